This is an optimization exercise on Yosys and OpenROAD, whose aim is small area, not a production implementation. Where RTL was checked, it was by simulation tests only, not by an equivalence proof against the original. Runs are listed by start time; runs that overlapped did not see each other's results, and the first one shown may already differ from the original design. Not every run is shown, and edits may drop behaviour that the tests do not exercise. Only the layout flow was run in runs 2 to 4; the RTL was not checked for function there. Power is estimated from default activity; no workload was simulated.

===== design/flow/config.mk =====
export PLATFORM = sky130hd
export DESIGN_NAME = jr_core
export DESIGN_NICKNAME = jr_core
export VERILOG_FILES = /design/flow/design.v
export SDC_FILE = /design/flow/constraint.sdc
export NUM_CORES = 4
export LEC_CHECK = 0
export CAP_MARGIN = 20
export CORE_MARGIN = 2
export CORE_UTILIZATION = 40
export SLEW_MARGIN = 20

===== design/flow/constraint.sdc =====
create_clock -name core_clock -period 40.0 [get_ports {clk}]
set_input_delay 8.0000 -clock core_clock [delete_from_list [all_inputs] [get_ports {clk}]]
set_output_delay 8.0000 -clock core_clock [all_outputs]
set_load 0.01 [all_outputs]

===== design/flow/design.v =====
module jr_encoder (
    input  wire [7:0] x,
    input  wire [7:0] y,
    input  wire       left,
    input  wire       dir,
    output wire       dir_new,
    output wire [7:0] byte_out
);
    reg [5:0] my;
    reg [4:0] xa;
    always @* begin
        case (y)
            8'd0: my = 6'd44;
            8'd1: my = 6'd44;
            8'd2: my = 6'd43;
            8'd3: my = 6'd43;
            8'd4: my = 6'd43;
            8'd5: my = 6'd42;
            8'd6: my = 6'd42;
            8'd7: my = 6'd42;
            8'd8: my = 6'd41;
            8'd9: my = 6'd41;
            8'd10: my = 6'd41;
            8'd11: my = 6'd40;
            8'd12: my = 6'd40;
            8'd13: my = 6'd40;
            8'd14: my = 6'd39;
            8'd15: my = 6'd39;
            8'd16: my = 6'd39;
            8'd17: my = 6'd38;
            8'd18: my = 6'd38;
            8'd19: my = 6'd38;
            8'd20: my = 6'd37;
            8'd21: my = 6'd37;
            8'd22: my = 6'd37;
            8'd23: my = 6'd36;
            8'd24: my = 6'd36;
            8'd25: my = 6'd36;
            8'd26: my = 6'd35;
            8'd27: my = 6'd35;
            8'd28: my = 6'd34;
            8'd29: my = 6'd34;
            8'd30: my = 6'd34;
            8'd31: my = 6'd33;
            8'd32: my = 6'd33;
            8'd33: my = 6'd33;
            8'd34: my = 6'd32;
            8'd35: my = 6'd32;
            8'd36: my = 6'd32;
            8'd37: my = 6'd31;
            8'd38: my = 6'd31;
            8'd39: my = 6'd31;
            8'd40: my = 6'd30;
            8'd41: my = 6'd30;
            8'd42: my = 6'd30;
            8'd43: my = 6'd29;
            8'd44: my = 6'd29;
            8'd45: my = 6'd29;
            8'd46: my = 6'd28;
            8'd47: my = 6'd28;
            8'd48: my = 6'd28;
            8'd49: my = 6'd27;
            8'd50: my = 6'd27;
            8'd51: my = 6'd27;
            8'd52: my = 6'd26;
            8'd53: my = 6'd26;
            8'd54: my = 6'd26;
            8'd55: my = 6'd25;
            8'd56: my = 6'd25;
            8'd57: my = 6'd24;
            8'd58: my = 6'd24;
            8'd59: my = 6'd24;
            8'd60: my = 6'd23;
            8'd61: my = 6'd23;
            8'd62: my = 6'd23;
            8'd63: my = 6'd22;
            8'd64: my = 6'd22;
            8'd65: my = 6'd22;
            8'd66: my = 6'd21;
            8'd67: my = 6'd21;
            8'd68: my = 6'd21;
            8'd69: my = 6'd20;
            8'd70: my = 6'd20;
            8'd71: my = 6'd20;
            8'd72: my = 6'd19;
            8'd73: my = 6'd19;
            8'd74: my = 6'd19;
            8'd75: my = 6'd18;
            8'd76: my = 6'd18;
            8'd77: my = 6'd18;
            8'd78: my = 6'd17;
            8'd79: my = 6'd17;
            8'd80: my = 6'd17;
            8'd81: my = 6'd16;
            8'd82: my = 6'd16;
            8'd83: my = 6'd16;
            8'd84: my = 6'd15;
            8'd85: my = 6'd15;
            8'd86: my = 6'd14;
            8'd87: my = 6'd14;
            8'd88: my = 6'd14;
            8'd89: my = 6'd13;
            8'd90: my = 6'd13;
            8'd91: my = 6'd13;
            8'd92: my = 6'd12;
            8'd93: my = 6'd12;
            8'd94: my = 6'd12;
            8'd95: my = 6'd11;
            8'd96: my = 6'd11;
            8'd97: my = 6'd11;
            8'd98: my = 6'd10;
            8'd99: my = 6'd10;
            8'd100: my = 6'd10;
            8'd101: my = 6'd9;
            8'd102: my = 6'd9;
            8'd103: my = 6'd9;
            8'd104: my = 6'd8;
            8'd105: my = 6'd8;
            8'd106: my = 6'd8;
            8'd107: my = 6'd7;
            8'd108: my = 6'd7;
            8'd109: my = 6'd7;
            8'd110: my = 6'd6;
            8'd111: my = 6'd6;
            8'd112: my = 6'd6;
            8'd113: my = 6'd5;
            8'd114: my = 6'd5;
            8'd115: my = 6'd4;
            8'd116: my = 6'd4;
            8'd117: my = 6'd4;
            8'd118: my = 6'd3;
            8'd119: my = 6'd3;
            8'd120: my = 6'd3;
            8'd121: my = 6'd2;
            8'd122: my = 6'd0;
            8'd123: my = 6'd0;
            8'd124: my = 6'd0;
            8'd125: my = 6'd0;
            8'd126: my = 6'd0;
            8'd127: my = 6'd0;
            8'd128: my = 6'd0;
            8'd129: my = 6'd0;
            8'd130: my = 6'd0;
            8'd131: my = 6'd0;
            8'd132: my = 6'd0;
            8'd133: my = 6'd0;
            8'd134: my = 6'd0;
            8'd135: my = 6'd0;
            8'd136: my = 6'd0;
            8'd137: my = 6'd0;
            8'd138: my = 6'd0;
            8'd139: my = 6'd3;
            8'd140: my = 6'd3;
            8'd141: my = 6'd3;
            8'd142: my = 6'd4;
            8'd143: my = 6'd4;
            8'd144: my = 6'd4;
            8'd145: my = 6'd5;
            8'd146: my = 6'd5;
            8'd147: my = 6'd5;
            8'd148: my = 6'd6;
            8'd149: my = 6'd6;
            8'd150: my = 6'd6;
            8'd151: my = 6'd7;
            8'd152: my = 6'd7;
            8'd153: my = 6'd8;
            8'd154: my = 6'd8;
            8'd155: my = 6'd8;
            8'd156: my = 6'd9;
            8'd157: my = 6'd9;
            8'd158: my = 6'd9;
            8'd159: my = 6'd10;
            8'd160: my = 6'd10;
            8'd161: my = 6'd10;
            8'd162: my = 6'd11;
            8'd163: my = 6'd11;
            8'd164: my = 6'd12;
            8'd165: my = 6'd12;
            8'd166: my = 6'd12;
            8'd167: my = 6'd13;
            8'd168: my = 6'd13;
            8'd169: my = 6'd13;
            8'd170: my = 6'd14;
            8'd171: my = 6'd14;
            8'd172: my = 6'd14;
            8'd173: my = 6'd15;
            8'd174: my = 6'd15;
            8'd175: my = 6'd15;
            8'd176: my = 6'd16;
            8'd177: my = 6'd16;
            8'd178: my = 6'd17;
            8'd179: my = 6'd17;
            8'd180: my = 6'd17;
            8'd181: my = 6'd18;
            8'd182: my = 6'd18;
            8'd183: my = 6'd18;
            8'd184: my = 6'd19;
            8'd185: my = 6'd19;
            8'd186: my = 6'd19;
            8'd187: my = 6'd20;
            8'd188: my = 6'd20;
            8'd189: my = 6'd20;
            8'd190: my = 6'd21;
            8'd191: my = 6'd21;
            8'd192: my = 6'd22;
            8'd193: my = 6'd22;
            8'd194: my = 6'd22;
            8'd195: my = 6'd23;
            8'd196: my = 6'd23;
            8'd197: my = 6'd23;
            8'd198: my = 6'd24;
            8'd199: my = 6'd24;
            8'd200: my = 6'd24;
            8'd201: my = 6'd25;
            8'd202: my = 6'd25;
            8'd203: my = 6'd25;
            8'd204: my = 6'd26;
            8'd205: my = 6'd26;
            8'd206: my = 6'd27;
            8'd207: my = 6'd27;
            8'd208: my = 6'd27;
            8'd209: my = 6'd28;
            8'd210: my = 6'd28;
            8'd211: my = 6'd28;
            8'd212: my = 6'd29;
            8'd213: my = 6'd29;
            8'd214: my = 6'd29;
            8'd215: my = 6'd30;
            8'd216: my = 6'd30;
            8'd217: my = 6'd31;
            8'd218: my = 6'd31;
            8'd219: my = 6'd31;
            8'd220: my = 6'd32;
            8'd221: my = 6'd32;
            8'd222: my = 6'd32;
            8'd223: my = 6'd33;
            8'd224: my = 6'd33;
            8'd225: my = 6'd33;
            8'd226: my = 6'd34;
            8'd227: my = 6'd34;
            8'd228: my = 6'd34;
            8'd229: my = 6'd35;
            8'd230: my = 6'd35;
            8'd231: my = 6'd36;
            8'd232: my = 6'd36;
            8'd233: my = 6'd36;
            8'd234: my = 6'd37;
            8'd235: my = 6'd37;
            8'd236: my = 6'd37;
            8'd237: my = 6'd38;
            8'd238: my = 6'd38;
            8'd239: my = 6'd38;
            8'd240: my = 6'd39;
            8'd241: my = 6'd39;
            8'd242: my = 6'd39;
            8'd243: my = 6'd40;
            8'd244: my = 6'd40;
            8'd245: my = 6'd41;
            8'd246: my = 6'd41;
            8'd247: my = 6'd41;
            8'd248: my = 6'd42;
            8'd249: my = 6'd42;
            8'd250: my = 6'd42;
            8'd251: my = 6'd43;
            8'd252: my = 6'd43;
            8'd253: my = 6'd43;
            8'd254: my = 6'd44;
            8'd255: my = 6'd44;
            default: my = 6'd0;
        endcase
        case (x)
            8'd0: xa = 5'd18;
            8'd1: xa = 5'd18;
            8'd2: xa = 5'd18;
            8'd3: xa = 5'd18;
            8'd4: xa = 5'd18;
            8'd5: xa = 5'd18;
            8'd6: xa = 5'd18;
            8'd7: xa = 5'd18;
            8'd8: xa = 5'd17;
            8'd9: xa = 5'd17;
            8'd10: xa = 5'd17;
            8'd11: xa = 5'd17;
            8'd12: xa = 5'd17;
            8'd13: xa = 5'd17;
            8'd14: xa = 5'd17;
            8'd15: xa = 5'd16;
            8'd16: xa = 5'd16;
            8'd17: xa = 5'd16;
            8'd18: xa = 5'd16;
            8'd19: xa = 5'd16;
            8'd20: xa = 5'd16;
            8'd21: xa = 5'd15;
            8'd22: xa = 5'd15;
            8'd23: xa = 5'd15;
            8'd24: xa = 5'd15;
            8'd25: xa = 5'd15;
            8'd26: xa = 5'd15;
            8'd27: xa = 5'd15;
            8'd28: xa = 5'd15;
            8'd29: xa = 5'd14;
            8'd30: xa = 5'd14;
            8'd31: xa = 5'd14;
            8'd32: xa = 5'd14;
            8'd33: xa = 5'd14;
            8'd34: xa = 5'd14;
            8'd35: xa = 5'd13;
            8'd36: xa = 5'd13;
            8'd37: xa = 5'd13;
            8'd38: xa = 5'd13;
            8'd39: xa = 5'd13;
            8'd40: xa = 5'd13;
            8'd41: xa = 5'd13;
            8'd42: xa = 5'd12;
            8'd43: xa = 5'd12;
            8'd44: xa = 5'd12;
            8'd45: xa = 5'd12;
            8'd46: xa = 5'd12;
            8'd47: xa = 5'd12;
            8'd48: xa = 5'd12;
            8'd49: xa = 5'd12;
            8'd50: xa = 5'd11;
            8'd51: xa = 5'd11;
            8'd52: xa = 5'd11;
            8'd53: xa = 5'd11;
            8'd54: xa = 5'd11;
            8'd55: xa = 5'd11;
            8'd56: xa = 5'd10;
            8'd57: xa = 5'd10;
            8'd58: xa = 5'd10;
            8'd59: xa = 5'd10;
            8'd60: xa = 5'd10;
            8'd61: xa = 5'd10;
            8'd62: xa = 5'd9;
            8'd63: xa = 5'd9;
            8'd64: xa = 5'd9;
            8'd65: xa = 5'd9;
            8'd66: xa = 5'd9;
            8'd67: xa = 5'd9;
            8'd68: xa = 5'd9;
            8'd69: xa = 5'd9;
            8'd70: xa = 5'd9;
            8'd71: xa = 5'd8;
            8'd72: xa = 5'd8;
            8'd73: xa = 5'd8;
            8'd74: xa = 5'd8;
            8'd75: xa = 5'd8;
            8'd76: xa = 5'd8;
            8'd77: xa = 5'd7;
            8'd78: xa = 5'd7;
            8'd79: xa = 5'd7;
            8'd80: xa = 5'd7;
            8'd81: xa = 5'd7;
            8'd82: xa = 5'd7;
            8'd83: xa = 5'd6;
            8'd84: xa = 5'd6;
            8'd85: xa = 5'd6;
            8'd86: xa = 5'd6;
            8'd87: xa = 5'd6;
            8'd88: xa = 5'd6;
            8'd89: xa = 5'd6;
            8'd90: xa = 5'd6;
            8'd91: xa = 5'd5;
            8'd92: xa = 5'd5;
            8'd93: xa = 5'd5;
            8'd94: xa = 5'd5;
            8'd95: xa = 5'd5;
            8'd96: xa = 5'd5;
            8'd97: xa = 5'd5;
            8'd98: xa = 5'd4;
            8'd99: xa = 5'd4;
            8'd100: xa = 5'd4;
            8'd101: xa = 5'd4;
            8'd102: xa = 5'd4;
            8'd103: xa = 5'd4;
            8'd104: xa = 5'd3;
            8'd105: xa = 5'd3;
            8'd106: xa = 5'd3;
            8'd107: xa = 5'd3;
            8'd108: xa = 5'd3;
            8'd109: xa = 5'd3;
            8'd110: xa = 5'd3;
            8'd111: xa = 5'd3;
            8'd112: xa = 5'd2;
            8'd113: xa = 5'd2;
            8'd114: xa = 5'd2;
            8'd115: xa = 5'd2;
            8'd116: xa = 5'd2;
            8'd117: xa = 5'd2;
            8'd118: xa = 5'd1;
            8'd119: xa = 5'd1;
            8'd120: xa = 5'd1;
            8'd121: xa = 5'd1;
            8'd122: xa = 5'd1;
            8'd123: xa = 5'd1;
            8'd124: xa = 5'd1;
            8'd125: xa = 5'd0;
            8'd126: xa = 5'd0;
            8'd127: xa = 5'd0;
            8'd128: xa = 5'd0;
            8'd129: xa = 5'd0;
            8'd130: xa = 5'd0;
            8'd131: xa = 5'd0;
            8'd132: xa = 5'd0;
            8'd133: xa = 5'd0;
            8'd134: xa = 5'd0;
            8'd135: xa = 5'd0;
            8'd136: xa = 5'd0;
            8'd137: xa = 5'd0;
            8'd138: xa = 5'd0;
            8'd139: xa = 5'd0;
            8'd140: xa = 5'd0;
            8'd141: xa = 5'd0;
            8'd142: xa = 5'd1;
            8'd143: xa = 5'd1;
            8'd144: xa = 5'd1;
            8'd145: xa = 5'd1;
            8'd146: xa = 5'd1;
            8'd147: xa = 5'd2;
            8'd148: xa = 5'd2;
            8'd149: xa = 5'd2;
            8'd150: xa = 5'd2;
            8'd151: xa = 5'd2;
            8'd152: xa = 5'd2;
            8'd153: xa = 5'd3;
            8'd154: xa = 5'd3;
            8'd155: xa = 5'd3;
            8'd156: xa = 5'd3;
            8'd157: xa = 5'd3;
            8'd158: xa = 5'd3;
            8'd159: xa = 5'd3;
            8'd160: xa = 5'd3;
            8'd161: xa = 5'd4;
            8'd162: xa = 5'd4;
            8'd163: xa = 5'd4;
            8'd164: xa = 5'd4;
            8'd165: xa = 5'd4;
            8'd166: xa = 5'd5;
            8'd167: xa = 5'd5;
            8'd168: xa = 5'd5;
            8'd169: xa = 5'd5;
            8'd170: xa = 5'd5;
            8'd171: xa = 5'd5;
            8'd172: xa = 5'd6;
            8'd173: xa = 5'd6;
            8'd174: xa = 5'd6;
            8'd175: xa = 5'd6;
            8'd176: xa = 5'd6;
            8'd177: xa = 5'd6;
            8'd178: xa = 5'd6;
            8'd179: xa = 5'd6;
            8'd180: xa = 5'd7;
            8'd181: xa = 5'd7;
            8'd182: xa = 5'd7;
            8'd183: xa = 5'd7;
            8'd184: xa = 5'd7;
            8'd185: xa = 5'd8;
            8'd186: xa = 5'd8;
            8'd187: xa = 5'd8;
            8'd188: xa = 5'd8;
            8'd189: xa = 5'd8;
            8'd190: xa = 5'd8;
            8'd191: xa = 5'd9;
            8'd192: xa = 5'd9;
            8'd193: xa = 5'd9;
            8'd194: xa = 5'd9;
            8'd195: xa = 5'd9;
            8'd196: xa = 5'd9;
            8'd197: xa = 5'd9;
            8'd198: xa = 5'd9;
            8'd199: xa = 5'd10;
            8'd200: xa = 5'd10;
            8'd201: xa = 5'd10;
            8'd202: xa = 5'd10;
            8'd203: xa = 5'd10;
            8'd204: xa = 5'd10;
            8'd205: xa = 5'd11;
            8'd206: xa = 5'd11;
            8'd207: xa = 5'd11;
            8'd208: xa = 5'd11;
            8'd209: xa = 5'd11;
            8'd210: xa = 5'd12;
            8'd211: xa = 5'd12;
            8'd212: xa = 5'd12;
            8'd213: xa = 5'd12;
            8'd214: xa = 5'd12;
            8'd215: xa = 5'd12;
            8'd216: xa = 5'd12;
            8'd217: xa = 5'd12;
            8'd218: xa = 5'd13;
            8'd219: xa = 5'd13;
            8'd220: xa = 5'd13;
            8'd221: xa = 5'd13;
            8'd222: xa = 5'd13;
            8'd223: xa = 5'd13;
            8'd224: xa = 5'd14;
            8'd225: xa = 5'd14;
            8'd226: xa = 5'd14;
            8'd227: xa = 5'd14;
            8'd228: xa = 5'd14;
            8'd229: xa = 5'd15;
            8'd230: xa = 5'd15;
            8'd231: xa = 5'd15;
            8'd232: xa = 5'd15;
            8'd233: xa = 5'd15;
            8'd234: xa = 5'd15;
            8'd235: xa = 5'd15;
            8'd236: xa = 5'd15;
            8'd237: xa = 5'd16;
            8'd238: xa = 5'd16;
            8'd239: xa = 5'd16;
            8'd240: xa = 5'd16;
            8'd241: xa = 5'd16;
            8'd242: xa = 5'd16;
            8'd243: xa = 5'd17;
            8'd244: xa = 5'd17;
            8'd245: xa = 5'd17;
            8'd246: xa = 5'd17;
            8'd247: xa = 5'd17;
            8'd248: xa = 5'd18;
            8'd249: xa = 5'd18;
            8'd250: xa = 5'd18;
            8'd251: xa = 5'd18;
            8'd252: xa = 5'd18;
            8'd253: xa = 5'd18;
            8'd254: xa = 5'd18;
            8'd255: xa = 5'd18;
            default: xa = 5'd0;
        endcase
    end
    wire y_neutral = (y >= 8'd122) && (y <= 8'd138);
    wire y_pos     = y > 8'd138;
    wire reduces   = left ? (x > 8'd133) : (x < 8'd133);
    wire [6:0] diff = {1'b0, my} - {2'b00, (reduces ? xa : 5'd0)};
    wire [5:0] mag  = diff[6] ? 6'd0 : diff[5:0];
    assign dir_new  = y_neutral ? dir : y_pos;
    assign byte_out = {mag, dir_new, left};
endmodule
module jr_core (
    input  wire        clk,
    input  wire        rst,
    input  wire [7:0]  cmd,
    input  wire        cmd_valid,
    output wire        cmd_ready,
    input  wire [7:0]  opd_x,
    input  wire [7:0]  opd_y,
    input  wire [15:0] opd_d,
    input  wire [15:0] opd_ax,
    input  wire [15:0] opd_ay,
    input  wire [15:0] opd_az,
    output wire [63:0] res,
    output reg         res_valid,
    input  wire        echo,
    output wire        trig,
    input  wire        tick0,
    input  wire        tick1,
    output reg  [7:0]  tx_data,
    output reg         tx_valid,
    input  wire        tx_ready,
    input  wire        rx_avail,
    input  wire [7:0]  rx_data,
    output wire        rx_take,
    input  wire        confirm,
    output wire [1:0]  act_dir_L,
    output wire [1:0]  act_dir_R,
    output wire [7:0]  act_duty_L,
    output wire [7:0]  act_duty_R,
    output reg  [1:0]  disp
);
    localparam [22:0] K = 23'd4563403;
    reg [61:0] s0, s1;           
    reg        p0, p1;           
    reg        run0, run1;
    reg        echo_lvl;
    reg        dir, obs, hs, rfsm;
    reg        nL, fL, nR, fR;   
    reg [5:0]  duL, duR;         
    reg        rng;              
    reg [4:0]  rc;               
    reg        sat;              
    reg        r0, r1, sb, sf, rg;   
    assign cmd_ready = !tx_valid && !rng && !res_valid;
    wire       acc = cmd_valid && cmd_ready;
    wire [3:0] op  = cmd[7:4];
    wire       ci  = cmd[0];
    wire o_start = acc && op == 4'h1;
    wire o_stop  = acc && op == 4'h2;
    wire o_reset = acc && op == 4'h3;
    wire o_read  = acc && op == 4'h4;
    wire o_range = acc && op == 4'h5;
    wire o_enc   = acc && op == 4'h6;
    wire o_send  = acc && op == 4'h7;
    wire o_fault = acc && op == 4'h8;
    wire o_coll  = acc && op == 4'h9;
    wire o_robot = acc && op == 4'hA;
    wire o_remote= acc && op == 4'hB;
    wire o_conf  = acc && op == 4'hC;
    wire o_load  = acc && op == 4'hD;
    wire samp = rng && rc == 5'd11;
    wire step = rng && (rc[4] || (rc[3] && rc[2]));
    wire done = rng && rc == 5'd31;
    wire mv   = res_valid && rg;
    assign trig = rng && rc >= 5'd2 && rc <= 5'd11;
    wire echo_rise = echo && !echo_lvl;
    wire echo_fall = !echo && echo_lvl;
    wire [61:0] ldv = {opd_d[5:0], opd_az, opd_ay, opd_ax, opd_x};
    wire [44:0] lo_inc = {1'b0, s0[43:0]} + {44'd0, p0};
    wire        hi_cin = (step || mv) ? p0 : lo_inc[44];
    wire [17:0] hi_inc = s0[61:44] + {17'd0, hi_cin};
    wire [24:0] msum   = {1'b0, s0[43:20]} + (s0[0] ? {2'b00, K} : 25'd0);
    wire [61:0] s1_inc = s1 + {61'd0, p1};
    always @(posedge clk) begin
        if (rst) begin
            echo_lvl <= 1'b0;
            run0 <= 1'b0; p0 <= 1'b0; s0 <= 62'd0;
            run1 <= 1'b0; p1 <= 1'b0; s1 <= 62'd0;
        end else begin
            echo_lvl <= echo;
            if (samp)
                run0 <= 1'b0;
            else if (o_start && !ci)
                run0 <= 1'b1;
            else if ((o_stop || o_reset) && !ci)
                run0 <= 1'b0;
            else if (echo_rise)
                run0 <= 1'b1;
            else if (echo_fall)
                run0 <= 1'b0;
            p0 <= tick0 && run0 && !samp && !((o_reset || o_load) && !ci);
            if (o_reset && !ci)
                s0 <= 62'd0;
            else if (o_load && !ci)
                s0 <= ldv;
            else if (step)
                s0 <= {hi_inc, msum, s0[19:1]};
            else if (mv)
                s0 <= {56'd0, hi_inc[5:0]};
            else if (samp)
                s0 <= {18'd0, lo_inc[43:38], 1'b1, lo_inc[36:0]};
            else
                s0 <= {hi_inc, lo_inc[43:0]};
            if (o_start && ci)
                run1 <= 1'b1;
            else if ((o_stop || o_reset) && ci)
                run1 <= 1'b0;
            p1 <= tick1 && run1 && !((o_reset || o_load) && ci);
            if (o_reset && ci)
                s1 <= 62'd0;
            else if (o_load && ci)
                s1 <= ldv;
            else
                s1 <= s1_inc;
        end
        if (samp)
            sat <= |{hi_inc, lo_inc[43:20]};
    end
    assign rx_take = (o_robot || (o_remote && !rfsm)) && rx_avail;
    wire coll = ($signed(opd_ax) > 16'sd500) || ($signed(opd_ax) < -16'sd500) ||
                ($signed(opd_ay) > 16'sd500) || ($signed(opd_ay) < -16'sd500) ||
                ($signed(opd_az) > 16'sd1500) || ($signed(opd_az) < 16'sd500);
    wire lt30 = opd_d < 16'd30;
    wire       enc_dir;
    wire [7:0] enc_byte;
    jr_encoder u_enc (
        .x(opd_x), .y(opd_y), .left(cmd[1:0] != 2'b00), .dir(dir),
        .dir_new(enc_dir), .byte_out(enc_byte)
    );
    wire enc_go  = o_enc || (o_send && !rfsm);
    wire tx_go   = (o_send && !rfsm) || (o_fault && !hs && (lt30 != obs)) ||
                   (o_coll && !hs && coll) || (o_conf && rfsm && confirm);
    wire rb_act  = o_robot && rx_avail && !hs;
    always @(posedge clk) begin
        if (rst) begin
            dir <= 1'b0; obs <= 1'b0; hs <= 1'b0; rfsm <= 1'b0;
            nL <= 1'b1; fL <= 1'b0; duL <= 6'd0;
            nR <= 1'b1; fR <= 1'b0; duR <= 6'd0;
            disp <= 2'd0;
            tx_valid <= 1'b0;
            rng <= 1'b0;
            res_valid <= 1'b0;
        end else begin
            if (enc_go)
                dir <= enc_dir;
            if (o_fault && !hs)
                obs <= lt30;
            if (o_coll && !hs && coll) begin
                hs <= 1'b1;
                nL <= 1'b1; fL <= 1'b0; duL <= 6'd0;
                nR <= 1'b1; fR <= 1'b0; duR <= 6'd0;
            end
            if (o_robot && rx_avail && hs && rx_data == 8'h31)
                hs <= 1'b0;
            if (rb_act && rx_data[0]) begin
                nL <= 1'b0; fL <= rx_data[1]; duL <= rx_data[7:2];
            end
            if (rb_act && !rx_data[0]) begin
                nR <= 1'b0; fR <= rx_data[1]; duR <= rx_data[7:2];
            end
            if (o_remote && !rfsm && rx_avail) begin
                case (rx_data)
                    8'h30:   disp <= 2'd0;
                    8'h31:   begin disp <= 2'd1; rfsm <= 1'b1; end
                    8'h32:   disp <= 2'd2;
                    default: disp <= 2'd3;
                endcase
            end
            if (o_conf && rfsm && confirm) begin
                disp <= 2'd0;
                rfsm <= 1'b0;
            end
            if (tx_go)
                tx_valid <= 1'b1;
            else if (tx_ready)
                tx_valid <= 1'b0;
            if (o_range && !hs)
                rng <= 1'b1;
            else if (done)
                rng <= 1'b0;
            res_valid <= (acc && !(op == 4'h5 && !hs)) || done;
        end
        if (acc) begin
            if (op == 4'h8)
                tx_data <= lt30 ? 8'h32 : 8'h30;
            else if (op == 4'h9 || op == 4'hC)
                tx_data <= 8'h31;
            else if (op == 4'hA || op == 4'hB)
                tx_data <= rx_data;
            else
                tx_data <= enc_byte;
        end
        rc <= o_range ? 5'd0 : rc + 5'd1;
        r0 <= o_read && !ci;
        r1 <= o_read && ci;
        sb <= enc_go || rx_take;
        sf <= rx_take;
        rg <= done;
    end
    assign act_dir_L  = {nL, !nL && fL};
    assign act_dir_R  = {nR, !nR && fR};
    assign act_duty_L = {duL, 2'b00};
    assign act_duty_R = {duR, 2'b00};
    wire [15:0] dist_cm = (sat || s0[42]) ? 16'hFFFF : s0[41:26];
    assign res = ({64{r0}} & {s0, 2'b00}) |
                 ({64{r1}} & {s1, 2'b00}) |
                 ({64{sb}} & {56'd0, tx_data}) |
                 ({64{sf}} & 64'h100) |
                 ({64{rg}} & {48'd0, dist_cm});
endmodule

===== design/flow/run.sh =====
#!/bin/bash
# synth_recipe.tcl (not shown) runs the flow's synth.tcl, then flattens the netlist and writes it again
# the make line also repeats each setting of config.mk as NAME=value (left out here)
make -C /OpenROAD-flow-scripts/flow DESIGN_CONFIG=/design/flow/config.mk WORK_HOME=/design/flow/orfs CLKGATE_MAP_FILE= SYNTH_SCRIPT=/design/flow/synth_recipe.tcl finish

==> results of run 1 <==
[flip-flops by register name, summed over array words and instances, names as in the netlist, 2 cells and up]
name     flops
tx_data      8
rc           5
duR          6
disp         2
s1          62
duL          6
s0          62
[worst paths after layout]
kind,end,start,slack [ps],cells after the start
max,rx_take,cmd_valid,22060,6
max reg2reg,sat$_DFFE_PP_,s0[0]$_SDFF_PP0_,34250,16
min reg2reg,p1$_SDFF_PP0_,run1$_SDFFE_PP0P_,440,2
min,p1$_SDFF_PP0_,run1$_SDFFE_PP0P_,440,2
[cell families (layout without fill, tap and decap cells)]
kind of cell             count (synthesis)  count (layout)
AND/OR/NAND/NOR                        715             715
AO/OA/AOI/OAI                          528             528
buffers and inverters                  189             292
flip-flops                             173             173
XOR/XNOR                               149             149
adder cells (fa/ha/maj)                 36              36
multiplexers                            11              11
other                                    1               4
[power breakdown]
group	internal [mW]	total, mW	switching, mW	leakage [nW]
registers	0.180	0.187	0.00734	1.41
logic	0.0332	0.0750	0.0417	3.93
clock network	0.102	0.179	0.0768	0.303
total	0.316	0.442	0.126	5.65
[area by class of cell]
cell class | count | area share (%)
Tap cell | 442 | 3.459
Timing Repair Buffer | 220 | 13.41
Multi-Input combinational cell | 1443 | 56.09
Inverter | 40 | 0.9392
Sequential cell | 173 | 22.24
Clock buffer | 19 | 2.841
Clock inverter | 13 | 1.010
[layer usage]
| layer | vias to the layer above | track usage [%] | routed length (µm) |
|---|---|---|---|
| met5 | - | 0 | 0 |
| li1 | 6764 | - | - |
| met4 | 0 | 10.11 | 1593 |
| met2 | 561 | 43.67 | 20990 |
| met3 | 79 | 6.731 | 4133 |
| met1 | 6721 | 34.99 | 20250 |
[Yosys cell counts, types with 20 or more instances]
cell type | instances | area (µm²)
a22oi_1 | 37 | 277.8
nand3_1 | 83 | 415.4
clkbuf_1 | 117 | 439.2
a21oi_1 | 114 | 570.6
xnor2_1 | 72 | 630.6
a211oi_1 | 81 | 608.1
and3_1 | 33 | 206.5
nor2_1 | 226 | 848.3
inv_1 | 38 | 142.6
xor2_1 | 77 | 674.4
nand4_1 | 34 | 212.7
ha_1 | 33 | 412.9
nand2_1 | 171 | 641.9
dfxtp_1 | 164 | 3283
a22o_1 | 50 | 437.9
a31oi_1 | 20 | 125.1
nor3_1 | 43 | 215.2
o21ai_0 | 99 | 495.5
[stage by stage]
stage,power [mW],area (µm²),cells,util (%)
after floorplan,0.2345,13260,1805,-
final,0.4415,15990,2350,49.13
after global routing,0.4595,15990,2350,49.13
after detailed placement,0.2655,15370,2318,47.24
after CTS,0.4433,15980,2350,49.13
after global placement,0.2648,15370,2318,47.24
[worst max-delay path, cell delays in order]
cell             delay, ps
clkdlybuf4s50_1        460
nand2_1                130
inv_1                  360
nand3_1                220
nor2_1                 180
clkdlybuf4s50_1        580
==> impl_metrics.yaml, run 1 <==
min_path:
  min_path_type: "reg2reg"
placed_design:
  io_buffers: 197
  pre_cts_ws_ps: 22050
  dp_hpwl_um: 33750
  gp_congestion: 0.9328
sta:
  hold_viol_final: 0
  slew_headroom_pct: 35.80
  rsz0062_at_grt: "false"
  post-route-period-util_pct: 44.85
  fmax_mhz: 55.75
  hold-worst-slack_ps: 442.2
  tightest_slew_ps: 960.0
  setup_violations: 0
  fin_tns_setup_ps: 0
  slew_viol_final: 0
  layout_setup_ws_ps: 22060
  min_period_ps: 17940
  skew_ps: 17.60
yosys:
  synth-xor-area-share_pct: 9.853
  synth_area_um2: 13250
  synth_comb_area_leader: "compound AO/OA/AOI/OAI gates"
  synthMuxAreaShare_pct: 0.9446
  synth_edf_count: 9
  yosysWarnings: 2
  ys.flop_type: "dfxtp_1"
  synth-async-reset-ratio_pct: 0
  synth-compound-area-share_pct: 26.87
  syn-instance-count: 1802
  synthAdderAreaFrac_pct: 3.495
  synthSimpleGateAreaFrac_pct: 26.32
  ys_types: 81
  avgSynthCellArea_um2: 7.350
  ys_ff_latch: 173
  yosysSeqAreaShare_pct: 26.83
global_route:
  grt_start_max_net_pins: 63
  antenna_found_initial: 0
  gr-total-overflow: 0
  grt_pass1_wl_um: 73310
  grt_usage_pct: 27.12
  grt_pass1_vias: 13370
cells_and_area:
  syn_to_final_growth_pct: 20.70
  multiInputGateArea_um2: 8967
  layout_common_cells: "nor2_1 (225), clkdlybuf4s50_1 (197), nand2_1 (171), dfxtp_1 (162), a21oi_1 (114)"
  drive_above_1_share_pct: 4.822
  num_antenna_cells: 0
  nets: 2035
  fillers: 3284
  layout_commonest_cell: "nor2_1"
  seq_area_um2: 3556
clock_network:
  post-cts-setup-buffers: 0
  clk_latency_ps: 450
  cts_tree: "built"
  clockBufferDepth: 2
  cts.sinks: 173
  holdBufCountCts: 0
  clock-root-buffer: "clkbuf_16"
  clk_pin_slew_ps: 60
  numCtsBuffers: 17
  htreeDepth: 4
  post_cts_resize_count: 0
floorplan:
  initial_core_util_pct: 40.71
  rows: 66
  die_w_um: 186.0
  pin_count: 204
  core_area_um2: 32540
  die_area_um2: 34580
  die_h_um: 186.0
pwr:
  cellPowerDensity_nw_per_um2: 27.62
  p_leak_nw: 5.646
  worst_ir_drop_vdd_v: 0.00002752
outcome:
  run_status: "no timing/DRC/antenna violations"
run:
  cap_viol_max_count: 0
route:
  firstDrtPassIters: 6
  postRouteAntennaNets: 0
  wl_um: 46960
  num_vias: 14130
  post_drt_wl_per_cell_um: 19.98
  drtIter0Drc: 968
  vias_per_cell: 6.011
  route.detailed.drc: 0
critical_path:
  endpoint_kind: "output pin"
  crit_arrival_ps: 9940
  cp_max_fo: 12
  crit_required_ps: 32000
  criticalPathCategory: "in2out"
  cp-start-kind: "input pin"
==> run 2: changes to the inputs <==
--- a/design/flow/design.v
+++ b/design/flow/design.v
@@ -606,7 +606,16 @@
     wire [61:0] ldv = {opd_d[5:0], opd_az, opd_ay, opd_ax, opd_x};
-    wire [44:0] lo_inc = {1'b0, s0[43:0]} + {44'd0, p0};
-    wire        hi_cin = (step || mv) ? p0 : lo_inc[44];
-    wire [17:0] hi_inc = s0[61:44] + {17'd0, hi_cin};
+    wire [44:0] c0l;
+    assign c0l[0]    = p0;
+    assign c0l[44:1] = c0l[43:0] & s0[43:0];
+    wire [43:0] lo_inc = s0[43:0] ^ c0l[43:0];
+    wire        hi_cin = (step || mv) ? p0 : c0l[44];
+    wire [18:0] c0h;
+    assign c0h[0]    = hi_cin;
+    assign c0h[18:1] = c0h[17:0] & s0[61:44];
+    wire [17:0] hi_inc = s0[61:44] ^ c0h[17:0];
+    wire [61:0] c1;
+    assign c1[0]    = p1;
+    assign c1[61:1] = c1[60:0] & s1[60:0];
+    wire [61:0] s1_inc = s1 ^ c1;
     wire [24:0] msum   = {1'b0, s0[43:20]} + (s0[0] ? {2'b00, K} : 25'd0);
-    wire [61:0] s1_inc = s1 + {61'd0, p1};
     always @(posedge clk) begin
--- a/design/flow/config.mk
+++ b/design/flow/config.mk
@@ -10,2 +10,3 @@
 export CORE_UTILIZATION = 40
+export CTS_BUF_LIST = sky130_fd_sc_hd__clkbuf_8
 export SLEW_MARGIN = 20
==> impl_metrics.yaml, run 2 <==
sta:
  min_period_ps: 18160
  slew_viol_final: 0
  rsz0062_at_grt: "false"
  hold_viol_final: 0
  fmax_mhz: 55.08
  slew_headroom_pct: 28.73
  fin_tns_setup_ps: 0
  post-route-period-util_pct: 45.39
  setup_violations: 0
  skew_ps: 21.06
  tightest_slew_ps: 1061
yosys:
  synth_top_area_share_pct: 25.87
  synth_area_leader_cell: "dfxtp_1"
  synth-async-reset-ratio_pct: 0
  avgSynthCellArea_um2: 7.843
  netlist_top_cells_count: "nand2_1 (265), dfxtp_1 (164), a21oi_1 (157), ha_1 (147), nor2_1 (102)"
  ys_types: 82
  yosysSeqAreaShare_pct: 28.00
  yosysWarnings: 2
  yosysMostFrequentCell: "nand2_1"
  yosys-top-cells-area: "dfxtp_1 (26%), ha_1 (14%), nand2_1 (7.8%), a21oi_1 (6.2%), a22o_1 (3.7%)"
  synth_area_um2: 12690
  syn-instance-count: 1618
  ys_ff_latch: 173
  synth_edf_count: 9
  ys.flop_type: "dfxtp_1"
global_route:
  grt_start_max_net_pins: 74
  grt_pass1_vias: 11620
  grt_pass1_wl_um: 62620
  gr-total-overflow: 0
  antenna_found_initial: 0
  grt_usage_pct: 23.28
floorplan:
  pin_count: 204
  die_h_um: 182.1
  core_area_um2: 31390
  die_area_um2: 33160
  rows: 65
  die_w_um: 182.1
  initial_core_util_pct: 40.42
critical_path:
  cp-start-kind: "input pin"
  crit_required_ps: 32000
  cp_max_fo: 16
  crit_path_frequent_cell: "clkdlybuf4s50_1"
  ff2ff_path_depth: 66
  endpoint_kind: "output pin"
  cp_slowest_cell: "clkdlybuf4s50_1"
  criticalPathCategory: "in2out"
  crit_chain: "clkdlybuf4s50_1, a21boi_0, and4_1, clkdlybuf4s50_1"
  crit_arrival_ps: 10160
  reg2reg_from: "s0[0]$_SDFF_PP0_"
  critPathLaunch: "cmd[5]"
  slowest_delay_ps: 820
route:
  vias_per_cell: 5.833
  wl_um: 39280
  post_drt_wl_per_cell_um: 18.35
  route.detailed.drc: 0
  postRouteAntennaNets: 0
  num_vias: 12480
  drtIter0Drc: 944
  firstDrtPassIters: 6
cells_and_area:
  layout_common_cells: "nand2_1 (265), clkdlybuf4s50_1 (197), dfxtp_1 (162), a21oi_1 (157), ha_1 (147)"
  seq_area_um2: 3556
  layout_commonest_cell: "nand2_1"
  num_antenna_cells: 0
  fillers: 3143
  reg_top3: "s0 (62), s1 (62), tx_data (8)"
  drive_above_1_share_pct: 4.948
  fin_cells: 2140
  syn_to_final_growth_pct: 18.71
  nets: 1979
  multiInputGateArea_um2: 8366
placed_design:
  gp_congestion: 0.8902
  dp_hpwl_um: 28550
  io_buffers: 197
  placedCellCount: 2108
clock_network:
  post_cts_resize_count: 0
  htreeDepth: 4
  post-cts-setup-buffers: 0
  cts.sinks: 173
  clockBufferDepth: 2
  clk_pin_slew_ps: 90
  numCtsBuffers: 17
  clk_latency_ps: 480
  holdBufCountCts: 0
  clock-root-buffer: "clkbuf_8"
  cts_tree: "built"
pwr:
  p_leak_nw: 6.111
  worst_ir_drop_vdd_v: 0.00001949
  cellPowerDensity_nw_per_um2: 25.44
min_path:
  min_path_type: "reg2reg"
  hold_path_depth: 2
  hold_start: "run1$_SDFFE_PP0P_"
run:
  cap_viol_max_count: 0
outcome:
  run_status: "no timing/DRC/antenna violations"
run 2: critical path: cells and delay by family:
family / cells / cell delay, ps
AO/OA/AOI/OAI: 1 / 460
buffers and inverters: 2 / 1400
AND/OR/NAND/NOR: 1 / 290
run 2: logic make-up (layout without fill, tap and decap cells):
kind of cell               after synthesis  after routing  synth area share [%]
AOI/OAI and AO/OA                      503            503                 26.25
xor gates and xnor gates                26             26                 1.795
adders and majority gates              151            151                 14.97
buffers and inverters                  165            282                 6.241
DFF                                    173            173                 28.00
muxes                                   13             13                 1.341
other                                    1              4               0.02955
and+or+nand+nor                        586            586                 21.38
run 2: final timing paths:
path | to | slack, ps
worst min-delay path | p1$_SDFF_PP0_ | 460
worst min register to register | p1$_SDFF_PP0_ | 460
worst max-delay path | rx_take | 21850
worst max register to register | sat$_DFFE_PP_ | 26810
run 2: metrics by stage:
stage	worst slack [ps]	instance area, µm²	utilization [%]	hold slack, ps	power, mW
floorplan	22970	12700	-	413.9	0.2344
global placement	21930	14680	46.76	444.2	0.2631
detailed placement	21870	14680	46.76	441.1	0.2640
CTS	21870	15060	47.99	456.6	0.3862
global route	21710	15060	47.99	484.9	0.4023
finish	21850	15060	47.99	460.5	0.3833
run 2: cell type report:
cell class / instances / share of cell area [%]
tap: 402 / 3.339
clock inverter: 15 / 1.005
multi-input combinational: 1283 / 55.53
timing repair buffer: 219 / 14.19
clock buffer: 17 / 1.553
inverter: 31 / 0.7807
sequential: 173 / 23.60
run 2: power by group:
group | internal (mW) | switching (mW) | total (mW) | leakage, nW
clock network | 0.0464 | 0.0765 | 0.123 | 0.184
logic | 0.0332 | 0.0408 | 0.0741 | 4.51
registers | 0.180 | 0.00658 | 0.186 | 1.41
run 2: layer usage:
metal | routed length [µm] | GRT usage (%)
met1 | 18100 | 31.93
met2 | 17570 | 36.95
met3 | 2581 | 4.530
met4 | 1025 | 7.258
met5 | 0 | 0
==> run 3: changes to the inputs <==
==> design/flow/flow/run.sh (new file) <==
#!/bin/bash
# Own layout flow: the standard ORFS flow (standard.sh) with three changes.
#  1. Synthesis is ORFS's synthesis run by synth_recipe.tcl, except that adders
#     are left to ABC as plain logic (no Kogge-Stone carry map, no full/half
#     adder extraction) and ABC maps for area (flow/abc_area.script). Registers
#     are mapped before ABC runs, so their names and cells are the standard ones.
#  2. Port buffers are sky130_fd_sc_hd__buf_1 (every port still gets one).
#  3. Optional CTS arguments from flow/cts_args.txt.
# Each tool's output goes to a log file in this folder (and ORFS's own logs
# under orfs/logs).
set -euo pipefail
W=$(pwd)
{
  cat "$W/flow/synth_procs.tcl"
  tail -n +2 "$W/synth_recipe.tcl"
} > "$W/own_synth.tcl"
sed "s#SYNTH_SCRIPT=[^ ]*synth_recipe.tcl#SYNTH_SCRIPT=$W/own_synth.tcl#" "$W/standard.sh" > "$W/own_standard.sh"
grep -q "SYNTH_SCRIPT=$W/own_synth.tcl" "$W/own_standard.sh"
export OWN_ABC_SCRIPT="$W/flow/abc_area.script"
export BUFFER_PORTS_ARGS="-buffer_cell sky130_fd_sc_hd__buf_1"
if [[ -f "$W/flow/cts_args.txt" ]]; then
  export CTS_ARGS="$(cat "$W/flow/cts_args.txt")"
fi
bash "$W/own_standard.sh" > "$W/make_finish.log" 2>&1
test -f "$W/out/final.def"
==> design/flow/flow/abc_area.script (new file) <==
strash
&get -n
&dch -f
&nf -a
&put
topo
==> design/flow/flow/synth_procs.tcl (new file) <==
# Wrappers around three Yosys commands of ORFS's synth.tcl (sourced next).
proc synth {args} {
  # keep Yosys's ripple adders: drop ORFS's Kogge-Stone carry map
  set a {}
  set skip 0
  foreach x $args {
    if {$skip} { set skip 0; continue }
    if {$x eq "-extra-map"} { set skip 1; continue }
    lappend a $x
  }
  yosys synth -nofsm -noshare {*}$a
}
proc extract_fa {args} {}
proc abc {args} {
  set i [lsearch -exact $args -script]
  if {$i >= 0} { set args [lreplace $args $i [expr {$i + 1}] -script $::env(OWN_ABC_SCRIPT)] }
  yosys abc {*}$args
}
==> design/flow/standard.sh (new file) <==
#!/bin/bash
# synth_recipe.tcl (not shown) runs the flow's synth.tcl, then flattens the netlist and writes it again
# the make line also repeats each setting of config.mk as NAME=value (left out here)
make -C /OpenROAD-flow-scripts/flow DESIGN_CONFIG=/design/flow/config.mk WORK_HOME=/design/flow/orfs CLKGATE_MAP_FILE= SYNTH_SCRIPT=/design/flow/synth_recipe.tcl "${@:-finish}"
--- a/design/flow/config.mk
+++ b/design/flow/config.mk
@@ -10,3 +10,2 @@
 export CORE_UTILIZATION = 40
-export CTS_BUF_LIST = sky130_fd_sc_hd__clkbuf_8
 export SLEW_MARGIN = 20
removed: design/flow/run.sh
==> impl_metrics.yaml, run 3 <==
critical_path:
  crit_cells: 6
  criticalPathCategory: "in2out"
  cp_max_fo: 13
  r2r_slack_ps: 30900
  crit_required_ps: 32000
  reg2reg_from: "s0[0]$_SDFF_PP0_"
  cp.buffers_inverters: 3
  endpoint_kind: "output pin"
  path_delay_family: "simple AND/OR/NAND/NOR gates"
  crit_arrival_ps: 9560
  crit_chain: "buf_1, nand2_1, clkinv_1, nand4_1, nand2_1, buf_1"
  critPathLaunch: "cmd_valid"
  cp-endpoint: "rx_take"
  timing.rr.end: "sat$_DFFE_PP_"
  slowest_delay_ps: 480
  cp_slowest_cell: "clkinv_1"
  cp-start-kind: "input pin"
  ff2ff_path_depth: 25
outcome:
  run_status: "no timing/DRC/antenna violations"
route:
  vias_per_cell: 5.878
  wl_um: 35570
  firstDrtPassIters: 6
  post_drt_wl_per_cell_um: 17.71
  num_vias: 11800
  postRouteAntennaNets: 0
  drtIter0Drc: 904
  route.detailed.drc: 0
cells_and_area:
  reg_top3: "s0 (62), s1 (62), tx_data (8)"
  layout_common_cells: "buf_1 (197), o21ai_0 (181), a21oi_1 (169), dfxtp_1 (162), nand2_1 (143)"
  drive_above_1_share_pct: 3.419
  nets: 1759
  layout_commonest_cell: "buf_1"
  fillers: 2744
  syn_to_final_growth_pct: 17.55
  num_antenna_cells: 0
global_route:
  grt_pass1_vias: 10790
  grt_usage_pct: 24.47
  busiest_layer: "met2"
  grt.met1_usage_pct: 33.43
  antenna_found_initial: 1
  gr-total-overflow: 0
  grt_start_max_net_pins: 64
  grt_pass1_wl_um: 56750
  grt_use_met2_pct: 40.92
  met3_usage_pct: 4.058
yosys:
  yosysWarnings: 2
  yosys-top-cells-area: "dfxtp_1 (30%), o21ai_0 (8.3%), a21oi_1 (7.8%), xnor2_1 (7.3%), nand2_1 (4.9%)"
  ys.flop_type: "dfxtp_1"
  ys_ff_latch: 173
  syn-instance-count: 1425
  synth_area_um2: 10920
  synth_top_area_share_pct: 30.06
  synth-async-reset-ratio_pct: 0
  netlist_top_cells_count: "o21ai_0 (181), a21oi_1 (171), dfxtp_1 (164), nand2_1 (144), nor2_1 (142)"
  ys_types: 59
  yosysMostFrequentCell: "o21ai_0"
  yosysSeqAreaShare_pct: 32.53
  avgSynthCellArea_um2: 7.665
  synth_area_leader_cell: "dfxtp_1"
  synth_edf_count: 9
clock_network:
  clock-root-buffer: "clkbuf_16"
  clockBufferDepth: 2
  htreeDepth: 4
  cts.sinks: 173
  holdBufCountCts: 0
  clk_pin_slew_ps: 70
  numCtsBuffers: 17
  cts_tree: "built"
  post-cts-setup-buffers: 0
  clk_latency_ps: 430
  post_cts_resize_count: 0
sta:
  post-route-period-util_pct: 43.89
  rsz0062_at_grt: "false"
  fmax_mhz: 56.96
  skew_ps: 10.94
  tightest_slew_ps: 1027
  fin_tns_setup_ps: 0
  setup_violations: 0
  slew_headroom_pct: 31.56
  hold-worst-slack_ps: 457.5
  hold_viol_final: 0
  slew_viol_final: 0
  min_period_ps: 17560
floorplan:
  die_area_um2: 28650
  rows: 60
  core_area_um2: 26880
  die_h_um: 169.3
  pin_count: 204
  initial_core_util_pct: 40.64
  die_w_um: 169.3
placed_design:
  dp_hpwl_um: 25490
  io_buffers: 197
  gp_congestion: 0.8652
pwr:
  worst_ir_drop_vdd_v: 0.00002585
  cellPowerDensity_nw_per_um2: 32.73
  p_leak_nw: 4.364
run:
  cap_viol_max_count: 0
min_path:
  min_path_type: "reg2reg"
[run 3: changes by cell type after synthesis, moves of 23 or more]
cell	before	now
clkinv_1	2	37
o21ai_0	83	181
and2_0	0	28
xor2_1	9	39
clkbuf_1	80	0
inv_1	28	0
nor2_1	102	142
xnor2_1	17	91
buf_2	23	0
ha_1	147	0
nand2_1	265	144
nand3_1	58	30
[run 3: cell families after synthesis]
logic type	count (synthesis)	synth area share, %
AOI/OAI and AO/OA	560	31.56
xor gates and xnor gates	130	10.42
adders and majority gates	7	0.6415
buffers and inverters	43	1.684
DFF	173	32.53
muxes	6	0.6758
other	1	0.03433
and+or+nand+nor	505	22.45
[run 3: power breakdown]
part           leakage, nW  switching [mW]  internal [mW]
Sequential            1.41         0.00714          0.180
Clock                0.300          0.0745          0.100
Combinational         2.65          0.0373         0.0212
Total                 4.36           0.119          0.301
[run 3: final cells by class]
type                    instances  area, µm²  share of cell area (%)
clock inverters                11      131.4                   1.023
well taps                     341      426.7                   3.323
clock buffers                  21      481.7                   3.752
flip-flops and latches        173       3556                   27.69
multi-input cells            1212       7246                   56.43
repair buffers                213      859.6                   6.695
inverters                      37      138.9                   1.082
[run 3: tightest hold or removal path: stages (launching register included)]
cell     delay, ps
dfxtp_1        310
nand2_1         50
a21oi_1         50
[run 3: through the flow]
step | std cells | instance area [µm²] | util [%] | worst slack, ps | power [mW]
3_5_place_dp | 1976 | 12230 | 45.49 | 22470 | 0.2487
2_1_floorplan | 1428 | 10930 | - | 23030 | 0.2244
4_1_cts | 2008 | 12840 | 47.77 | 22460 | 0.4217
5_1_grt | 2008 | 12840 | 47.77 | 22320 | 0.4373
3_3_place_gp | 1976 | 12230 | 45.49 | 22460 | 0.2481
6_report | 2008 | 12840 | 47.77 | 22440 | 0.4202
[run 3: how the worst min path moves through the flow]
stage,to,start,cells after the start
2_1_floorplan,fL$_SDFFE_PP0P_,fL$_SDFFE_PP0P_,2
3_3_place_gp,fL$_SDFFE_PP0P_,fL$_SDFFE_PP0P_,2
3_5_place_dp,p1$_SDFF_PP0_,run1$_SDFFE_PP0P_,2
4_1_cts,fL$_SDFFE_PP0P_,fL$_SDFFE_PP0P_,2
5_1_grt,disp[0]$_SDFFE_PP0P_,disp[0]$_SDFFE_PP0P_,2
6_report,fL$_SDFFE_PP0P_,fL$_SDFFE_PP0P_,2
[run 3: metal layers]
metal | routed length [µm] | up-vias
met3 | 2111 | 27
met1 | 16360 | 5537
met5 | 13 | -
li1 | - | 5842
met4 | 297 | 2
met2 | 16790 | 396
==> run 4: changes to the inputs <==
==> design/flow/run.sh (new file) <==
#!/bin/bash
# synth_recipe.tcl (not shown) runs the flow's synth.tcl, then flattens the netlist and writes it again
# the make line also repeats each setting of config.mk as NAME=value (left out here)
make -C /OpenROAD-flow-scripts/flow DESIGN_CONFIG=/design/flow/config.mk WORK_HOME=/design/flow/orfs CLKGATE_MAP_FILE= SYNTH_SCRIPT=/design/flow/synth_recipe.tcl finish
--- a/design/flow/config.mk
+++ b/design/flow/config.mk
@@ -10,2 +10,5 @@
 export CORE_UTILIZATION = 40
+export CTS_BUF_LIST = sky130_fd_sc_hd__clkbuf_8
+export CTS_CLUSTER_DIAMETER = 150
+export CTS_CLUSTER_SIZE = 40
 export SLEW_MARGIN = 20
removed: design/flow/flow/run.sh
removed: design/flow/flow/abc_area.script
removed: design/flow/flow/synth_procs.tcl
removed: design/flow/standard.sh
==> impl_metrics.yaml, run 4 <==
outcome:
  run_status: "no timing/DRC/antenna violations"
sta:
  skew_ps: 21.06
  fin_tns_setup_ps: 0
  min_period_ps: 18160
  setup_violations: 0
  rsz0062_at_grt: "false"
  hold-worst-slack_ps: 460.5
  fmax_mhz: 55.08
  layout_setup_ws_ps: 21850
  post-route-period-util_pct: 45.39
  slew_headroom_pct: 28.73
  slew_viol_final: 0
  hold_viol_final: 0
  tightest_slew_ps: 1061
yosys:
  avgSynthCellArea_um2: 7.843
  yosysWarnings: 2
  synth_edf_count: 9
  yosysSeqAreaShare_pct: 28.00
  synth-async-reset-ratio_pct: 0
  yosysMostFrequentCell: "nand2_1"
  netlist_top_cells_count: "nand2_1 (265), dfxtp_1 (164), a21oi_1 (157), ha_1 (147), nor2_1 (102)"
  ys.flop_type: "dfxtp_1"
  ys_ff_latch: 173
  ys_types: 82
  synth_top_area_share_pct: 25.87
  synth_area_um2: 12690
  synth_area_leader_cell: "dfxtp_1"
  syn-instance-count: 1618
  yosys-top-cells-area: "dfxtp_1 (26%), ha_1 (14%), nand2_1 (7.8%), a21oi_1 (6.2%), a22o_1 (3.7%)"
cells_and_area:
  layout_common_cells: "nand2_1 (265), clkdlybuf4s50_1 (197), dfxtp_1 (162), a21oi_1 (157), ha_1 (147)"
  nets: 1979
  stdcell_area_um2: 15060
  layout_commonest_cell: "nand2_1"
  drive_above_1_share_pct: 4.948
  fillers: 3143
  reg_top3: "s0 (62), s1 (62), tx_data (8)"
  syn_to_final_growth_pct: 18.71
  num_antenna_cells: 0
floorplan:
  core_area_um2: 31390
  die_w_um: 182.1
  die_h_um: 182.1
  pin_count: 204
  rows: 65
  die_area_um2: 33160
  initial_core_util_pct: 40.42
global_route:
  grt_start_max_net_pins: 74
  antenna_found_initial: 0
  grt_pass1_vias: 11620
  gr-total-overflow: 0
  grt_pass1_wl_um: 62620
  grt_usage_pct: 23.28
clock_network:
  htreeDepth: 4
  numCtsBuffers: 17
  cts_tree: "built"
  post-cts-setup-buffers: 0
  clock-root-buffer: "clkbuf_8"
  clk_pin_slew_ps: 90
  post_cts_resize_count: 0
  clk_latency_ps: 480
  clockBufferDepth: 2
  holdBufCountCts: 0
  cts.sinks: 173
pwr:
  cellPowerDensity_nw_per_um2: 25.44
  worst_ir_drop_vdd_v: 0.00001949
  pwr-share-seq_pct: 48.6
  clkPwrFrac_pct: 32.1
  internal_power_mw: 0.2594
  p_sw_share_pct: 32.33
  comb_power_share_pct: 19.3
  p_switching_mw: 0.1239
  total_power_mw: 0.3833
  p_leak_nw: 6.111
critical_path:
  cp_max_fo: 16
  endpoint_kind: "output pin"
  crit_required_ps: 32000
  cp-start-kind: "input pin"
  crit_arrival_ps: 10160
  criticalPathCategory: "in2out"
placed_design:
  gp_congestion: 0.8902
  dp_hpwl_um: 28550
  io_buffers: 197
  place_area_um2: 14680
  pre_cts_ws_ps: 21870
route:
  vias_per_cell: 5.833
  wl_um: 39280
  drtIter0Drc: 944
  post_drt_wl_per_cell_um: 18.35
  route.detailed.drc: 0
  num_vias: 12480
  firstDrtPassIters: 6
  postRouteAntennaNets: 0
run:
  cap_viol_max_count: 0
min_path:
  min_path_type: "reg2reg"
-- run 4: changes by cell type in the layout (fill, tap and decap cells not counted), sizes merged, moves of 40 or more --
cell,previous run,this run
nand2,144,265
ha,0,147
nor2,142,102
clkdlybuf4s50,0,197
o21ai,181,83
xnor2,91,17
buf,213,22
-- run 4: cells by family (layout without fill, tap and decap cells) --
group | after synthesis | in the layout | share of synthesized area, %
muxes | 13 | 13 | 1.341
other | 1 | 4 | 0.02955
buffers and inverters | 165 | 282 | 6.241
AOI/OAI and AO/OA | 503 | 503 | 26.25
xor gates and xnor gates | 26 | 26 | 1.795
adders and majority gates | 151 | 151 | 14.97
DFF | 173 | 173 | 28.00
and+or+nand+nor | 586 | 586 | 21.38
-- run 4: cell type report --
| class | count | area (µm²) | area share (%) |
|---|---|---|---|
| inverters | 31 | 117.6 | 0.7807 |
| well taps | 402 | 503.0 | 3.339 |
| repair buffers | 219 | 2137 | 14.19 |
| clock buffers | 17 | 234.0 | 1.553 |
| multi-input cells | 1283 | 8366 | 55.53 |
| clock inverters | 15 | 151.4 | 1.005 |
| flip-flops and latches | 173 | 3556 | 23.60 |
-- run 4: path summary, 6_finish.rpt --
path	from	end	slack, ps	cells after the start
hold / removal	run1$_SDFFE_PP0P_	p1$_SDFF_PP0_	460	2
setup reg to reg	s0[0]$_SDFF_PP0_	sat$_DFFE_PP_	26810	66
hold reg to reg	run1$_SDFFE_PP0P_	p1$_SDFF_PP0_	460	2
setup / recovery	cmd[5]	rx_take	21850	4
-- run 4: per-stage QoR --
| step | utilization (%) | std cells |
|---|---|---|
| 2_1_floorplan | - | 1621 |
| 3_3_place_gp | 46.76 | 2108 |
| 3_5_place_dp | 46.76 | 2108 |
| 4_1_cts | 47.99 | 2140 |
| 5_1_grt | 47.99 | 2140 |
| 6_report | 47.99 | 2140 |
-- run 4: critical path: stages --
cell and delay (ps):
clkdlybuf4s50_1 820, a21boi_0 460, and4_1 290, clkdlybuf4s50_1 580
-- run 4: power by group through the flow --
stage	Combinational, mW	Sequential [mW]	Clock (mW)
after detailed placement	0.0736	0.190	0
after global routing	0.0824	0.187	0.133
final	0.0741	0.186	0.123
after floorplan	0.0459	0.188	0
after CTS	0.0741	0.186	0.126
after global placement	0.0729	0.190	0
-- run 4: routing by layer --
layer	vias to the layer above	track usage, %	wire length (µm)
met5	-	0	0
met1	5849	31.93	18100
met3	52	4.530	2581
met2	397	36.95	17570
li1	6184	-	-
met4	0	7.258	1025
==> run 5: changes to the inputs <==
--- a/design/flow/design.v
+++ b/design/flow/design.v
@@ -746,4 +746,4 @@
     end
-    assign act_dir_L  = {nL, !nL && fL};
-    assign act_dir_R  = {nR, !nR && fR};
+    assign act_dir_L  = {nL, fL};    
+    assign act_dir_R  = {nR, fR};
     assign act_duty_L = {duL, 2'b00};
==> design/flow/flow/run.sh (new file) <==
#!/bin/bash
# Own layout flow: the standard ORFS flow (standard.sh) with three changes.
#  1. Synthesis is ORFS's synthesis run by synth_recipe.tcl, except that adders
#     are left to ABC as plain logic (no Kogge-Stone carry map, no full/half
#     adder extraction) and ABC maps for area (flow/abc_area.script). Registers
#     are mapped before ABC runs, so their names and cells are the standard ones.
#  2. Port buffers are sky130_fd_sc_hd__buf_1 (every port still gets one).
#  3. Optional CTS arguments from flow/cts_args.txt.
# Each tool's output goes to a log file in this folder (and ORFS's own logs
# under orfs/logs).
set -euo pipefail
W=$(pwd)
{
  cat "$W/flow/synth_procs.tcl"
  tail -n +2 "$W/synth_recipe.tcl"
} > "$W/own_synth.tcl"
sed "s#SYNTH_SCRIPT=[^ ]*synth_recipe.tcl#SYNTH_SCRIPT=$W/own_synth.tcl#" "$W/standard.sh" > "$W/own_standard.sh"
grep -q "SYNTH_SCRIPT=$W/own_synth.tcl" "$W/own_standard.sh"
export OWN_ABC_SCRIPT="$W/flow/abc_area.script"
export BUFFER_PORTS_ARGS="-buffer_cell sky130_fd_sc_hd__buf_1"
if [[ -f "$W/flow/cts_args.txt" ]]; then
  export CTS_ARGS="$(cat "$W/flow/cts_args.txt")"
fi
bash "$W/own_standard.sh" > "$W/make_finish.log" 2>&1
test -f "$W/out/final.def"
==> design/flow/flow/abc_area.script (new file) <==
strash
&get -n
&fraig -x
&put
scorr
dc2
strash
&get -n
&dch -f
&nf -a -R 1000 -F 50 -A 50
&put
topo
==> design/flow/flow/cts_args.txt (new file) <==
-sink_clustering_enable -repair_clock_nets -buf_list sky130_fd_sc_hd__clkbuf_8 -dont_use_dummy_load
==> design/flow/flow/synth_procs.tcl (new file) <==
# Wrappers around three Yosys commands of ORFS's synth.tcl (sourced next).
proc synth {args} {
  # keep Yosys's ripple adders: drop ORFS's Kogge-Stone carry map
  set a {}
  set skip 0
  foreach x $args {
    if {$skip} { set skip 0; continue }
    if {$x eq "-extra-map"} { set skip 1; continue }
    lappend a $x
  }
  yosys synth -nofsm -noshare {*}$a
}
proc extract_fa {args} {}
proc abc {args} {
  set i [lsearch -exact $args -script]
  if {$i >= 0} { set args [lreplace $args $i [expr {$i + 1}] -script $::env(OWN_ABC_SCRIPT)] }
  yosys abc {*}$args
}
==> design/flow/standard.sh (new file) <==
#!/bin/bash
# synth_recipe.tcl (not shown) runs the flow's synth.tcl, then flattens the netlist and writes it again
# the make line also repeats each setting of config.mk as NAME=value (left out here)
make -C /OpenROAD-flow-scripts/flow DESIGN_CONFIG=/design/flow/config.mk WORK_HOME=/design/flow/orfs CLKGATE_MAP_FILE= SYNTH_SCRIPT=/design/flow/synth_recipe.tcl "${@:-finish}"
--- a/design/flow/config.mk
+++ b/design/flow/config.mk
@@ -11,4 +11,2 @@
 export CTS_BUF_LIST = sky130_fd_sc_hd__clkbuf_8
-export CTS_CLUSTER_DIAMETER = 150
-export CTS_CLUSTER_SIZE = 40
 export SLEW_MARGIN = 20
removed: design/flow/run.sh
==> impl_metrics.yaml, run 5 <==
cells_and_area:
  reg_top3: "s0 (62), s1 (62), tx_data (8)"
  fin_cells: 1984
  syn_to_final_growth_pct: 14.23
  nets: 1755
  layout_common_cells: "buf_1 (197), nor2_1 (180), a21oi_1 (173), o21ai_0 (170), dfxtp_1 (162)"
  layout_commonest_cell: "buf_1"
  fin_util_pct: 46.62
  drive_above_1_share_pct: 2.549
  fillers: 2753
  stdcell_area_um2: 12180
route:
  route.detailed.drc: 0
  num_vias: 11750
  firstDrtPassIters: 16
  drtIter0Drc: 1026
  vias_per_cell: 5.920
  postRouteAntennaNets: 0
  post_drt_wl_per_cell_um: 17.66
  wl_um: 35040
clock_network:
  numCtsBuffers: 17
  clk_latency_ps: 480
  post-cts-setup-buffers: 0
  holdBufCountCts: 0
  htreeDepth: 4
  cts.sinks: 173
  clockBufferDepth: 2
  clk_pin_slew_ps: 90
  cts_tree: "built"
  clock-root-buffer: "clkbuf_8"
  post_cts_resize_count: 0
sta:
  tightest_slew_ps: 992.6
  fin_tns_setup_ps: 0
  slew_viol_final: 0
  hold_viol_final: 0
  min_period_ps: 17830
  slew_headroom_pct: 33.32
  rsz0062_at_grt: "false"
  skew_ps: 43.63
  fmax_mhz: 56.09
  layout_setup_ws_ps: 22170
  post-route-period-util_pct: 44.57
  hold-worst-slack_ps: 461.4
  setup_violations: 0
global_route:
  busiest_layer: "met2"
  grt_usage_pct: 24.62
  grt_pass1_vias: 10580
  grt_use_met2_pct: 38.84
  antenna_found_initial: 1
  grt_start_max_net_pins: 71
  gr-total-overflow: 0
  met3_usage_pct: 4.325
  grt_pass1_wl_um: 56280
  grt.met1_usage_pct: 34.30
floorplan:
  die_area_um2: 27990
  die_h_um: 167.3
  die_w_um: 167.3
  core_area_um2: 26130
  pin_count: 204
  rows: 59
  initial_core_util_pct: 40.82
pwr:
  cellPowerDensity_nw_per_um2: 28.00
  p_switching_mw: 0.1031
  p_leak_nw: 4.345
  clkPwrFrac_pct: 28.4
  worst_ir_drop_vdd_v: 0.00001854
  internal_power_mw: 0.2381
  pwr-share-seq_pct: 54.6
  comb_power_share_pct: 16.9
  p_sw_share_pct: 30.21
  total_power_mw: 0.3411
placed_design:
  io_buffers: 197
  gp_congestion: 0.8867
  dp_hpwl_um: 24970
  placedCellCount: 1965
  place_area_um2: 11940
  pre_cts_ws_ps: 22180
yosys:
  yosys-top-cells-area: "dfxtp_1 (31%), a21oi_1 (8.2%), o21ai_0 (8.0%), nor2_1 (6.3%), xnor2_1 (5.9%)"
  synth-async-reset-ratio_pct: 0
  netlist_top_cells_count: "nor2_1 (180), a21oi_1 (175), o21ai_0 (171), dfxtp_1 (164), nand2_1 (132)"
  ys.flop_type: "dfxtp_1"
  synth_area_um2: 10670
  yosysWarnings: 2
  synth_comb_area_leader: "compound AO/OA/AOI/OAI gates"
  synth_top_area_share_pct: 30.78
  synthSimpleGateAreaFrac_pct: 21.28
  avgSynthCellArea_um2: 7.501
  synthMuxAreaShare_pct: 0
  synth_edf_count: 9
  synth-xor-area-share_pct: 8.457
  synth_area_leader_cell: "dfxtp_1"
  syn-instance-count: 1422
  synthAdderAreaFrac_pct: 0.2815
  synth-compound-area-share_pct: 34.45
  yosysSeqAreaShare_pct: 33.31
  yosysMostFrequentCell: "nor2_1"
  ys_types: 53
  ys_ff_latch: 173
critical_path:
  crit_required_ps: 32000
  crit_arrival_ps: 9830
  cp_max_fo: 7
  criticalPathCategory: "in2out"
  endpoint_kind: "output pin"
  cp-start-kind: "input pin"
outcome:
  run_status: "no timing/DRC/antenna violations"
run:
  cap_viol_max_count: 0
min_path:
  min_path_type: "reg2reg"
[run 5: cell count changes after synthesis, sizes merged, moves of 55 or more]
cell,previous run,this run
clkbuf,80,0
ha,147,0
nand2,265,132
nor2,102,180
o21ai,83,171
xnor2,17,72
[run 5: final cells by class]
cell class | count | area [µm²] | share of cell area (%)
antenna | 1 | 2.502 | 0.02054
clock buffer | 17 | 234.0 | 1.920
inverter | 46 | 172.7 | 1.417
multi-input combinational | 1198 | 6929 | 56.87
sequential | 173 | 3556 | 29.18
tap | 335 | 419.2 | 3.440
timing repair buffer | 214 | 870.8 | 7.147
[run 5: cells by family after synthesis]
group | after synthesis
AO/OA/AOI/OAI | 588
AND/OR/NAND/NOR | 500
flip-flops | 173
XOR/XNOR | 103
buffers and inverters | 54
adder cells (fa/ha/maj) | 3
other | 1
[run 5: path summary, 6_finish.rpt]
kind	slack (ps)	cells after the start	from	endpoint
setup / recovery	22170	7	cmd[7]	rx_take
hold reg to reg	460	2	run0$_SDFFE_PP0P_	p0$_SDFF_PP0_
hold / removal	460	2	run0$_SDFFE_PP0P_	p0$_SDFF_PP0_
setup reg to reg	30550	34	s0[0]$_SDFF_PP0_	sat$_DFFE_PP_
[run 5: metal layers]
metal,routed length (µm),up-vias
met5,0,-
met4,611,0
met3,2654,43
li1,-,5793
met2,15680,405
met1,16090,5505
[run 5: power groups by stage]
stage               combinational (mW)  clock [mW]  sequential (mW)
floorplan                       0.0340           0            0.189
global placement                0.0565           0            0.190
detailed placement              0.0570           0            0.190
CTS                             0.0574      0.0988            0.186
global route                    0.0651       0.105            0.187
finish                          0.0578      0.0970            0.186
[run 5: worst max-delay path, stage by stage]
cell	delay (ps)
buf_1	200
clkinv_1	170
nor2_1	260
nand2_1	100
nor4_1	690
or2_0	230
buf_1	170
==> run 6: changes to the inputs <==
==> design/flow/flow/abc_area.script (replaced) <==
strash
&get -n
&fraig -x
&put
scorr
dc2
strash
&get -n
&deepsyn -T 600
&dch -f
&nf -a -R 1000 -F 50 -A 50
&put
topo
--- a/design/flow/config.mk
+++ b/design/flow/config.mk
@@ -7,3 +7,3 @@
 export LEC_CHECK = 0
-export CAP_MARGIN = 20
+export CAP_MARGIN = 0
 export CORE_MARGIN = 2
@@ -11,2 +11,2 @@
 export CTS_BUF_LIST = sky130_fd_sc_hd__clkbuf_8
-export SLEW_MARGIN = 20
+export SLEW_MARGIN = 0
==> impl_metrics.yaml, run 6 <==
clock_network:
  holdBufCountCts: 0
  clk_pin_slew_ps: 120
  clock-root-buffer: "clkbuf_8"
  post-cts-setup-buffers: 0
  numCtsBuffers: 17
  clockBufferDepth: 2
  cts_tree: "built"
  cts.sinks: 173
  clk_latency_ps: 480
  post_cts_resize_count: 0
  htreeDepth: 4
sta:
  fin_tns_setup_ps: 0
  fmax_mhz: 57.09
  tightest_slew_ps: 847.4
  slew_headroom_pct: 43.50
  post-route-period-util_pct: 43.79
  layout_setup_ws_ps: 22480
  min_period_ps: 17520
  setup_violations: 0
  hold_viol_final: 0
  slew_viol_final: 0
  hold-worst-slack_ps: 470.8
  rsz0062_at_grt: "false"
  skew_ps: 33.57
min_path:
  hold_start: "nL$_SDFFE_PP1P_"
  min_path_type: "reg2reg"
pwr:
  worst_ir_drop_vdd_v: 0.00001999
  p_leak_nw: 4.174
  cellPowerDensity_nw_per_um2: 29.98
  clkPwrFrac_pct: 27.8
  p_sw_share_pct: 29.15
  pwr-share-seq_pct: 55.5
  p_switching_mw: 0.09833
  internal_power_mw: 0.2390
  comb_power_share_pct: 16.7
global_route:
  grt_pass1_wl_um: 51110
  antenna_found_initial: 0
  gr-total-overflow: 0
  grt_start_max_net_pins: 56
  grt_pass1_vias: 9554
  grt_usage_pct: 24.50
cells_and_area:
  stdcell_area_um2: 11250
  num_antenna_cells: 0
  layout_commonest_cell: "buf_1"
  reg_top3: "s0 (62), s1 (62), tx_data (8)"
  syn_to_final_growth_pct: 14.41
  nets: 1582
  layout_common_cells: "buf_1 (197), nand2_1 (192), dfxtp_1 (162), a21oi_1 (130)"
  drive_above_1_share_pct: 2.169
  fin_cells: 1799
critical_path:
  critPathLaunch: "cmd[7]"
  criticalPathCategory: "in2out"
  cp.buffers_inverters: 2
  path_delay_family: "simple AND/OR/NAND/NOR gates"
  slowest_delay_ps: 470
  crit_arrival_ps: 9520
  cp_max_fo: 7
  cp-start-kind: "input pin"
  cp_slowest_cell: "nor2b_1"
  crit_chain: "buf_1, nor2b_1, and2_0, and3_1, buf_1"
  crit_path_frequent_cell: "buf_1"
  endpoint_kind: "output pin"
  reg2reg_from: "s1[0]$_SDFF_PP0_"
  crit_required_ps: 32000
floorplan:
  rows: 57
  core_area_um2: 24250
  die_w_um: 160.8
  pin_count: 204
  initial_core_util_pct: 40.56
  die_area_um2: 25860
  die_h_um: 160.8
yosys:
  syn-instance-count: 1257
  synth_edf_count: 9
  synth_top_area_share_pct: 33.38
  yosysWarnings: 2
  synth_area_leader_cell: "dfxtp_1"
  yosysSeqAreaShare_pct: 36.13
  avgSynthCellArea_um2: 7.824
  yosys-top-cells-area: "dfxtp_1 (33%), nand2_1 (7.3%), a21oi_1 (6.6%), a22o_1 (5.7%), o21ai_0 (4.9%)"
  yosysMostFrequentCell: "nand2_1"
  ys_types: 55
  netlist_top_cells_count: "nand2_1 (192), dfxtp_1 (164), a21oi_1 (130), nor2_1 (99), o21ai_0 (96)"
  ys.flop_type: "dfxtp_1"
  ys_ff_latch: 173
  synth-async-reset-ratio_pct: 0
  synth_area_um2: 9834
placed_design:
  pre_cts_ws_ps: 22500
  place_area_um2: 11020
  dp_hpwl_um: 23550
  gp_congestion: 0.8945
  io_buffers: 197
  placedCellCount: 1782
route:
  vias_per_cell: 5.858
  firstDrtPassIters: 5
  wl_um: 32180
  num_vias: 10540
  drtIter0Drc: 819
  post_drt_wl_per_cell_um: 17.89
  postRouteAntennaNets: 0
  route.detailed.drc: 0
run:
  cap_viol_max_count: 0
outcome:
  run_status: "no timing/DRC/antenna violations"
[run 6: cell count changes after synthesis, moves of 19 or more]
cell	change
and3_1	+38
and2_0	+21
a31oi_1	-23
nor2_1	-81
a22oi_1	-26
xor2_1	-19
nand2_1	+60
a21oi_1	-45
clkinv_1	-33
nand3_1	-23
o31ai_1	+52
xnor2_1	-45
o21ai_0	-75
[run 6: cells by family after synthesis]
kind of cell | after synthesis | share of synthesized area [%]
compound gates | 475 | 32.32
xor+xnor | 39 | 3.473
buf+inv | 21 | 1.107
flops | 173 | 36.13
mux | 2 | 0.2163
other cells | 1 | 0.03813
simple gates | 546 | 26.72
[run 6: routing by layer]
| metal | up-vias | track usage (%) | part of all wire, % |
|---|---|---|---|
| met1 | 4915 | 34.82 | 48 |
| met3 | 38 | 5.062 | 6.8 |
| li1 | 5231 | - | - |
| met5 | - | 0 | 0 |
| met2 | 354 | 38.26 | 44 |
| met4 | 0 | 5.722 | 1.6 |
[run 6: worst paths after layout]
check | slack, ps | to | depth (start not counted)
worst max-delay path | 22480 | rx_take | 5
worst max register to register | 29580 | s1[61]$_SDFF_PP0_ | 42
worst min-delay path | 470 | nL$_SDFFE_PP1P_ | 1
worst min register to register | 470 | nL$_SDFFE_PP1P_ | 1
[run 6: cell type report]
cell class / instances / area [µm²]
flip-flops and latches: 173 / 3556
clock buffers: 17 / 234.0
inverters: 13 / 48.80
well taps: 324 / 405.4
repair buffers: 206 / 807.0
fillers: 2571 / 13000
multi-input cells: 1066 / 6201
[run 6: through the flow]
stage | power, mW | utilization, %
floorplan | 0.2243 | -
global placement | 0.2464 | 45.44
detailed placement | 0.2468 | 45.44
CTS | 0.3398 | 46.40
global route | 0.3535 | 46.40
finish | 0.3373 | 46.40
[run 6: power by group through the flow]
stage | sequential (mW) | combinational [mW] | clock [mW]
floorplan | 0.190 | 0.0347 | 0
global placement | 0.191 | 0.0553 | 0
detailed placement | 0.191 | 0.0558 | 0
CTS | 0.187 | 0.0560 | 0.0968
global route | 0.188 | 0.0628 | 0.102
finish | 0.187 | 0.0564 | 0.0937
==> run 7: changes to the inputs <==
--- a/design/flow/flow/run.sh
+++ b/design/flow/flow/run.sh
@@ -4,4 +4,5 @@
 #     are left to ABC as plain logic (no Kogge-Stone carry map, no full/half
-#     adder extraction) and ABC maps for area (flow/abc_area.script). Registers
-#     are mapped before ABC runs, so their names and cells are the standard ones.
+#     adder extraction) and ABC optimises for area (flow/abc_area.script:
+#     &deepsyn for 10 minutes, then area-oriented mapping). Registers are
+#     mapped before ABC runs, so their names and cells are the standard ones.
 #  2. Port buffers are sky130_fd_sc_hd__buf_1 (every port still gets one).
==> impl_metrics.yaml, run 7 <==
clock_network:
  post_cts_resize_count: 0
  clock-root-buffer: "clkbuf_8"
  cts_tree: "built"
  clk_pin_slew_ps: 120
  numCtsBuffers: 17
  clk_latency_ps: 480
  clockBufferDepth: 2
  post-cts-setup-buffers: 0
  cts.sinks: 173
  htreeDepth: 4
  holdBufCountCts: 0
route:
  postRouteAntennaNets: 0
  drtIter0Drc: 819
  vias_per_cell: 5.858
  num_vias: 10540
  firstDrtPassIters: 5
  wl_um: 32180
  route.detailed.drc: 0
  post_drt_wl_per_cell_um: 17.89
sta:
  hold-worst-slack_ps: 470.8
  rsz0062_at_grt: "false"
  hold_viol_final: 0
  fmax_mhz: 57.09
  slew_headroom_pct: 43.50
  fin_tns_setup_ps: 0
  skew_ps: 33.57
  slew_viol_final: 0
  post-route-period-util_pct: 43.79
  setup_violations: 0
  tightest_slew_ps: 847.4
  min_period_ps: 17520
placed_design:
  gp_congestion: 0.8945
  dp_hpwl_um: 23550
  io_buffers: 197
yosys:
  ys.flop_type: "dfxtp_1"
  yosysWarnings: 2
  synth_edf_count: 9
  avgSynthCellArea_um2: 7.824
  syn-instance-count: 1257
  synth_area_um2: 9834
  synth_area_leader_cell: "dfxtp_1"
  ys_ff_latch: 173
  yosysMostFrequentCell: "nand2_1"
  netlist_top_cells_count: "nand2_1 (192), dfxtp_1 (164), a21oi_1 (130), nor2_1 (99), o21ai_0 (96)"
  yosysSeqAreaShare_pct: 36.13
  synth-async-reset-ratio_pct: 0
  ys_types: 55
  synth_top_area_share_pct: 33.38
  yosys-top-cells-area: "dfxtp_1 (33%), nand2_1 (7.3%), a21oi_1 (6.6%), a22o_1 (5.7%), o21ai_0 (4.9%)"
critical_path:
  endpoint_kind: "output pin"
  criticalPathCategory: "in2out"
  crit_arrival_ps: 9520
  cp-start-kind: "input pin"
  cp_max_fo: 7
  crit_required_ps: 32000
cells_and_area:
  layout_commonest_cell: "buf_1"
  num_antenna_cells: 0
  syn_to_final_growth_pct: 14.41
  drive_above_1_share_pct: 2.169
  nets: 1582
  seq_area_um2: 3556
  multiInputGateArea_um2: 6201
  reg_top3: "s0 (62), s1 (62), tx_data (8)"
  fillers: 2571
  layout_common_cells: "buf_1 (197), nand2_1 (192), dfxtp_1 (162), a21oi_1 (130)"
pwr:
  p_leak_nw: 4.174
  cellPowerDensity_nw_per_um2: 29.98
  worst_ir_drop_vdd_v: 0.00001999
floorplan:
  initial_core_util_pct: 40.56
  die_h_um: 160.8
  die_w_um: 160.8
  core_area_um2: 24250
  rows: 57
  pin_count: 204
  die_area_um2: 25860
global_route:
  grt_start_max_net_pins: 56
  grt_usage_pct: 24.50
  antenna_found_initial: 0
  grt_pass1_wl_um: 51110
  grt_pass1_vias: 9554
  gr-total-overflow: 0
min_path:
  min_path_type: "reg2reg"
outcome:
  run_status: "no timing/DRC/antenna violations"
run:
  cap_viol_max_count: 0
## run 7: layout make-up
class,count,share of cell area (%)
sequential,173,31.60
timing repair buffer,206,7.172
clock buffer,17,2.079
tap,324,3.603
multi-input combinational,1066,55.11
inverter,13,0.4337
## run 7: final timing paths
| check | start | end | slack, ps | cells after the start |
|---|---|---|---|---|
| setup / recovery | cmd[7] | rx_take | 22480 | 5 |
| hold / removal | nL$_SDFFE_PP1P_ | nL$_SDFFE_PP1P_ | 470 | 1 |
| setup reg to reg | s1[0]$_SDFF_PP0_ | s1[61]$_SDFF_PP0_ | 29580 | 42 |
| hold reg to reg | nL$_SDFFE_PP1P_ | nL$_SDFFE_PP1P_ | 470 | 1 |
## run 7: metal layers
metal | track usage [%] | up-vias | wire length [µm]
met5 | 0 | - | 0
met4 | 5.722 | 0 | 502
met3 | 5.062 | 38 | 2178
met2 | 38.26 | 354 | 14150
met1 | 34.82 | 4915 | 15340
li1 | - | 5231 | -
## run 7: critical path, cell delays in order
cell	delay, ps
buf_1	180
nor2b_1	470
and2_0	400
and3_1	290
buf_1	170
## run 7: metrics by stage
stage	total power [mW]	util (%)	instances	worst slack (ps)	instance area [µm²]
after floorplan	0.2243	-	1260	23160	9846
after global placement	0.2464	45.44	1782	22550	11020
after detailed placement	0.2468	45.44	1782	22500	11020
after CTS	0.3398	46.40	1799	22500	11250
after global routing	0.3535	46.40	1799	22330	11250
final	0.3373	46.40	1799	22480	11250
## run 7: cells by family (layout without fill, tap and decap cells)
logic type / after synthesis / after routing / synth area share, %
AOI/OAI and AO/OA: 475 / 475 / 32.32
xor gates and xnor gates: 39 / 39 / 3.473
buffers and inverters: 21 / 236 / 1.107
DFF: 173 / 173 / 36.13
muxes: 2 / 2 / 0.2163
other: 1 / 4 / 0.03813
and+or+nand+nor: 546 / 546 / 26.72
## run 7: power breakdown
group	internal, mW	switching (mW)	total [mW]
Combinational	0.0211	0.0353	0.0564
Sequential	0.180	0.00697	0.187
Clock	0.0376	0.0561	0.0937
Total	0.239	0.0983	0.337
==> run 8: changes to the inputs <==
==> design/flow/design.v (replaced) <==
module jr_encoder(x, y, left, dir, dir_new, byte_out);
  input [7:0] x;
  wire [7:0] x;
  input [7:0] y;
  wire [7:0] y;
  input left;
  wire left;
  input dir;
  wire dir;
  output dir_new;
  wire dir_new;
  output [7:0] byte_out;
  wire [7:0] byte_out;
  wire _000_;
  wire _001_;
  wire _002_;
  wire _003_;
  wire _004_;
  wire _005_;
  wire _006_;
  wire _007_;
  wire _008_;
  wire _009_;
  wire _010_;
  wire _011_;
  wire _012_;
  wire _013_;
  wire _014_;
  wire _015_;
  wire _016_;
  wire _017_;
  wire _018_;
  wire _019_;
  wire _020_;
  wire _021_;
  wire _022_;
  wire _023_;
  wire _024_;
  wire _025_;
  wire _026_;
  wire _027_;
  wire _028_;
  wire _029_;
  wire _030_;
  wire _031_;
  wire _032_;
  wire _033_;
  wire _034_;
  wire _035_;
  wire _036_;
  wire _037_;
  wire _038_;
  wire _039_;
  wire _040_;
  wire _041_;
  wire _042_;
  wire _043_;
  wire _044_;
  wire _045_;
  wire _046_;
  wire _047_;
  wire _048_;
  wire _049_;
  wire _050_;
  wire _051_;
  wire _052_;
  wire _053_;
  wire _054_;
  wire _055_;
  wire _056_;
  wire _057_;
  wire _058_;
  wire _059_;
  wire _060_;
  wire _061_;
  wire _062_;
  wire _063_;
  wire _064_;
  wire _065_;
  wire _066_;
  wire _067_;
  wire _068_;
  wire _069_;
  wire _070_;
  wire _071_;
  wire _072_;
  wire _073_;
  wire _074_;
  wire _075_;
  wire _076_;
  wire _077_;
  wire _078_;
  wire _079_;
  wire _080_;
  wire _081_;
  wire _082_;
  wire _083_;
  wire _084_;
  wire _085_;
  wire _086_;
  wire _087_;
  wire _088_;
  wire _089_;
  wire _090_;
  wire _091_;
  wire _092_;
  wire _093_;
  wire _094_;
  wire _095_;
  wire _096_;
  wire _097_;
  wire _098_;
  wire _099_;
  wire _100_;
  wire _101_;
  wire _102_;
  wire _103_;
  wire _104_;
  wire _105_;
  wire _106_;
  wire _107_;
  wire _108_;
  wire _109_;
  wire _110_;
  wire _111_;
  wire _112_;
  wire _113_;
  wire _114_;
  wire _115_;
  wire _116_;
  wire _117_;
  wire _118_;
  wire _119_;
  wire _120_;
  wire _121_;
  wire _122_;
  wire _123_;
  wire _124_;
  wire _125_;
  wire _126_;
  wire _127_;
  wire _128_;
  wire _129_;
  wire _130_;
  wire _131_;
  wire _132_;
  wire _133_;
  wire _134_;
  wire _135_;
  wire _136_;
  wire _137_;
  wire _138_;
  wire _139_;
  wire _140_;
  wire _141_;
  wire _142_;
  wire _143_;
  wire _144_;
  wire _145_;
  wire _146_;
  wire _147_;
  wire _148_;
  wire _149_;
  wire _150_;
  wire _151_;
  wire _152_;
  wire _153_;
  wire _154_;
  wire _155_;
  wire _156_;
  wire _157_;
  wire _158_;
  wire _159_;
  wire _160_;
  wire _161_;
  wire _162_;
  wire _163_;
  wire _164_;
  wire _165_;
  wire _166_;
  wire _167_;
  wire _168_;
  wire _169_;
  wire _170_;
  wire _171_;
  wire _172_;
  wire _173_;
  wire _174_;
  wire _175_;
  wire _176_;
  wire _177_;
  wire _178_;
  wire _179_;
  wire _180_;
  wire _181_;
  wire _182_;
  wire _183_;
  wire _184_;
  wire _185_;
  wire _186_;
  wire _187_;
  wire _188_;
  wire _189_;
  wire _190_;
  wire _191_;
  wire _192_;
  wire _193_;
  wire _194_;
  wire _195_;
  wire _196_;
  wire _197_;
  wire _198_;
  wire _199_;
  wire _200_;
  wire _201_;
  wire _202_;
  wire _203_;
  wire _204_;
  wire _205_;
  wire _206_;
  wire _207_;
  wire _208_;
  wire _209_;
  wire _210_;
  wire _211_;
  wire _212_;
  wire _213_;
  wire _214_;
  wire _215_;
  wire _216_;
  wire _217_;
  wire _218_;
  wire _219_;
  wire _220_;
  wire _221_;
  wire _222_;
  wire _223_;
  wire _224_;
  wire _225_;
  wire _226_;
  wire _227_;
  wire _228_;
  wire _229_;
  wire _230_;
  wire _231_;
  wire _232_;
  wire _233_;
  wire _234_;
  wire _235_;
  wire _236_;
  wire _237_;
  wire _238_;
  wire _239_;
  wire _240_;
  wire _241_;
  wire _242_;
  wire _243_;
  wire _244_;
  wire _245_;
  wire _246_;
  wire _247_;
  wire _248_;
  wire _249_;
  wire _250_;
  wire _251_;
  wire _252_;
  wire _253_;
  wire _254_;
  wire _255_;
  wire _256_;
  wire _257_;
  wire _258_;
  wire _259_;
  wire _260_;
  wire _261_;
  wire _262_;
  wire _263_;
  wire _264_;
  wire _265_;
  wire _266_;
  wire _267_;
  wire [5:0] mag;
  assign _160_ = left & x[6];
  assign _171_ = ~(left | x[6]);
  assign _182_ = _171_ | _160_;
  assign _191_ = ~x[5];
  assign _198_ = ~(x[0] | x[1]);
  assign _199_ = x[2] & ~(_198_);
  assign _200_ = _191_ & ~(_199_);
  assign _201_ = ~(x[1] | x[2]);
  assign _202_ = _201_ | _191_;
  assign _203_ = x[0] & x[1];
  assign _204_ = _203_ | x[4];
  assign _205_ = _202_ & ~(_204_);
  assign _206_ = ~(_205_ | _200_);
  assign _207_ = x[5] & ~(x[6]);
  assign _208_ = _201_ ? _207_ : _191_;
  assign _209_ = ~(x[4] | x[1]);
  assign _210_ = x[2] & ~(_209_);
  assign _211_ = _210_ | _160_;
  assign _212_ = ~(_211_ | x[0]);
  assign _213_ = _212_ | ~(_208_);
  assign _214_ = _213_ & ~(_206_);
  assign _215_ = left & x[5];
  assign _216_ = x[4] & x[0];
  assign _217_ = _216_ | x[2];
  assign _218_ = ~(_217_ & _215_);
  assign _219_ = ~(x[5] | x[4]);
  assign _220_ = ~(_219_ | x[3]);
  assign _221_ = _218_ & ~(_220_);
  assign _222_ = ~(x[4] & x[1]);
  assign _223_ = left & ~(x[3]);
  assign _224_ = _222_ & ~(_223_);
  assign _225_ = _224_ | _191_;
  assign _226_ = _225_ & ~(_209_);
  assign _227_ = _211_ & ~(_226_);
  assign _228_ = _227_ | _221_;
  assign _229_ = _228_ | _214_;
  assign _230_ = ~(left | x[7]);
  assign _231_ = left & x[7];
  assign _232_ = ~(_231_ | _230_);
  assign _233_ = ~x[4];
  assign _234_ = _233_ & ~(_199_);
  assign _235_ = ~(_203_ | x[2]);
  assign _236_ = _235_ | _234_;
  assign _237_ = x[3] | ~(x[6]);
  assign _238_ = _237_ | ~(_215_);
  assign _239_ = ~left;
  assign _240_ = x[5] | ~(x[3]);
  assign _241_ = _239_ & ~(_240_);
  assign _242_ = _238_ & ~(_241_);
  assign _243_ = _236_ & ~(_242_);
  assign _244_ = _243_ | _232_;
  assign _245_ = _229_ & ~(_244_);
  assign _246_ = x[0] & ~(x[6]);
  assign _247_ = x[3] & ~(_246_);
  assign _248_ = _247_ & ~(_234_);
  assign _249_ = _199_ & ~(_233_);
  assign _250_ = _239_ & ~(_249_);
  assign _251_ = _250_ | _208_;
  assign _252_ = _248_ & ~(_251_);
  assign _253_ = _245_ & ~(_252_);
  assign _254_ = ~(_206_ & x[3]);
  assign _255_ = _248_ | ~(_219_);
  assign _256_ = _254_ & ~(_255_);
  assign _257_ = _253_ & ~(_256_);
  assign _258_ = ~(_257_ | _182_);
  assign _259_ = _237_ | _206_;
  assign _260_ = _245_ & ~(_259_);
  assign _261_ = _249_ | x[5];
  assign _262_ = _235_ & _222_;
  assign _263_ = _261_ & ~(_262_);
  assign _264_ = _263_ | x[3];
  assign _265_ = _264_ & ~(x[6]);
  assign _266_ = _265_ | _260_;
  assign _267_ = _266_ | _258_;
  assign _000_ = left & ~(x[4]);
  assign _001_ = x[1] & x[2];
  assign _002_ = _253_ & ~(_001_);
  assign _003_ = ~(x[5] & x[3]);
  assign _004_ = _003_ | _002_;
  assign _005_ = _004_ ? x[4] : _000_;
  assign _006_ = _005_ ^ _267_;
  assign _007_ = ~(x[4] | x[6]);
  assign _008_ = _007_ & ~(x[3]);
  assign _009_ = _008_ | _191_;
  assign _010_ = _009_ ? _230_ : _231_;
  assign _011_ = ~(_010_ | _006_);
  assign _012_ = x[3] & ~(_007_);
  assign _013_ = x[4] & x[6];
  assign _014_ = _013_ | _191_;
  assign _015_ = _014_ | _012_;
  assign _016_ = x[5] | ~(x[6]);
  assign _017_ = x[4] & ~(_016_);
  assign _018_ = _015_ & ~(_017_);
  assign _019_ = _018_ | _232_;
  assign _020_ = _013_ | _007_;
  assign _021_ = ~(_020_ | _006_);
  assign _022_ = _019_ & ~(_021_);
  assign _023_ = _022_ | _011_;
  assign _024_ = ~y[2];
  assign _025_ = ~(y[3] | y[5]);
  assign _026_ = _025_ | y[4];
  assign _027_ = _026_ | _024_;
  assign _028_ = y[3] & y[5];
  assign _029_ = ~y[4];
  assign _030_ = _025_ & ~(_029_);
  assign _031_ = _030_ | _028_;
  assign _032_ = _027_ & ~(_031_);
  assign _033_ = y[2] & ~(_028_);
  assign _034_ = _033_ ? _029_ : _026_;
  assign _035_ = ~y[7];
  assign _036_ = ~y[5];
  assign _037_ = y[0] & ~(y[4]);
  assign _038_ = _037_ | _024_;
  assign _039_ = ~(_038_ & y[1]);
  assign _040_ = _039_ | y[3];
  assign _041_ = _040_ | _029_;
  assign _042_ = _037_ & ~(y[2]);
  assign _043_ = y[4] & ~(y[0]);
  assign _044_ = y[1] & ~(_043_);
  assign _045_ = _039_ & ~(_044_);
  assign _046_ = _045_ | _042_;
  assign _047_ = ~y[3];
  assign _048_ = y[2] | y[1];
  assign _049_ = ~(_048_ | _043_);
  assign _050_ = _049_ | _047_;
  assign _051_ = _046_ & ~(_050_);
  assign _052_ = _041_ & ~(_051_);
  assign _053_ = _047_ & ~(_043_);
  assign _054_ = y[2] & y[1];
  assign _055_ = _038_ & ~(_044_);
  assign _056_ = ~(_055_ | _054_);
  assign _057_ = _053_ & ~(_056_);
  assign _058_ = _029_ & ~(_054_);
  assign _059_ = _057_ & ~(_058_);
  assign _060_ = _052_ & ~(_059_);
  assign _061_ = _036_ & ~(_060_);
  assign _062_ = ~(y[0] | y[3]);
  assign _063_ = _056_ & ~(_062_);
  assign _064_ = _047_ & ~(_056_);
  assign _065_ = _064_ | _036_;
  assign _066_ = _065_ | _063_;
  assign _067_ = ~(_066_ | _053_);
  assign _068_ = _067_ | ~(_040_);
  assign _069_ = _068_ | _061_;
  assign _070_ = ~(y[4] | y[5]);
  assign _071_ = ~(y[4] & y[5]);
  assign _072_ = ~(_071_ | y[0]);
  assign _073_ = _072_ | _070_;
  assign _074_ = y[2] | ~(y[6]);
  assign _075_ = _073_ & ~(_074_);
  assign _076_ = _069_ & ~(_075_);
  assign _077_ = _076_ | _035_;
  assign _078_ = ~y[6];
  assign _079_ = _078_ & ~(_070_);
  assign _080_ = _079_ & _049_;
  assign _081_ = _036_ & ~(_080_);
  assign _082_ = y[3] | ~(y[6]);
  assign _083_ = _054_ & ~(_082_);
  assign _084_ = _083_ | _057_;
  assign _085_ = _084_ | ~(_052_);
  assign _086_ = ~(_085_ | _081_);
  assign _087_ = ~_086_;
  assign _088_ = ~_048_;
  assign _089_ = y[4] & ~(_051_);
  assign _090_ = _088_ & ~(_089_);
  assign _091_ = _058_ & ~(_047_);
  assign _092_ = _089_ & ~(_024_);
  assign _093_ = _092_ | _091_;
  assign _094_ = _093_ | _090_;
  assign _095_ = y[5] & y[6];
  assign _096_ = ~(y[4] & y[3]);
  assign _097_ = _096_ | ~(_048_);
  assign _098_ = _095_ & ~(_097_);
  assign _099_ = _086_ & ~(_098_);
  assign _100_ = _094_ ? _087_ : _099_;
  assign _101_ = _034_ ? y[6] : _079_;
  assign _102_ = _077_ ? _100_ : _101_;
  assign _103_ = y[6] & ~(y[7]);
  assign _104_ = _102_ ? _034_ : _103_;
  assign _105_ = _104_ | _032_;
  assign _106_ = _104_ & _032_;
  assign _107_ = _105_ & ~(_106_);
  assign _108_ = _023_ & ~(_107_);
  assign _109_ = _025_ & ~(y[2]);
  assign _110_ = _109_ | _088_;
  assign _111_ = ~_070_;
  assign _112_ = ~(y[1] | y[3]);
  assign _113_ = y[0] & ~(_112_);
  assign _114_ = _113_ | _111_;
  assign _115_ = _114_ | ~(_110_);
  assign _116_ = ~(_115_ & _066_);
  assign _117_ = ~(_116_ | _076_);
  assign _118_ = _035_ & ~(_089_);
  assign _119_ = _118_ | _078_;
  assign _120_ = _119_ | _117_;
  assign _121_ = _078_ & ~(_069_);
  assign _122_ = ~(y[4] | y[6]);
  assign _123_ = ~(_122_ & _032_);
  assign _124_ = ~(_123_ | _102_);
  assign _125_ = _124_ | _035_;
  assign _126_ = _125_ | _121_;
  assign _127_ = ~(_085_ & _036_);
  assign _128_ = _035_ & ~(_098_);
  assign _129_ = _086_ | ~(_128_);
  assign _130_ = _127_ & ~(_129_);
  assign _131_ = _126_ & ~(_130_);
  assign _132_ = _120_ & ~(_131_);
  assign _133_ = _171_ | ~(_257_);
  assign _134_ = _254_ | _227_;
  assign _135_ = ~(_134_ & _230_);
  assign _136_ = _265_ & ~(_135_);
  assign _137_ = _136_ | _260_;
  assign _138_ = _133_ & ~(_137_);
  assign _139_ = _138_ | _132_;
  assign _140_ = _139_ | _006_;
  assign _141_ = ~(_006_ | _232_);
  assign _142_ = _139_ ? _141_ : _006_;
  assign _143_ = ~(y[7] | y[6]);
  assign _144_ = ~(_143_ ^ _102_);
  assign _145_ = _144_ & _142_;
  assign _146_ = _140_ & ~(_145_);
  assign _147_ = ~(_107_ ^ _023_);
  assign _148_ = _147_ & _146_;
  assign _149_ = ~(_148_ | _108_);
  assign _150_ = y[7] & ~(_106_);
  assign _151_ = _105_ & ~(_150_);
  assign _152_ = _151_ ^ _078_;
  assign _153_ = _025_ | ~(_071_);
  assign _154_ = _111_ & ~(_153_);
  assign _155_ = _154_ ^ _152_;
  assign _156_ = ~(_155_ & _149_);
  assign _157_ = ~(_230_ & _219_);
  assign _158_ = ~(x[7] & x[4]);
  assign _159_ = _215_ & ~(_158_);
  assign _161_ = _157_ & ~(_159_);
  assign _162_ = _006_ & ~(_161_);
  assign _163_ = _182_ & ~(_232_);
  assign _164_ = ~(_163_ | _162_);
  assign _165_ = _155_ ^ _149_;
  assign _166_ = _207_ | ~(_016_);
  assign _167_ = _023_ & ~(_166_);
  assign _168_ = ~(_167_ | _164_);
  assign _169_ = _168_ & ~(_165_);
  assign _170_ = _169_ | _164_;
  assign _172_ = _170_ & _156_;
  assign _173_ = _151_ | _078_;
  assign _174_ = ~(_173_ | _096_);
  assign _175_ = _151_ & _122_;
  assign _176_ = _095_ & ~(_035_);
  assign _177_ = _143_ & ~(y[5]);
  assign _178_ = _177_ | _176_;
  assign _179_ = _178_ | _175_;
  assign _180_ = ~(_179_ | _174_);
  assign _181_ = _172_ | ~(_180_);
  assign _183_ = _170_ | _156_;
  assign _184_ = y[6] | ~(y[7]);
  assign _185_ = _071_ & ~(_184_);
  assign _186_ = _103_ & ~(_070_);
  assign _187_ = _186_ & ~(_109_);
  assign _188_ = _187_ | _185_;
  assign _189_ = _183_ & ~(_188_);
  assign byte_out[7] = _172_ & ~(_180_);
  assign _190_ = byte_out[7] | ~(_189_);
  assign byte_out[6] = _181_ & ~(_190_);
  assign _192_ = _189_ | _181_;
  assign _193_ = _168_ ^ _165_;
  assign byte_out[5] = _192_ & ~(_193_);
  assign _194_ = ~(_147_ ^ _146_);
  assign byte_out[4] = _192_ & ~(_194_);
  assign _195_ = _144_ ^ _142_;
  assign byte_out[3] = _192_ & ~(_195_);
  assign _196_ = _138_ ^ _132_;
  assign byte_out[2] = _192_ & ~(_196_);
  assign _197_ = _128_ | ~(dir);
  assign dir_new = ~(_197_ & _125_);
  assign mag = byte_out[7:2];
  assign byte_out[1:0] = { dir_new, left };
endmodule
module jr_core (
    input  wire        clk,
    input  wire        rst,
    input  wire [7:0]  cmd,
    input  wire        cmd_valid,
    output wire        cmd_ready,
    input  wire [7:0]  opd_x,
    input  wire [7:0]  opd_y,
    input  wire [15:0] opd_d,
    input  wire [15:0] opd_ax,
    input  wire [15:0] opd_ay,
    input  wire [15:0] opd_az,
    output wire [63:0] res,
    output reg         res_valid,
    input  wire        echo,
    output wire        trig,
    input  wire        tick0,
    input  wire        tick1,
    output reg  [7:0]  tx_data,
    output reg         tx_valid,
    input  wire        tx_ready,
    input  wire        rx_avail,
    input  wire [7:0]  rx_data,
    output wire        rx_take,
    input  wire        confirm,
    output wire [1:0]  act_dir_L,
    output wire [1:0]  act_dir_R,
    output wire [7:0]  act_duty_L,
    output wire [7:0]  act_duty_R,
    output reg  [1:0]  disp
);
    localparam [22:0] K = 23'd4563403;
    reg [61:0] s0, s1;           
    reg        p0, p1;           
    reg        run0, run1;
    reg        echo_lvl;
    reg        dir, obs, hs, rfsm;
    reg        nL, fL, nR, fR;   
    reg [5:0]  duL, duR;         
    reg        rng;              
    reg [4:0]  rc;               
    reg        sat;              
    reg        r0, r1, sb, sf, rg;   
    assign cmd_ready = !tx_valid && !rng && !res_valid;
    wire       acc = cmd_valid && cmd_ready;
    wire [3:0] op  = cmd[7:4];
    wire       ci  = cmd[0];
    wire o_start = acc && op == 4'h1;
    wire o_stop  = acc && op == 4'h2;
    wire o_reset = acc && op == 4'h3;
    wire o_read  = acc && op == 4'h4;
    wire o_range = acc && op == 4'h5;
    wire o_enc   = acc && op == 4'h6;
    wire o_send  = acc && op == 4'h7;
    wire o_fault = acc && op == 4'h8;
    wire o_coll  = acc && op == 4'h9;
    wire o_robot = acc && op == 4'hA;
    wire o_remote= acc && op == 4'hB;
    wire o_conf  = acc && op == 4'hC;
    wire o_load  = acc && op == 4'hD;
    wire samp = rng && rc == 5'd11;
    wire step = rng && (rc[4] || (rc[3] && rc[2]));
    wire done = rng && rc == 5'd31;
    wire mv   = res_valid && rg;
    assign trig = rng && rc >= 5'd2 && rc <= 5'd11;
    wire echo_rise = echo && !echo_lvl;
    wire echo_fall = !echo && echo_lvl;
    wire [61:0] ldv = {opd_d[5:0], opd_az, opd_ay, opd_ax, opd_x};
    wire [44:0] c0l;
    assign c0l[0]    = p0;
    assign c0l[44:1] = c0l[43:0] & s0[43:0];
    wire [43:0] lo_inc = s0[43:0] ^ c0l[43:0];
    wire        hi_cin = (step || mv) ? p0 : c0l[44];
    wire [18:0] c0h;
    assign c0h[0]    = hi_cin;
    assign c0h[18:1] = c0h[17:0] & s0[61:44];
    wire [17:0] hi_inc = s0[61:44] ^ c0h[17:0];
    wire [61:0] c1;
    assign c1[0]    = p1;
    assign c1[61:1] = c1[60:0] & s1[60:0];
    wire [61:0] s1_inc = s1 ^ c1;
    wire [24:0] msum   = {1'b0, s0[43:20]} + (s0[0] ? {2'b00, K} : 25'd0);
    always @(posedge clk) begin
        if (rst) begin
            echo_lvl <= 1'b0;
            run0 <= 1'b0; p0 <= 1'b0; s0 <= 62'd0;
            run1 <= 1'b0; p1 <= 1'b0; s1 <= 62'd0;
        end else begin
            echo_lvl <= echo;
            if (samp)
                run0 <= 1'b0;
            else if (o_start && !ci)
                run0 <= 1'b1;
            else if ((o_stop || o_reset) && !ci)
                run0 <= 1'b0;
            else if (echo_rise)
                run0 <= 1'b1;
            else if (echo_fall)
                run0 <= 1'b0;
            p0 <= tick0 && run0 && !samp && !((o_reset || o_load) && !ci);
            if (o_reset && !ci)
                s0 <= 62'd0;
            else if (o_load && !ci)
                s0 <= ldv;
            else if (step)
                s0 <= {hi_inc, msum, s0[19:1]};
            else if (mv)
                s0 <= {56'd0, hi_inc[5:0]};
            else if (samp)
                s0 <= {18'd0, lo_inc[43:38], 1'b1, lo_inc[36:0]};
            else
                s0 <= {hi_inc, lo_inc[43:0]};
            if (o_start && ci)
                run1 <= 1'b1;
            else if ((o_stop || o_reset) && ci)
                run1 <= 1'b0;
            p1 <= tick1 && run1 && !((o_reset || o_load) && ci);
            if (o_reset && ci)
                s1 <= 62'd0;
            else if (o_load && ci)
                s1 <= ldv;
            else
                s1 <= s1_inc;
        end
        if (samp)
            sat <= |{hi_inc, lo_inc[43:20]};
    end
    assign rx_take = (o_robot || (o_remote && !rfsm)) && rx_avail;
    wire coll = ($signed(opd_ax) > 16'sd500) || ($signed(opd_ax) < -16'sd500) ||
                ($signed(opd_ay) > 16'sd500) || ($signed(opd_ay) < -16'sd500) ||
                ($signed(opd_az) > 16'sd1500) || ($signed(opd_az) < 16'sd500);
    wire lt30 = opd_d < 16'd30;
    wire       enc_dir;
    wire [7:0] enc_byte;
    jr_encoder u_enc (
        .x(opd_x), .y(opd_y), .left(cmd[1:0] != 2'b00), .dir(dir),
        .dir_new(enc_dir), .byte_out(enc_byte)
    );
    wire enc_go  = o_enc || (o_send && !rfsm);
    wire tx_go   = (o_send && !rfsm) || (o_fault && !hs && (lt30 != obs)) ||
                   (o_coll && !hs && coll) || (o_conf && rfsm && confirm);
    wire rb_act  = o_robot && rx_avail && !hs;
    always @(posedge clk) begin
        if (rst) begin
            dir <= 1'b0; obs <= 1'b0; hs <= 1'b0; rfsm <= 1'b0;
            nL <= 1'b1; fL <= 1'b0; duL <= 6'd0;
            nR <= 1'b1; fR <= 1'b0; duR <= 6'd0;
            disp <= 2'd0;
            tx_valid <= 1'b0;
            rng <= 1'b0;
            res_valid <= 1'b0;
        end else begin
            if (enc_go)
                dir <= enc_dir;
            if (o_fault && !hs)
                obs <= lt30;
            if (o_coll && !hs && coll) begin
                hs <= 1'b1;
                nL <= 1'b1; fL <= 1'b0; duL <= 6'd0;
                nR <= 1'b1; fR <= 1'b0; duR <= 6'd0;
            end
            if (o_robot && rx_avail && hs && rx_data == 8'h31)
                hs <= 1'b0;
            if (rb_act && rx_data[0]) begin
                nL <= 1'b0; fL <= rx_data[1]; duL <= rx_data[7:2];
            end
            if (rb_act && !rx_data[0]) begin
                nR <= 1'b0; fR <= rx_data[1]; duR <= rx_data[7:2];
            end
            if (o_remote && !rfsm && rx_avail) begin
                case (rx_data)
                    8'h30:   disp <= 2'd0;
                    8'h31:   begin disp <= 2'd1; rfsm <= 1'b1; end
                    8'h32:   disp <= 2'd2;
                    default: disp <= 2'd3;
                endcase
            end
            if (o_conf && rfsm && confirm) begin
                disp <= 2'd0;
                rfsm <= 1'b0;
            end
            if (tx_go)
                tx_valid <= 1'b1;
            else if (tx_ready)
                tx_valid <= 1'b0;
            if (o_range && !hs)
                rng <= 1'b1;
            else if (done)
                rng <= 1'b0;
            res_valid <= (acc && !(op == 4'h5 && !hs)) || done;
        end
        if (acc) begin
            if (op == 4'h8)
                tx_data <= lt30 ? 8'h32 : 8'h30;
            else if (op == 4'h9 || op == 4'hC)
                tx_data <= 8'h31;
            else if (op == 4'hA || op == 4'hB)
                tx_data <= rx_data;
            else
                tx_data <= enc_byte;
        end
        rc <= o_range ? 5'd0 : rc + 5'd1;
        r0 <= o_read && !ci;
        r1 <= o_read && ci;
        sb <= enc_go || rx_take;
        sf <= rx_take;
        rg <= done;
    end
    assign act_dir_L  = {nL, fL};    
    assign act_dir_R  = {nR, fR};
    assign act_duty_L = {duL, 2'b00};
    assign act_duty_R = {duR, 2'b00};
    wire [15:0] dist_cm = (sat || s0[42]) ? 16'hFFFF : s0[41:26];
    assign res = ({64{r0}} & {s0, 2'b00}) |
                 ({64{r1}} & {s1, 2'b00}) |
                 ({64{sb}} & {56'd0, tx_data}) |
                 ({64{sf}} & 64'h100) |
                 ({64{rg}} & {48'd0, dist_cm});
endmodule
==> impl_metrics.yaml, run 8 <==
floorplan:
  die_area_um2: 25370
  core_area_um2: 23540
  initial_core_util_pct: 40.96
  die_h_um: 159.3
  pin_count: 204
  rows: 56
  die_w_um: 159.3
clock_network:
  clk_latency_ps: 470
  post_cts_resize_count: 0
  post-cts-setup-buffers: 0
  holdBufCountCts: 0
  cts_tree: "built"
  htreeDepth: 4
  clock-root-buffer: "clkbuf_8"
  cts.sinks: 173
  clk_pin_slew_ps: 90
  clockBufferDepth: 2
  numCtsBuffers: 17
pwr:
  p_leak_nw: 4.055
  worst_ir_drop_vdd_v: 0.00001648
  cellPowerDensity_nw_per_um2: 30.67
route:
  wl_met2_um: 14150
  post_drt_wl_per_cell_um: 17.41
  wl_um: 30850
  firstDrtPassIters: 5
  wl_met1_um: 14230
  drtIter0Drc: 865
  vias_per_cell: 5.812
  num_vias: 10300
  route.detailed.drc: 0
  postRouteAntennaNets: 0
  wl_met3_um: 1996
  topRoutingLayerUsed: "met5"
sta:
  fmax_mhz: 56.85
  hold_viol_final: 0
  fin_tns_setup_ps: 0
  tightest_slew_ps: 922.9
  post-route-period-util_pct: 43.98
  rsz0062_at_grt: "false"
  slew_viol_final: 0
  skew_ps: 33.97
  layout_setup_ws_ps: 22410
  min_period_ps: 17590
  setup_violations: 0
  slew_headroom_pct: 36.88
global_route:
  antenna_found_initial: 2
  gr-total-overflow: 0
  grt_start_max_net_pins: 64
  grt_usage_pct: 23.94
  grt_pass1_wl_um: 49750
  grt_pass1_vias: 9511
yosys:
  yosysMostFrequentCell: "nand2_1"
  ys_ff_latch: 173
  yosysSeqAreaShare_pct: 36.85
  synth_edf_count: 9
  synth_top_area_share_pct: 34.05
  avgSynthCellArea_um2: 7.808
  synth_area_leader_cell: "dfxtp_1"
  yosysWarnings: 1
  yosys-top-cells-area: "dfxtp_1 (34%), nand2_1 (8.1%), a21oi_1 (6.7%), a22o_1 (6.0%), o21ai_0 (5.3%)"
  ys_types: 55
  synth_area_um2: 9643
  synth-async-reset-ratio_pct: 0
  syn-instance-count: 1235
  ys.flop_type: "dfxtp_1"
  netlist_top_cells_count: "nand2_1 (208), dfxtp_1 (164), a21oi_1 (130), o21ai_0 (103), nor2_1 (90)"
outcome:
  run_status: "no timing/DRC/antenna violations"
critical_path:
  reg2reg_from: "s1[0]$_SDFF_PP0_"
  timing.rr.end: "s1[61]$_SDFF_PP0_"
  ff2ff_path_depth: 40
  r2r_slack_ps: 29660
  criticalPathCategory: "in2out"
  endpoint_kind: "output pin"
  cp-start-kind: "input pin"
  crit_required_ps: 32000
  cp_max_fo: 11
  crit_arrival_ps: 9590
min_path:
  min_path_type: "reg2reg"
  hold_start: "run1$_SDFFE_PP0P_"
  hold_path_depth: 2
  min_to: "p1$_SDFF_PP0_"
cells_and_area:
  num_antenna_cells: 0
  layout_commonest_cell: "nand2_1"
  stdcell_area_um2: 11050
  fillers: 2493
  layout_common_cells: "nand2_1 (208), buf_1 (197), dfxtp_1 (162), a21oi_1 (130), o21ai_0 (103)"
  nets: 1560
  drive_above_1_share_pct: 2.202
  fin_cells: 1772
  syn_to_final_growth_pct: 14.58
  reg_top3: "s0 (62), s1 (62), tx_data (8)"
run:
  cap_viol_max_count: 0
placed_design:
  gp_congestion: 0.9136
  placedCellCount: 1755
  dp_hpwl_um: 22470
  place_area_um2: 10820
  io_buffers: 197
  pre_cts_ws_ps: 22450
-- run 8: changes by cell type in the layout (fill, tap and decap cells not counted), sizes merged, moves of 5 or more --
cell / before / now
nand2: 192 / 208
o31ai: 58 / 53
nor2: 99 / 90
nor2b: 18 / 8
o211ai: 3 / 8
o21ai: 96 / 103
nand2b: 22 / 16
-- run 8: power breakdown --
group          switching, mW  internal (mW)
sequential           0.00735          0.181
combinational         0.0351         0.0207
clock                 0.0574         0.0376
-- run 8: worst max-delay path by stage --
stage / cells past startpoint / endpoint / startpoint
after floorplan: 3 / rx_take / cmd[6]
after global placement: 5 / rx_take / cmd[5]
after detailed placement: 5 / rx_take / cmd[5]
after CTS: 5 / rx_take / cmd[5]
after global routing: 5 / rx_take / cmd[5]
final: 5 / rx_take / cmd[5]
-- run 8: cell type report --
cell class / count / area, µm² / area share (%)
Clock buffer: 17 / 234.0 / 2.118
Inverter: 15 / 56.30 / 0.5096
Multi-Input combinational cell: 1042 / 5997 / 54.27
Sequential cell: 173 / 3556 / 32.18
Tap cell: 319 / 399.1 / 3.612
Timing Repair Buffer: 206 / 807.0 / 7.304
-- run 8: logic make-up after synthesis --
logic type / share of synthesized area, %
AND/OR/NAND/NOR: 25.82
AO/OA/AOI/OAI: 32.40
flip-flops: 36.85
XOR/XNOR: 3.451
buffers and inverters: 1.207
multiplexers: 0.2335
other: 0.03889
-- run 8: through the flow --
step                      utilization [%]  hold WS (ps)  power, mW
final                               46.93         443.1     0.3388
after global routing                46.93         464.7     0.3581
after CTS                           46.93         446.8     0.3413
after detailed placement            45.94         433.3     0.2472
after global placement              45.94         434.5     0.2465
after floorplan                         -         409.9     0.2254
-- run 8: metal layers --
layer	global-route usage (%)	up-vias
met3	5.522	32
met1	32.09	4809
met4	5.620	2
li1	-	5136
met2	39.21	319
met5	0	-
-- run 8: worst max-delay path, cell delays in order --
cell	delay, ps
buf_1	320
clkinv_1	220
nor2_1	470
and3_1	390
buf_1	180

[afterwards: timing with drivers on the ports]
In the flow no input, the clock included, has a driving cell. The finished layouts below were timed again as built, in two steps. Step 1, drivers: a clkbuf_16 drives clk and a buf_2 each remaining input, both assumed. Step 2 times the ports against the registers' clock, not the clock port: input delays grow and output delays shrink by t, the midpoint of the rising clock arrivals with the driver on. Three values: ideal, step 1, step 2; two values: the first two.
| run | shift t [ns] | slack for setup (ns) | slew at the worst register clock pin (ns) |
|---|---|---|---|
| run 1 | 0.489 | 22.062 / 22.027 / 22.027 | 0.08 / 0.08 |
| run 2 | 0.510 | 21.845 / 21.823 / 21.823 | 0.11 / 0.11 |
| run 3 | 0.481 | 22.443 / 22.422 / 22.422 | 0.07 / 0.07 |
| run 4 | 0.510 | 21.845 / 21.823 / 21.823 | 0.11 / 0.11 |
| run 5 | 0.504 | 22.172 / 22.125 / 22.125 | 0.11 / 0.11 |
| run 6 | 0.497 | 22.484 / 22.446 / 22.446 | 0.12 / 0.12 |
| run 7 | 0.497 | 22.484 / 22.446 / 22.446 | 0.12 / 0.12 |
| run 8 | 0.495 | 22.409 / 22.364 / 22.364 | 0.11 / 0.11 |
After both steps every run listed still meets setup and hold. For run 5, which loses most, drivers alone change the setup slack by -0.047 ns; drivers and shift together by -0.047 ns.
